This design comes from an exercise in tuning for small area, a short achievable clock period and few clock cycles on the open sky130 flow, not from production work. At most, simulation tests tie the RTL to the original design; equivalence was not proved. The runs stand in the order in which they began. Some may have run side by side, so a run need not build on the results above it, and the first need not be the original design. Some runs may be left out. An edit can pass the tests and still lose a function that they never use. The RTL of runs 3 to 5 and 7 was laid out without a check of its function.

## run.sh

```bash
#!/bin/bash
# synth_recipe.tcl (not shown) runs the flow's synth.tcl, then flattens the netlist and writes it again
# the make line also repeats each setting of config.mk as NAME=value (left out here)
make -C /OpenROAD-flow-scripts/flow DESIGN_CONFIG=/design/flow/config.mk WORK_HOME=/design/flow/orfs CLKGATE_MAP_FILE= SYNTH_SCRIPT=/design/flow/synth_recipe.tcl finish
```

## config.mk

```make
export PLATFORM = sky130hd
export DESIGN_NAME = rx_framer
export DESIGN_NICKNAME = rx_framer
export VERILOG_FILES = /design/flow/design.v
export SDC_FILE = /design/flow/constraint.sdc
export NUM_CORES = 4
export LEC_CHECK = 0
export CAP_MARGIN = 20
export CORE_MARGIN = 2
export CORE_UTILIZATION = 40
export SLEW_MARGIN = 20
```

## constraint.sdc

```tcl
create_clock -name core_clock -period 10.0 [get_ports {clk}]
set_input_delay 2.0000 -clock core_clock [delete_from_list [all_inputs] [get_ports {clk}]]
set_output_delay 2.0000 -clock core_clock [all_outputs]
set_load 0.01 [all_outputs]
```

## design.v

```verilog
module rx_framer (
    input  wire        clk,
    input  wire        rst,           
    input  wire        cmd_valid,
    input  wire        cmd_step,      
    input  wire [7:0]  cmd_byte,      
    output wire        cmd_ready,
    output wire        idle,
    output wire [8:0]  rx_count,
    output reg         ev_valid,
    output reg         ev_ok,
    output reg  [95:0] ev_payload,    
    output reg  [15:0] ev_rxck,
    output reg  [15:0] ev_ck
);
    localparam [1:0] S_IDLE = 2'd0,
                     S_SCAN = 2'd1,
                     S_READ = 2'd2,
                     S_DONE = 2'd3;
    localparam [7:0] SOF = 8'hFF;
    reg [7:0]  ring [0:255];
    reg [7:0]  head;
    reg [8:0]  count;
    reg [1:0]  state;
    reg [8:0]  idx;           
    reg [3:0]  ridx;          
    reg [19:0] sum;           
    reg        inner_found;   
    reg [3:0]  inner_pos;     
    wire       full      = (count == 9'd256);
    wire       accept    = cmd_valid & cmd_ready;
    assign idle      = (state == S_IDLE);
    assign cmd_ready = idle & (cmd_step | ~full);
    assign rx_count  = count;
    wire [7:0] rd_off  = (state == S_SCAN) ? idx[7:0] : {4'd0, ridx};
    wire [7:0] rd_addr = head + rd_off;
    wire [7:0] rd_byte = ring[rd_addr];
    wire [7:0] wr_addr = head + count[7:0];
    wire [16:0] fold1 = {1'b0, sum[15:0]} + {13'd0, sum[19:16]};
    wire [16:0] fold2 = {1'b0, fold1[15:0]} + {16'd0, fold1[16]};
    wire [15:0] ck    = ~fold2[15:0];
    wire        match = (ck == ev_rxck);
    always @(posedge clk) begin
        if (accept && !cmd_step)
            ring[wr_addr] <= cmd_byte;
    end
    always @(posedge clk) begin
        if (rst) begin
            state       <= S_IDLE;
            head        <= 8'd0;
            count       <= 9'd0;
            idx         <= 9'd0;
            ridx        <= 4'd0;
            sum         <= 20'd0;
            inner_found <= 1'b0;
            inner_pos   <= 4'd0;
            ev_valid    <= 1'b0;
            ev_ok       <= 1'b0;
        end else begin
            ev_valid <= 1'b0;
            case (state)
                S_IDLE: begin
                    if (accept) begin
                        if (cmd_step) begin
                            state <= S_SCAN;
                            idx   <= 9'd0;
                        end else begin
                            count <= count + 9'd1;
                        end
                    end
                end
                S_SCAN: begin
                    if (idx == count) begin
                        if (count > 9'd128) begin
                            head  <= head + count[7:0];
                            count <= 9'd0;
                        end
                        state <= S_IDLE;
                    end else if (rd_byte == SOF) begin
                        head  <= head + idx[7:0];
                        count <= count - idx;
                        if (count - idx < 9'd15) begin
                            state <= S_IDLE;
                        end else begin
                            state       <= S_READ;
                            ridx        <= 4'd0;
                            sum         <= 20'd0;
                            inner_found <= 1'b0;
                            inner_pos   <= 4'd0;
                        end
                    end else begin
                        idx <= idx + 9'd1;
                    end
                end
                S_READ: begin
                    if (ridx != 4'd0 && rd_byte == SOF && !inner_found) begin
                        inner_found <= 1'b1;
                        inner_pos   <= ridx;
                    end
                    case (ridx)
                        4'd0: ;
                        4'd1: ev_rxck[7:0]  <= rd_byte;
                        4'd2: ev_rxck[15:8] <= rd_byte;
                        default: begin
                            ev_payload[8*(ridx-4'd3) +: 8] <= rd_byte;
                            if (ridx[0])    
                                sum <= sum + {12'd0, rd_byte};
                            else            
                                sum <= sum + {4'd0, rd_byte, 8'd0};
                        end
                    endcase
                    if (ridx == 4'd14)
                        state <= S_DONE;
                    else
                        ridx <= ridx + 4'd1;
                end
                S_DONE: begin
                    ev_valid <= 1'b1;
                    ev_ok    <= match;
                    ev_ck    <= ck;
                    if (match || !inner_found) begin
                        head  <= head + 8'd15;
                        count <= count - 9'd15;
                    end else begin
                        head  <= head + {4'd0, inner_pos};
                        count <= count - {5'd0, inner_pos};
                    end
                    state <= S_IDLE;
                end
            endcase
        end
    end
endmodule
```

==> impl_metrics.yaml, run 1 <==
timing:
  tightestPinTransition_ps: 1270
  fmax_ghz: 0.120
  hold_viol: 0
  period_share_pct: 83.7
  finalCriticalPeriod_ps: 8370
  grt_setup_unrepaired: "false"
  setup_viol: 0
  setup-tns-final_ps: 0
  skew_ps: 72.7
  slew_violations: 0
  max_slew_margin_pct: 15.4
placed_design:
  dp_hpwl_um: 151000
  numPortBuffers: 152
  gp_congestion: 0.869
clock_tree:
  clock_sink_count: 2235
  clk_pin_slew_ps: 60
  cts_resized: 0
  cts_inserted_buffers: 224
  h-tree-depth: 4
  clock_path_buffers: 3
  tritoncts: "done"
  postCtsSetupBuffers: 0
  root_buffer: "clkbuf_16"
  holdBufCountCts: 0
  insertion_delay_ps: 900
yosys:
  ys_seq_elements: 2235
  netlist_instances: 4897
  ys.flop_type: "edfxtp_1"
  yosysSeqAreaShare_pct: 72.4
  async_reset_ff_share_pct: 0
  yosys_warnings: 1
  yosysUniqueCellTypes: 89
  syn_avg_cell_area_sq_um: 18.8
  syn_area_sq_um: 91900
  syn_nets: 4997
  synth-edff-count: 2176
setup_path:
  required_ps: 10780
  worst_setup_path_start_kind: "flip-flop"
  cp.arrival_ps: 9150
  crit_path_max_fanout: 44
  setup.worst_path.class: "flip-flop to flip-flop"
  cp-end-kind: "flip-flop"
grt:
  overflow: 0
  grt_pass1_vias: 48400
  grt_usage_pct: 20.7
  grt_max_degree: 165
  antenna_found_initial: 17
  grt_pass1_wl_um: 354000
final_layout:
  final_util_pct: 45.8
  regArea_sq_um: 66500
  multiInputGateArea_sq_um: 23900
  nNetsFinal: 5256
  layout-drive-gt1-share_pct: 21.8
  fill_cells: 19100
  syn_to_final_growth_pct: 13.8
routing:
  routed_wl_um: 245000
  first_iter_violations: 5637
  vias: 48400
  drc: 0
  first_pass_iters: 6
  via_per_inst: 5.79
  ant_nets: 0
  wire_per_inst_um: 29.4
floorplanning:
  initial_utilization_pct: 40.3
  die_h_um: 483
  rows: 175
  die_x_um: 483
  core_sq_um: 228000
  num_io_pins: 153
  dieArea_sq_um: 233000
worst_hold_path:
  min_path_type: "flip-flop to flip-flop"
run_status:
  outcome: "complete, no violations"
job:
  cap_viol_max_count: 0
## worst paths after layout
| path | cells after the start | start | slack (ps) | end |
|---|---|---|---|---|
| setup / recovery | 25 | flip-flop | 1630 | sum[19] |
| hold reg to reg | 2 | ev_ok | 470 | ev_ok |
| hold / removal | 2 | ev_ok | 470 | ev_ok |
| setup reg to reg | 25 | flip-flop | 1630 | sum[19] |
## cell usage after synthesis (all sizes together), types with 11 or more instances
cell | number | share of area [%]
a211oi | 13 | 0.11
a21o | 20 | 0.16
a21oi | 70 | 0.39
a311oi | 11 | 0.10
and3 | 19 | 0.13
buf | 140 | 0.95
clkbuf | 117 | 0.48
dfxtp | 59 | 1.3
edfxtp | 2176 | 71
ha | 79 | 1.1
inv | 70 | 0.29
mux2 | 135 | 1.7
mux2i | 92 | 1.0
mux4 | 547 | 13
nand2 | 385 | 1.6
nand2b | 13 | 0.089
nand3 | 113 | 0.62
nand4 | 28 | 0.19
nor2 | 350 | 1.4
nor2b | 16 | 0.11
nor3 | 37 | 0.20
nor4 | 12 | 0.082
o211ai | 20 | 0.20
o21a | 13 | 0.11
o21ai | 60 | 0.33
o21bai | 18 | 0.15
o22ai | 38 | 0.26
or3 | 18 | 0.12
xnor2 | 54 | 0.56
xor2 | 32 | 0.31
## worst max-delay path: stages (launching register included)
cell and delay [ps]:
dfxtp_1 380, inv_1 90, ha_1 300, buf_4 260, o21ai_0 390, inv_1 120, fa_4 1430, buf_12 310
buf_12 300, mux4_2 260, mux2_2 140, o22ai_1 130, o21ai_0 840, nand4_1 440, mux2i_4 380, buf_4 330
ha_1 320, nor2b_1 150, o21a_1 180, o21ai_0 180, nand2b_1 80, a21oi_1 220, nor2b_1 70, o311ai_0 610
nor4_1 120, o21a_1 190
## metal layers
| metal | up-vias | wire length, um | GRT usage (%) |
|---|---|---|---|
| met4 | 4 | 7500 | 6.37 |
| met1 | 25700 | 101000 | 28.4 |
| li1 | 20300 | - | - |
| met5 | - | 24 | 0 |
| met3 | 391 | 18400 | 4.25 |
| met2 | 1962 | 118000 | 33.4 |
## cell type report
| cell class | count | share of cell area [%] |
|---|---|---|
| Sequential cell | 2235 | 63.7 |
| Antenna cell | 1 | 0.00239 |
| Multi-Input combinational cell | 2334 | 22.9 |
| Timing Repair Buffer | 290 | 2.82 |
| Clock inverter | 132 | 1.20 |
| Tap cell | 3009 | 3.60 |
| Inverter | 71 | 0.255 |
| Clock buffer | 281 | 5.60 |
## sequential cells by signal, summed over array words and instances (netlist names), named ones only
| signal | cells |
|---|---|
| inner_pos | 4 |
| idx | 9 |
| head | 8 |
| sum | 20 |
| ev_valid | 1 |
| ev_rxck | 16 |
| ridx | 4 |
| ev_ck | 16 |
| state | 1 |
| inner_found | 1 |
| ev_ok | 1 |
| count | 9 |
| ring | 2048 |
| ev_payload | 96 |
## cell usage in the layout, fill, tap and decap left out, drive strengths merged, types with 16 or more instances in the layout
| master | instances |
|---|---|
| a21o | 20 |
| mux2i | 92 |
| o211ai | 20 |
| dfxtp | 59 |
| buf | 138 |
| xor2 | 32 |
| nand4 | 28 |
| o21ai | 60 |
| clkdlybuf4s50 | 144 |
| nor2b | 16 |
| nand2 | 385 |
| edfxtp | 2176 |
| clkinv | 109 |
| and3 | 19 |
| inv | 74 |
| nor3 | 37 |
| or3 | 18 |
| ha | 79 |
| clkbuf | 289 |
| mux4 | 547 |
| nand3 | 113 |
| a21oi | 70 |
| o22ai | 38 |
| o21bai | 18 |
| mux2 | 135 |
| xnor2 | 54 |
| nor2 | 350 |
## per-stage QoR
step           instance area (sq um)  hold WS [ps]  worst slack, ps  cells
5_1_grt                       105000           482             1290   8353
6_report                      105000           467             1630   8353
4_1_cts                       104000           471             1700   8350
3_3_place_gp                   97300           453             1800   7937
2_1_floorplan                  91900           458             2800   4897
3_5_place_dp                   97300           461             1710   7937
## cell families after synthesis
family                     share of synthesized area [%]
xor gates and xnor gates                           0.937
and+or+nand+nor                                     4.82
AOI/OAI and AO/OA                                   2.71
adders and majority gates                           1.27
buffers and inverters                               1.72
muxes                                               16.1
DFF                                                 72.4
Testbench counts, summed over its fixed seeds: cycles 86,156.
Power of run 1 is not shown: the default activity estimate is doubtful for this run.
==> run 2, diff against run 1 <==
==> design.v (replaced) <==
module rx_framer (
    input  wire        clk,
    input  wire        rst,           
    input  wire        cmd_valid,
    input  wire        cmd_step,      
    input  wire [7:0]  cmd_byte,      
    output wire        cmd_ready,
    output wire        idle,
    output wire [8:0]  rx_count,
    output reg         ev_valid,
    output reg         ev_ok,
    output wire [95:0] ev_payload,    
    output wire [15:0] ev_rxck,
    output reg  [15:0] ev_ck
);
    localparam QD = 4;                
    localparam QB = 2;                
    localparam [1:0] P_IDLE = 2'd0,
                     P_EVAL = 2'd1,
                     P_WAIT = 2'd2,
                     P_FIN  = 2'd3;
    reg        byte_ok;               
    reg        step_ok;               
    assign cmd_ready = cmd_step ? step_ok : byte_ok;
    wire acc_byte = cmd_valid & ~cmd_step & byte_ok;
    wire acc_step = cmd_valid &  cmd_step & step_ok;
    reg  [8:0] tail;                  
    reg  [8:0] head;                  
    reg  [8:0] sp;                    
    reg  [8:0] tsnap;                 
    reg  [1:0] pstate;
    reg  [2047:0] ring;               
    wire [255:0] wdec = {255'd0, acc_byte} << tail[7:0];
    genvar g, r;
    generate
        for (g = 0; g < 256; g = g + 1) begin : g_wr
            always @(posedge clk)
                if (wdec[g]) ring[8*g +: 8] <= cmd_byte;
        end
    endgenerate
    wire [3:0]  s_lo = sp[3:0];
    wire [15:0] rsel0 = 16'd1 << sp[7:4];
    wire [15:0] rsel1 = {rsel0[14:0], rsel0[15]};
    wire [127:0] bank;                
    generate
        for (g = 0; g < 16; g = g + 1) begin : g_bank
            wire        up  = (g < s_lo);
            wire [15:0] sel = up ? rsel1 : rsel0;
            wire [127:0] terms;
            for (r = 0; r < 16; r = r + 1) begin : g_row
                assign terms[8*r +: 8] = {8{sel[r]}} & ring[8*(16*r+g) +: 8];
            end
            assign bank[8*g +: 8] =
                terms[  7:  0] | terms[ 15:  8] | terms[ 23: 16] | terms[ 31: 24] |
                terms[ 39: 32] | terms[ 47: 40] | terms[ 55: 48] | terms[ 63: 56] |
                terms[ 71: 64] | terms[ 79: 72] | terms[ 87: 80] | terms[ 95: 88] |
                terms[103: 96] | terms[111:104] | terms[119:112] | terms[127:120];
        end
    endgenerate
    wire [127:0] rot0 = s_lo[0] ? {bank[  7:0], bank[127:  8]} : bank;
    wire [127:0] rot1 = s_lo[1] ? {rot0[ 15:0], rot0[127: 16]} : rot0;
    wire [127:0] rot2 = s_lo[2] ? {rot1[ 31:0], rot1[127: 32]} : rot1;
    wire [127:0] rot3 = s_lo[3] ? {rot2[ 63:0], rot2[127: 64]} : rot2;
    reg  [127:0] win;                 
    always @(posedge clk)
        win <= rot3;
    assign ev_rxck    = win[23:8];
    assign ev_payload = win[119:24];
    reg  [18:0] sum;
    always @(posedge clk)
        sum <= {3'd0, win[ 39: 24]} + {3'd0, win[ 55: 40]} + {3'd0, win[ 71: 56]} +
               {3'd0, win[ 87: 72]} + {3'd0, win[103: 88]} + {3'd0, win[119:104]};
    wire [16:0] fold1 = {1'b0, sum[15:0]} + {14'd0, sum[18:16]};
    wire [16:0] fold2 = {1'b0, fold1[15:0]} + {16'd0, fold1[16]};
    wire [15:0] ck    = ~fold2[15:0];
    wire        match = (ck == win[23:8]);
    wire [15:0] ff;
    generate
        for (g = 0; g < 16; g = g + 1) begin : g_ff
            assign ff[g] = &win[8*g +: 8];
        end
    endgenerate
    wire [8:0]  d = tsnap - sp;       
    wire        dbig = |d[8:4];
    wire [15:0] valid;
    generate
        for (g = 0; g < 16; g = g + 1) begin : g_valid
            assign valid[g] = dbig | (d[3:0] > g);
        end
    endgenerate
    wire [15:0] ffv = ff & valid;
    wire        found = |ffv;
    reg  [3:0]  fi;
    integer k;
    always @(*) begin
        fi = 4'd0;
        for (k = 15; k >= 0; k = k - 1)
            if (ffv[k]) fi = k[3:0];
    end
    wire [8:0]  sp_fi   = sp + {5'd0, fi};
    wire [8:0]  cnt_fi  = d - {5'd0, fi};
    wire        short   = (cnt_fi < 9'd15);
    wire [8:0]  sp_16   = sp + 9'd16;
    wire [8:0]  cnt_all = tsnap - head;
    reg  [3:0]  ij;
    always @(*) begin
        ij = 4'd0;
        for (k = 14; k >= 1; k = k - 1)
            if (ff[k]) ij = k[3:0];
    end
    wire        inner = |ff[14:1];
    wire [8:0]  h15 = head + 9'd15;
    wire [8:0]  hij = head + {5'd0, ij};
    reg  [8:0]  qs [0:QD-1];
    reg  [QB:0] qwp, qrp;
    wire        qempty = (qwp == qrp);
    wire        pop    = (pstate == P_IDLE) & ~qempty;
    wire [QB:0] qcnt_n = qwp - qrp + {{QB{1'b0}}, acc_step} - {{QB{1'b0}}, pop};
    always @(posedge clk)
        if (acc_step) qs[qwp[QB-1:0]] <= tail;
    wire [8:0] occ = tail - head;
    assign idle     = (pstate == P_IDLE) & qempty;
    assign rx_count = occ;
    always @(posedge clk) begin
        if (rst) begin
            tail     <= 9'd0;
            head     <= 9'd0;
            sp       <= 9'd0;
            qwp      <= {(QB+1){1'b0}};
            qrp      <= {(QB+1){1'b0}};
            pstate   <= P_IDLE;
            byte_ok  <= 1'b1;
            step_ok  <= 1'b1;
            ev_valid <= 1'b0;
            ev_ok    <= 1'b0;
        end else begin
            ev_valid <= 1'b0;
            if (acc_byte) tail <= tail + 9'd1;
            if (acc_step) qwp  <= qwp + 1'b1;
            if (pop)      qrp  <= qrp + 1'b1;
            byte_ok <= ~(occ[8] | (acc_byte & (&occ[7:0])));
            step_ok <= ~qcnt_n[QB];
            case (pstate)
                P_IDLE: begin
                    if (pop) begin
                        tsnap  <= qs[qrp[QB-1:0]];
                        pstate <= P_EVAL;
                    end
                end
                P_EVAL: begin
                    if (found) begin
                        head <= sp_fi;
                        sp   <= sp_fi;
                        if (short)
                            pstate <= P_IDLE;          
                        else if (fi == 4'd0)
                            pstate <= P_FIN;           
                        else
                            pstate <= P_WAIT;          
                    end else if (d <= 9'd16) begin
                        sp <= tsnap;
                        if (cnt_all > 9'd128)
                            head <= tsnap;             
                        pstate <= P_IDLE;
                    end else begin
                        sp     <= sp_16;
                        pstate <= P_WAIT;
                    end
                end
                P_WAIT: pstate <= P_EVAL;
                P_FIN: begin
                    ev_valid <= 1'b1;
                    ev_ok    <= match;
                    ev_ck    <= ck;
                    if (match || !inner) begin
                        head <= h15;
                        sp   <= h15;
                    end else begin
                        head <= hij;
                        sp   <= hij;
                    end
                    pstate <= P_IDLE;
                end
            endcase
        end
    end
endmodule
==> impl_metrics.yaml, run 2 <==
yosys:
  synth-edff-count: 2109
  netlist_instances: 6456
  synth_top_cell_area_share_pct: 65.5
  syn_nets: 6614
  synth.most_common_cell: "edfxtp_1"
  ys_seq_elements: 2295
  async_reset_ff_share_pct: 0
  syn_area_sq_um: 96800
  yosys_warnings: 1
  synth_top_area_cell: "edfxtp_1"
  yosysSeqAreaShare_pct: 69.3
  syn_avg_cell_area_sq_um: 15.0
  ys_top_cells_by_count: "edfxtp_1, mux2i_1, a22oi_1"
  yosysUniqueCellTypes: 98
  synth_top_cells_by_area: "edfxtp_1, mux2i_1, dfxtp_1"
  ys.flop_type: "edfxtp_1"
final_layout:
  nNetsFinal: 6838
  regMostFlops: "ring"
  final_cell_mix: "edfxtp_1, mux2i_1, a22oi_1"
  largest_reg_flops: 2048
  final_common_cell: "edfxtp_1"
  layout-drive-gt1-share_pct: 11.6
  syn_to_final_growth_pct: 12.9
grt:
  grt_max_degree: 160
  met1_usage_pct: 35.8
  overflow: 0
  grt_usage_pct: 25.5
  antenna_found_initial: 5
  grt.met2_usage_pct: 38.6
  grt.busiest_layer: "met2"
  grt_pass1_wl_um: 450000
  met3_usage_pct: 5.63
  grt_pass1_vias: 58700
clock_tree:
  h-tree-depth: 4
  tritoncts: "done"
  clock_sink_count: 2295
  holdBufCountCts: 0
  cts_inserted_buffers: 221
  postCtsSetupBuffers: 0
  cts_resized: 0
  insertion_delay_ps: 890
  clk_pin_slew_ps: 60
  root_buffer: "clkbuf_16"
  clock_path_buffers: 3
timing:
  skew_ps: 72.3
  max_slew_margin_pct: 14.9
  period_share_pct: 74.1
  grt_setup_unrepaired: "false"
  setup_viol: 0
  fmax_ghz: 0.135
  hold_viol: 0
  whs_ps: 494
  finalCriticalPeriod_ps: 7410
  tightestPinTransition_ps: 1270
  slew_violations: 0
  setup-tns-final_ps: 0
placed_design:
  gp_congestion: 0.943
  dp_hpwl_um: 214000
  numPortBuffers: 152
run_status:
  outcome: "complete, no violations"
floorplanning:
  rows: 180
  die_x_um: 496
  die_h_um: 496
  num_io_pins: 153
  initial_utilization_pct: 40.2
  core_sq_um: 241000
  dieArea_sq_um: 246000
worst_hold_path:
  whs_endpoint: "head[7]"
  min_path_type: "flip-flop to flip-flop"
  holdPathStages: 2
  hp-start: "head[7]"
setup_path:
  crit_path_max_fanout: 6
  required_ps: 10790
  setup.worst_path.class: "flip-flop to flip-flop"
  reg2reg_to: "head[7]"
  worst_setup_path_start_kind: "flip-flop"
  slowest_stage: "nor4_1"
  reg2reg_from: "sum[0]"
  ff2ff_setup_slack_ps: 2590
  slowest_delay_ps: 840
  cp-end-kind: "flip-flop"
  crit_path_frequent_cell: "ha_1"
  r2r_cells: 26
  cp.arrival_ps: 8200
job:
  cap_viol_max_count: 0
routing:
  ant_nets: 0
  via_per_inst: 6.13
  first_iter_violations: 8771
  wire_per_inst_um: 31.9
  vias: 61600
  first_pass_iters: 9
  routed_wl_um: 321000
  drc: 0
[run 2: critical path: cells and delay by family (launching register included)]
family / cells / cell delay (ps)
simple gates: 13 / 3470
compound gates: 6 / 1470
fa+ha+maj: 5 / 1370
xor+xnor: 2 / 650
flops: 1 / 320
[run 2: through the flow]
step           util [%]  instance area [sq um]  worst slack (ps)  cells
2_1_floorplan         -                  96800              3820   6456
3_3_place_gp       42.4                 102000              2690   9638
3_5_place_dp       42.5                 102000              2660   9640
4_1_cts            45.4                 109000              2640  10000
5_1_grt            45.4                 109000              2040  10000
6_report           45.4                 109000              2590  10100
[run 2: logic make-up after synthesis]
family / after synthesis / synth area share, %
DFF: 2295 / 69.3
adders and majority gates: 146 / 2.45
AOI/OAI and AO/OA: 1349 / 10.6
muxes: 668 / 7.23
and+or+nand+nor: 1399 / 6.89
xor gates and xnor gates: 97 / 0.966
buffers and inverters: 502 / 2.52
[run 2: final cells by class]
type	instances	area [sq um]
fillers	20800	131000
flip-flops and latches	2295	67100
multi-input cells	3659	27500
clock buffers	270	5790
well taps	3185	3990
repair buffers	347	3030
clock inverters	135	1280
inverters	156	596
diodes	5	12.5
[run 2: how the worst max path moves through the flow]
stage,to,start
after global routing,head[7],sum[0]
final,head[7],sum[0]
after detailed placement,head[7],sum[0]
after CTS,head[7],sum[0]
after floorplan,pstate[0],sp[1]
after global placement,head[7],sum[0]
[run 2: layer usage]
metal | up-vias | share of wire, % | wire (um)
met5 | - | 0.011 | 34
met4 | 4 | 4.4 | 14100
met3 | 526 | 10 | 33500
met2 | 3656 | 44 | 142000
met1 | 31400 | 41 | 131000
li1 | 26000 | - | -
Testbench counts for the RTL of run 2, summed over its fixed seeds: cycles 32,016.
Power of run 2 is not shown: the default activity estimate is doubtful for this run.
==> run 3, diff against run 2 <==
==> design.v (replaced) <==
module rx_framer (
    input  wire        clk,
    input  wire        rst,           
    input  wire        cmd_valid,
    input  wire        cmd_step,      
    input  wire [7:0]  cmd_byte,      
    output wire        cmd_ready,
    output reg         idle,
    output reg  [8:0]  rx_count,
    output reg         ev_valid,
    output reg         ev_ok,
    output wire [95:0] ev_payload,    
    output wire [15:0] ev_rxck,
    output reg  [15:0] ev_ck
);
    localparam [2:0] P_IDLE = 3'd0,   
                     P_E1   = 3'd1,   
                     P_E2   = 3'd2,   
                     P_WAIT = 3'd3,   
                     P_FIN1 = 3'd4,   
                     P_FIN2 = 3'd5;   
    reg        byte_ok;               
    reg        step_ok;               
    assign cmd_ready = cmd_step ? step_ok : byte_ok;
    wire acc_byte = cmd_valid & ~cmd_step & byte_ok;
    wire acc_step = cmd_valid &  cmd_step & step_ok;
    reg  [8:0]  tail;                 
    reg  [8:0]  head;                 
    reg  [8:0]  sp;                   
    reg  [8:0]  tsnap;                
    reg  [8:0]  dd;                   
    reg  [15:0] vmask;                
    reg  [15:0] rsel;                 
    reg  [15:0] upm;                  
    reg  [2:0]  pstate;
    reg  [2047:0] ring;               
    wire [255:0] wdec = {255'd0, acc_byte} << tail[7:0];
    genvar g, r;
    generate
        for (g = 0; g < 256; g = g + 1) begin : g_wr
            always @(posedge clk)
                if (wdec[g]) ring[8*g +: 8] <= cmd_byte;
        end
    endgenerate
    wire [15:0]  rsel1 = {rsel[14:0], rsel[15]};
    wire [127:0] bank;                
    generate
        for (g = 0; g < 16; g = g + 1) begin : g_bank
            wire [15:0]  sel = upm[g] ? rsel1 : rsel;
            wire [127:0] terms;
            for (r = 0; r < 16; r = r + 1) begin : g_row
                assign terms[8*r +: 8] = {8{sel[r]}} & ring[8*(16*r+g) +: 8];
            end
            assign bank[8*g +: 8] =
                terms[  7:  0] | terms[ 15:  8] | terms[ 23: 16] | terms[ 31: 24] |
                terms[ 39: 32] | terms[ 47: 40] | terms[ 55: 48] | terms[ 63: 56] |
                terms[ 71: 64] | terms[ 79: 72] | terms[ 87: 80] | terms[ 95: 88] |
                terms[103: 96] | terms[111:104] | terms[119:112] | terms[127:120];
        end
    endgenerate
    wire [3:0]   s_lo = sp[3:0];
    wire [127:0] rot0 = s_lo[0] ? {bank[  7:0], bank[127:  8]} : bank;
    wire [127:0] rot1 = s_lo[1] ? {rot0[ 15:0], rot0[127: 16]} : rot0;
    wire [127:0] rot2 = s_lo[2] ? {rot1[ 31:0], rot1[127: 32]} : rot1;
    wire [127:0] rot3 = s_lo[3] ? {rot2[ 63:0], rot2[127: 64]} : rot2;
    reg  [127:0] win;                 
    always @(posedge clk)
        win <= rot3;
    assign ev_rxck    = win[23:8];
    assign ev_payload = win[119:24];
    reg  [18:0] sum;
    always @(posedge clk)
        sum <= {3'd0, win[ 39: 24]} + {3'd0, win[ 55: 40]} + {3'd0, win[ 71: 56]} +
               {3'd0, win[ 87: 72]} + {3'd0, win[103: 88]} + {3'd0, win[119:104]};
    wire [16:0] fa    = {1'b0, sum[15:0]} + {14'd0, sum[18:16]};
    wire [15:0] fb    = sum[15:0] + {13'd0, sum[18:16]} + 16'd1;
    wire [15:0] ck    = ~(fa[16] ? fb : fa[15:0]);
    wire        match = (ck == win[23:8]);
    wire [15:0] ff;
    generate
        for (g = 0; g < 16; g = g + 1) begin : g_ff
            assign ff[g] = &win[8*g +: 8];
        end
    endgenerate
    reg  [15:0] ffv;                  
    always @(posedge clk)
        ffv <= ff & vmask;
    wire        found = |ffv;
    reg  [3:0]  fi;
    integer k;
    always @(*) begin
        fi = 4'd0;
        for (k = 15; k >= 0; k = k - 1)
            if (ffv[k]) fi = k[3:0];
    end
    wire [8:0]  sp_fi   = sp + {5'd0, fi};
    wire [8:0]  dd_fi   = dd - {5'd0, fi};
    wire        short   = (dd_fi < 9'd15);
    wire [8:0]  sp_16   = sp + 9'd16;
    wire [8:0]  dd_16   = dd - 9'd16;
    wire        scanned = (dd <= 9'd16);
    wire        stale   = ((tsnap - head) > 9'd128);
    reg  [3:0]  ij;
    always @(*) begin
        ij = 4'd0;
        for (k = 14; k >= 1; k = k - 1)
            if (ff[k]) ij = k[3:0];
    end
    wire        inner = |ff[14:1];
    reg         ev_far;               
    reg  [8:0]  h_ij;                 
    wire [8:0]  h_fin = (ev_ok | ev_far) ? head + 9'd15 : h_ij;
    reg  [8:0]  qs0, qs1;
    reg         qwp, qrp;
    reg  [1:0]  qcnt;
    wire        pop    = (pstate == P_IDLE) & (qcnt != 2'd0);
    wire [8:0]  qhead  = qrp ? qs1 : qs0;
    wire [8:0]  dd_q   = qhead - sp;
    always @(posedge clk) begin
        if (acc_step & ~qwp) qs0 <= tail;
        if (acc_step &  qwp) qs1 <= tail;
    end
    wire [8:0] occ = tail - head;
    reg         sp_ld;
    reg  [8:0]  sp_n;
    reg         dd_ld;
    reg  [8:0]  dd_n;
    always @(*) begin
        sp_ld = 1'b0;
        sp_n  = sp_fi;
        dd_ld = 1'b0;
        dd_n  = dd_fi;
        case (pstate)
            P_IDLE: begin
                dd_ld = pop;
                dd_n  = dd_q;
            end
            P_E2: begin
                sp_ld = 1'b1;
                dd_ld = 1'b1;
                if (found) begin
                    sp_n = sp_fi;
                    dd_n = dd_fi;
                end else if (scanned) begin
                    sp_n = tsnap;
                    dd_n = 9'd0;
                end else begin
                    sp_n = sp_16;
                    dd_n = dd_16;
                end
            end
            P_FIN2: begin
                sp_ld = 1'b1;
                sp_n  = h_fin;
            end
            default: ;
        endcase
    end
    integer m;
    always @(posedge clk) begin
        if (rst) begin
            tail     <= 9'd0;
            head     <= 9'd0;
            sp       <= 9'd0;
            rsel     <= 16'd1;
            upm      <= 16'd0;
            qwp      <= 1'b0;
            qrp      <= 1'b0;
            qcnt     <= 2'd0;
            pstate   <= P_IDLE;
            byte_ok  <= 1'b1;
            step_ok  <= 1'b1;
            idle     <= 1'b1;
            rx_count <= 9'd0;
            ev_valid <= 1'b0;
            ev_ok    <= 1'b0;
        end else begin
            ev_valid <= 1'b0;
            if (acc_byte) tail <= tail + 9'd1;
            if (acc_step) qwp  <= ~qwp;
            if (pop)      qrp  <= ~qrp;
            qcnt     <= qcnt + {1'b0, acc_step} - {1'b0, pop};
            step_ok  <= ~(((qcnt == 2'd2) | (qcnt == 2'd1 & acc_step)) & ~pop);
            byte_ok  <= ~(occ[8] | (acc_byte & (&occ[7:0])));
            idle     <= (pstate == P_IDLE) & (qcnt == 2'd0) & ~acc_step;
            rx_count <= occ + {8'd0, acc_byte};
            if (sp_ld) begin
                sp   <= sp_n;
                rsel <= 16'd1 << sp_n[7:4];
                for (m = 0; m < 16; m = m + 1)
                    upm[m] <= (m < sp_n[3:0]);
            end
            if (dd_ld) begin
                dd <= dd_n;
                for (m = 0; m < 16; m = m + 1)
                    vmask[m] <= (dd_n > m);
            end
            case (pstate)
                P_IDLE: begin
                    if (pop) begin
                        tsnap  <= qhead;
                        pstate <= P_E1;
                    end
                end
                P_E1: pstate <= P_E2;
                P_E2: begin
                    if (found) begin
                        head <= sp_fi;
                        if (short)
                            pstate <= P_IDLE;          
                        else if (fi == 4'd0)
                            pstate <= P_FIN1;          
                        else
                            pstate <= P_WAIT;          
                    end else if (scanned) begin
                        if (stale)
                            head <= tsnap;             
                        pstate <= P_IDLE;
                    end else begin
                        pstate <= P_WAIT;
                    end
                end
                P_WAIT: pstate <= P_E1;
                P_FIN1: begin
                    ev_ok  <= match;
                    ev_ck  <= ck;
                    ev_far <= ~inner;
                    h_ij   <= head + {5'd0, ij};
                    pstate <= P_FIN2;
                end
                P_FIN2: begin
                    ev_valid <= 1'b1;
                    head     <= h_fin;
                    pstate   <= P_IDLE;
                end
                default: pstate <= P_IDLE;
            endcase
        end
    end
endmodule
--- a/config.mk
+++ b/config.mk
@@ -5,7 +5,9 @@
 export SDC_FILE = /design/flow/constraint.sdc
 export NUM_CORES = 4
 export LEC_CHECK = 0
+export ABC_AREA = 1
 export CAP_MARGIN = 20
 export CORE_MARGIN = 2
 export CORE_UTILIZATION = 40
+export SETUP_SLACK_MARGIN = 5
 export SLEW_MARGIN = 20
==> impl_metrics.yaml, run 3 <==
grt:
  grt_pass1_wl_um: 508000
  grt_max_degree: 160
  antenna_found_initial: 24
  grt_usage_pct: 27.3
  overflow: 0
  grt_pass1_vias: 70300
yosys:
  yosys_warnings: 1
  async_reset_ff_share_pct: 0
  yosysSeqAreaShare_pct: 67.2
  yosysUniqueCellTypes: 71
  ys.flop_type: "edfxtp_1"
  synth_top_cell_area_share_pct: 62.5
  ys_seq_elements: 2367
  ys_top_cells_by_count: "nand2_1, edfxtp_1, nand3_1"
  synth.most_common_cell: "nand2_1"
  synth_top_cells_by_area: "edfxtp_1, nand2_1, dfxtp_1"
  syn_nets: 9442
  netlist_instances: 9293
  synth-edff-count: 2126
  syn_area_sq_um: 102000
  syn_avg_cell_area_sq_um: 11.0
  synth_top_area_cell: "edfxtp_1"
timing:
  grt_setup_unrepaired: "false"
  setup_viol: 0
  period_share_pct: 49.8
  max_slew_margin_pct: 16.9
  skew_ps: 60.0
  hold_viol: 0
  finalCriticalPeriod_ps: 4980
  setup-tns-final_ps: 0
  tightestPinTransition_ps: 1240
  fmax_ghz: 0.201
  slew_violations: 0
setup_path:
  cp-end-kind: "flip-flop"
  reg2reg_to: "win[80]"
  reg2reg_from: "rsel[15]"
  crit_path_max_fanout: 8
  required_ps: 10540
  cp.arrival_ps: 5520
  r2r_cells: 15
  setup.worst_path.class: "primary input to flip-flop"
  ff2ff_setup_slack_ps: 5440
  worst_setup_path_start_kind: "primary input"
  startpoint: "cmd_step"
routing:
  first_pass_iters: 8
  drc: 0
  via_per_inst: 5.70
  wire_per_inst_um: 27.8
  vias: 74000
  routed_wl_um: 361000
  ant_nets: 0
  first_iter_violations: 11500
worst_hold_path:
  min_path_type: "flip-flop to flip-flop"
  whs_endpoint: "ffv[0]"
  hp-start: "win[7]"
  holdPathStages: 2
final_layout:
  nNetsFinal: 9561
  regArea_sq_um: 68700
  syn_to_final_growth_pct: 12.3
  layout-drive-gt1-share_pct: 7.88
  final_common_cell: "nand2_1"
  fill_cells: 23100
  multiInputGateArea_sq_um: 28800
  largest_reg_flops: 2048
  instances_no_fill: 13000
  final_cell_mix: "nand2_1, edfxtp_1, nand3_1"
  regMostFlops: "ring"
placed_design:
  dp_hpwl_um: 240000
  numPortBuffers: 152
  place_inst: 12500
  gp_congestion: 0.983
job:
  cap_viol_max_count: 0
floorplanning:
  dieArea_sq_um: 259000
  core_sq_um: 254000
  num_io_pins: 153
  die_x_um: 509
  rows: 185
  initial_utilization_pct: 40.2
  die_h_um: 509
clock_tree:
  insertion_delay_ps: 940
  h-tree-depth: 4
  root_buffer: "clkbuf_16"
  clk_pin_slew_ps: 60
  cts_inserted_buffers: 228
  tritoncts: "done"
  clock_path_buffers: 3
  clock_sink_count: 2367
  holdBufCountCts: 0
run_status:
  outcome: "complete, no violations"
## run 3: cell types whose count changed in the layout (fill, tap and decap cells not counted), sizes merged, moves of 95 or more
cell and change:
nand2 +2347, nand3 +839, inv +618, mux2i -498, a22oi -459, o21ai +232
a221oi -179, nand4 +176, mux2 -160, a22o -118, nor2 +95
## run 3: layout make-up
cell class	instances	area share, %
sequential	2367	59.9
multi-input combinational	5760	25.1
clock buffer	268	5.17
tap	3366	3.67
inverter	787	2.60
timing repair buffer	268	2.17
clock inverter	159	1.41
antenna	10	0.0218
## run 3: per-stage QoR
step | setup slack (ps) | instance area, sq um | utilization [%] | hold WS, ps
floorplan | 5720 | 102000 | - | 405
global placement | 3770 | 107000 | 42.1 | 447
detailed placement | 3640 | 107000 | 42.1 | 453
CTS | 5000 | 115000 | 45.1 | 462
global route | 5000 | 115000 | 45.2 | 477
finish | 5020 | 115000 | 45.2 | 461
## run 3: worst max path at each step
stage                       to  slack, ps  depth (start not counted)
global placement    ring[1305]       3770                         11
global route        ring[1175]       5000                         15
CTS                 ring[1169]       5000                         15
finish              ring[1175]       5020                         15
floorplan            cmd_ready       5720                          1
detailed placement    ring[63]       3640                         13
## run 3: layer usage
metal,vias up,track usage [%],wire (um)
li1,32500,-,-
met1,36300,36.4,140000
met2,4566,42.1,161000
met3,684,6.31,40400
met4,6,13.2,19200
met5,-,0,44
## run 3: cell families (layout without fill, tap and decap cells)
kind of cell | after synthesis | count (layout) | synth area share, %
AOI/OAI and AO/OA | 800 | 800 | 4.83
and+or+nand+nor | 4740 | 4740 | 20.1
muxes | 1 | 1 | 0.00980
other | 0 | 10 | 0
xor gates and xnor gates | 82 | 82 | 0.703
adders and majority gates | 137 | 137 | 2.21
buffers and inverters | 1166 | 1482 | 4.92
DFF | 2367 | 2367 | 67.2
## run 3: timing repair
| action | 4_1_cts | 5_1_grt |
|---|---|---|
| pin swaps | 0 | 1 |
| setup endpoints to repair | 347 | 495 |
| setup buffers | 0 | 1 |
| resized for setup | 16 | 9 |
## run 3: worst max-delay path, stage by stage
cell,delay (ps)
clkdlybuf4s50_1,480
nor3_4,240
buf_12,150
inv_2,60
nor2_1,80
inv_1,80
nor2_1,290
inv_1,210
nor2_1,290
nand2_1,380
nor2_1,290
inv_1,140
nor2_1,140
nand2_1,100
nor2_1,570
Power of run 3 is not shown: the default activity estimate is doubtful for this run.
==> run 4, diff against run 3 <==
--- a/config.mk
+++ b/config.mk
@@ -5,7 +5,6 @@
 export SDC_FILE = /design/flow/constraint.sdc
 export NUM_CORES = 4
 export LEC_CHECK = 0
-export ABC_AREA = 1
 export CAP_MARGIN = 20
 export CORE_MARGIN = 2
 export CORE_UTILIZATION = 40
==> impl_metrics.yaml, run 4 <==
timing:
  setup-tns-final_ps: 0
  skew_ps: 86.6
  period_share_pct: 49.8
  hold_viol: 0
  grt_setup_unrepaired: "true"
  max_slew_margin_pct: 16.3
  setup_viol: 0
  tightestPinTransition_ps: 1250
  slew_violations: 0
  finalCriticalPeriod_ps: 4980
  fmax_ghz: 0.201
yosys:
  synth-simple-area-share_pct: 6.83
  synth_top_cells_by_area: "edfxtp_1, a22oi_1, dfxtp_1"
  async_reset_ff_share_pct: 0
  synth_comb_area_leader: "compound AO/OA/AOI/OAI gates"
  muxShareOfSynthArea_pct: 7.10
  synth.most_common_cell: "edfxtp_1"
  ys.flop_type: "edfxtp_1"
  syn_area_sq_um: 107000
  synth_top_cell_area_share_pct: 59.5
  synth-compound-area-share_pct: 15.7
  ys_top_cells_by_count: "edfxtp_1, a22oi_1, mux2_2"
  synthAdderAreaFrac_pct: 2.11
  yosysUniqueCellTypes: 91
  synth-xor-area-share_pct: 0.757
  synth-edff-count: 2126
  yosys_warnings: 1
  synth_top_area_cell: "edfxtp_1"
  syn_avg_cell_area_sq_um: 13.6
  syn_nets: 8019
  ys_seq_elements: 2367
  yosysSeqAreaShare_pct: 64.0
  netlist_instances: 7870
setup_path:
  crit_end: "ring[695]"
  path_depth: 8
  cp_cell_sequence: "clkdlybuf4s50_1 -> nand2_1 -> or2_2 -> clkinv_1 -> nand2_1 -> nor2_2 -> nand2_1 -> nor3_2"
  slowest_stage: "nor3_2"
  crit_family: "simple AND/OR/NAND/NOR gates"
  worst_setup_path_start_kind: "primary input"
  cp-end-kind: "flip-flop"
  r2r_cells: 11
  crit_path_max_fanout: 8
  reg2reg_from: "rsel[14]"
  ff2ff_setup_slack_ps: 5160
  crit_path_frequent_cell: "nand2_1"
  reg2reg_to: "win[72]"
  setup.worst_path.class: "primary input to flip-flop"
  required_ps: 10510
  slowest_delay_ps: 720
  startpoint: "cmd_valid"
  cp.arrival_ps: 5490
  cp_num_buf_inv: 2
final_layout:
  layout-drive-gt1-share_pct: 13.7
  syn_to_final_growth_pct: 11.8
  final_common_cell: "edfxtp_1"
  final_area_sq_um: 120000
  nNetsFinal: 7901
  largest_reg_flops: 2048
  final_cell_mix: "edfxtp_1, a22oi_1, mux2_2"
  regMostFlops: "ring"
routing:
  drc: 0
  vias: 76400
  routed_wl_um: 389000
  first_pass_iters: 9
  first_iter_violations: 13200
  via_per_inst: 6.64
  wire_per_inst_um: 33.9
  ant_nets: 0
clock_tree:
  insertion_delay_ps: 950
  root_buffer: "clkbuf_16"
  postCtsSetupBuffers: 0
  tritoncts: "done"
  cts_inserted_buffers: 240
  clk_pin_slew_ps: 70
  h-tree-depth: 4
  clock_sink_count: 2367
  clock_path_buffers: 4
placed_design:
  gp_congestion: 0.974
  dp_hpwl_um: 251000
  place_area_sq_um: 112000
  numPortBuffers: 152
floorplanning:
  num_io_pins: 153
  rows: 190
  initial_utilization_pct: 40.1
  die_x_um: 522
  core_sq_um: 267000
  die_h_um: 522
  dieArea_sq_um: 272000
grt:
  grt_pass1_vias: 71400
  grt_pass1_wl_um: 545000
  grt_max_degree: 151
  antenna_found_initial: 11
  grt_usage_pct: 27.6
  overflow: 0
job:
  cap_viol_max_count: 0
worst_hold_path:
  min_path_type: "flip-flop to flip-flop"
run_status:
  outcome: "complete, no violations"
==> run 4: worst reg2reg max path, stage by stage (launching register included) <==
cell and delay (ps):
dfxtp_4 560, buf_4 460, buf_4 390, and2_1 310, a222oi_1 460, o21ai_0 210
a211oi_2 1050, mux2i_1 350, mux2i_1 480, mux2i_1 180, nand2_1 100, o21ai_0 110
==> run 4: metrics by stage <==
stage	utilization, %	hold slack [ps]	setup slack, ps	cells
after floorplan	-	406	5370	7870
after global placement	41.9	433	3540	11100
after detailed placement	41.9	424	3440	11100
after CTS	44.8	434	4940	11500
after global routing	44.8	463	4950	11500
final	44.8	434	5020	11500
==> run 4: what timing repair did <==
action | 4_1_cts | 5_1_grt
hold buffers | 0 | 0
gates resized for setup | 11 | 10
setup endpoints to repair | 193 | 167
==> run 4: logic make-up (layout without fill, tap and decap cells) <==
logic type | Yosys count | after routing
AO/OA/AOI/OAI | 2211 | 2211
XOR/XNOR | 91 | 91
adder cells (fa/ha/maj) | 138 | 138
buffers and inverters | 860 | 939
flip-flops | 2367 | 2367
multiplexers | 704 | 704
other | 0 | 5
AND/OR/NAND/NOR | 1499 | 1499
==> run 4: worst min path at each step <==
stage,from,endpoint,slack [ps],depth (start not counted)
detailed placement,vmask[9],ffv[9],420,1
global route,vmask[14],ffv[14],460,1
finish,vmask[9],ffv[9],430,1
global placement,vmask[3],ffv[3],430,1
CTS,vmask[9],ffv[9],430,1
floorplan,win[6],ffv[0],410,2
==> run 4: layout make-up <==
| class | count | area [sq um] |
|---|---|---|
| clock buffer | 289 | 6280 |
| fill | 23500 | 147000 |
| multi-input combinational | 4643 | 35200 |
| inverter | 177 | 677 |
| antenna | 5 | 12.5 |
| sequential | 2367 | 68700 |
| clock inverter | 150 | 1430 |
| timing repair buffer | 323 | 3040 |
| tap | 3552 | 4440 |
==> run 4: metal layers <==
layer	share of wire, %	GRT usage [%]	routed length, um
met1	39	38.1	151000
met2	44	41.4	170000
met3	13	6.60	48700
met4	4.9	12.2	19200
met5	0.012	0	45
Power of run 4 is not shown: the default activity estimate is doubtful for this run.
==> run 5, diff against run 4 <==
--- a/design.v
+++ b/design.v
@@ -34,12 +34,23 @@
     reg  [15:0] upm;                  
     reg  [2:0]  pstate;
     reg  [2047:0] ring;               
-    wire [255:0] wdec = {255'd0, acc_byte} << tail[7:0];
+    reg         wv;
+    reg  [7:0]  wa;
+    reg  [7:0]  wb;
+    always @(posedge clk) begin
+        if (rst) wv <= 1'b0;
+        else     wv <= acc_byte;
+        if (acc_byte) begin
+            wa <= tail[7:0];
+            wb <= cmd_byte;
+        end
+    end
+    wire [255:0] wdec = {255'd0, wv} << wa;
     genvar g, r;
     generate
         for (g = 0; g < 256; g = g + 1) begin : g_wr
             always @(posedge clk)
-                if (wdec[g]) ring[8*g +: 8] <= cmd_byte;
+                if (wdec[g]) ring[8*g +: 8] <= wb;
         end
     endgenerate
     wire [15:0]  rsel1 = {rsel[14:0], rsel[15]};
@@ -47,22 +58,24 @@
     generate
         for (g = 0; g < 16; g = g + 1) begin : g_bank
             wire [15:0]  sel = upm[g] ? rsel1 : rsel;
-            wire [127:0] terms;
+            wire [127:0] col;
             for (r = 0; r < 16; r = r + 1) begin : g_row
-                assign terms[8*r +: 8] = {8{sel[r]}} & ring[8*(16*r+g) +: 8];
-            end
-            assign bank[8*g +: 8] =
-                terms[  7:  0] | terms[ 15:  8] | terms[ 23: 16] | terms[ 31: 24] |
-                terms[ 39: 32] | terms[ 47: 40] | terms[ 55: 48] | terms[ 63: 56] |
-                terms[ 71: 64] | terms[ 79: 72] | terms[ 87: 80] | terms[ 95: 88] |
-                terms[103: 96] | terms[111:104] | terms[119:112] | terms[127:120];
-        end
-    endgenerate
-    wire [3:0]   s_lo = sp[3:0];
-    wire [127:0] rot0 = s_lo[0] ? {bank[  7:0], bank[127:  8]} : bank;
-    wire [127:0] rot1 = s_lo[1] ? {rot0[ 15:0], rot0[127: 16]} : rot0;
-    wire [127:0] rot2 = s_lo[2] ? {rot1[ 31:0], rot1[127: 32]} : rot1;
-    wire [127:0] rot3 = s_lo[3] ? {rot2[ 63:0], rot2[127: 64]} : rot2;
+                assign col[8*r +: 8] = ring[8*(16*r+g) +: 8];
+            end
+            rxf_sel16 u_sel (.sel(sel), .d(col), .q(bank[8*g +: 8]));
+        end
+    endgenerate
+    wire [127:0] rot3;
+    generate
+        for (g = 0; g < 8; g = g + 1) begin : g_rot
+            wire [15:0] li, lo;
+            for (r = 0; r < 16; r = r + 1) begin : g_lane
+                assign li[r] = bank[8*r + g];
+                assign rot3[8*r + g] = lo[r];
+            end
+            rxf_rot16 u_rot (.s(sp[3:0]), .d(li), .q(lo));
+        end
+    endgenerate
     reg  [127:0] win;                 
     always @(posedge clk)
         win <= rot3;
@@ -238,3 +251,30 @@
         end
     end
 endmodule
+module rxf_sel16 (
+    input  wire [15:0]  sel,
+    input  wire [127:0] d,
+    output wire [7:0]   q
+);
+    wire [127:0] terms;
+    genvar r;
+    generate
+        for (r = 0; r < 16; r = r + 1) begin : g_row
+            assign terms[8*r +: 8] = {8{sel[r]}} & d[8*r +: 8];
+        end
+    endgenerate
+    assign q = terms[  7:  0] | terms[ 15:  8] | terms[ 23: 16] | terms[ 31: 24] |
+               terms[ 39: 32] | terms[ 47: 40] | terms[ 55: 48] | terms[ 63: 56] |
+               terms[ 71: 64] | terms[ 79: 72] | terms[ 87: 80] | terms[ 95: 88] |
+               terms[103: 96] | terms[111:104] | terms[119:112] | terms[127:120];
+endmodule
+module rxf_rot16 (
+    input  wire [3:0]  s,
+    input  wire [15:0] d,
+    output wire [15:0] q
+);
+    wire [15:0] r0 = s[0] ? {d[0],     d[15:1]}  : d;
+    wire [15:0] r1 = s[1] ? {r0[1:0],  r0[15:2]} : r0;
+    wire [15:0] r2 = s[2] ? {r1[3:0],  r1[15:4]} : r1;
+    assign      q  = s[3] ? {r2[7:0],  r2[15:8]} : r2;
+endmodule
--- a/config.mk
+++ b/config.mk
@@ -10,3 +10,4 @@
 export CORE_UTILIZATION = 40
 export SETUP_SLACK_MARGIN = 5
 export SLEW_MARGIN = 20
+export SYNTH_HIERARCHICAL = 1
==> impl_metrics.yaml, run 5 <==
run_status:
  outcome: "complete, no violations"
final_layout:
  regMostFlops: "ring"
  layout-drive-gt1-share_pct: 15.8
  syn_to_final_growth_pct: 9.98
  largest_reg_flops: 2048
  final_cell_mix: "edfxtp_1, a22o_1, a221oi_1"
  final_common_cell: "edfxtp_1"
  final_util_pct: 44.3
  fill_cells: 21500
  nNetsFinal: 6049
routing:
  routed_wl_um: 292000
  wire_per_inst_um: 30.9
  m1WireLength_um: 120000
  ant_nets: 0
  top_layer: "met5"
  wl_met2_um: 134000
  drc: 0
  vias: 58200
  first_iter_violations: 7494
  wl_met3_um: 26200
  via_per_inst: 6.16
  first_pass_iters: 7
timing:
  fmax_ghz: 0.206
  period_share_pct: 48.5
  skew_ps: 111
  grt_setup_unrepaired: "false"
  max_slew_margin_pct: 21.3
  setup-tns-final_ps: 0
  setup_ws_ps: 5150
  hold_viol: 0
  tightestPinTransition_ps: 1180
  finalCriticalPeriod_ps: 4850
  setup_viol: 0
  slew_violations: 0
setup_path:
  crit_path_max_fanout: 4
  required_ps: 8000
  r2r_cells: 17
  setup.worst_path.class: "primary input to output pin"
  cp-end-kind: "output pin"
  worst_setup_path_start_kind: "primary input"
  cp.arrival_ps: 2850
clock_tree:
  clock_path_buffers: 3
  tritoncts: "done"
  cts_inserted_buffers: 230
  root_buffer: "clkbuf_16"
  holdBufCountCts: 0
  clk_pin_slew_ps: 70
  insertion_delay_ps: 920
  clock_sink_count: 2384
  h-tree-depth: 4
yosys:
  synth_top_area_cell: "edfxtp_1"
  yosys_warnings: 7
  syn_area_sq_um: 101000
  synth-edff-count: 2142
  async_reset_ff_share_pct: 0
  ys.flop_type: "edfxtp_1"
  ys_seq_elements: 2384
  synth_top_cell_area_share_pct: 63.4
  syn_nets: 6168
  yosysUniqueCellTypes: 77
  yosysSeqAreaShare_pct: 68.2
  syn_avg_cell_area_sq_um: 16.9
  ys_top_cells_by_count: "edfxtp_1, a22o_1, a221oi_1"
  netlist_instances: 6018
  synth_top_cells_by_area: "edfxtp_1, dfxtp_1, a22o_1"
  synth.most_common_cell: "edfxtp_1"
placed_design:
  numPortBuffers: 152
  dp_slack_ps: 4610
  dp_hpwl_um: 193000
  gp_congestion: 0.943
floorplanning:
  core_sq_um: 252000
  die_x_um: 508
  die_h_um: 508
  dieArea_sq_um: 258000
  rows: 184
  num_io_pins: 153
  initial_utilization_pct: 40.3
worst_hold_path:
  holdPathStages: 1
  min_path_type: "flip-flop to flip-flop"
grt:
  grt_max_degree: 170
  grt_pass1_wl_um: 412000
  grt_usage_pct: 22.1
  antenna_found_initial: 18
  overflow: 0
  grt_pass1_vias: 55800
job:
  cap_viol_max_count: 0
## run 5: logic make-up (layout without fill, tap and decap cells)
kind of cell | count (synthesis) | in the layout | share of synthesized area [%]
flops | 2384 | 2384 | 68.2
compound gates | 1328 | 1328 | 11.3
simple gates | 889 | 889 | 4.21
buf+inv | 674 | 751 | 4.34
mux | 517 | 517 | 8.93
fa+ha+maj | 138 | 138 | 2.24
xor+xnor | 88 | 88 | 0.760
other cells | 0 | 4 | 0
## run 5: final timing paths
path                            slack (ps)         to      from
worst min-delay path                   440     ffv[7]  vmask[7]
worst max register to register        5470    sum[18]   win[89]
worst max-delay path                  5150  cmd_ready  cmd_step
worst min register to register         440     ffv[7]  vmask[7]
## run 5: what timing repair did
action                     in CTS  in global routing
setup buffers                   0                  1
cloned                          0                  0
setup endpoints to repair       1                  1
pin swaps                       0                  0
gates resized for setup         4                  0
## run 5: worst max-delay path: stages
cell	delay [ps]
clkdlybuf4s15_2	220
mux2_2	340
dlygate4sd2_1	280
## run 5: layout make-up
type	count	area, sq um	share of cell area [%]
diodes	4	10.0	0.00897
clock buffers	274	5950	5.34
clock inverters	154	1680	1.51
inverters	89	334	0.300
multi-input cells	2960	27900	25.0
flip-flops and latches	2384	69200	62.0
well taps	3348	4190	3.76
repair buffers	234	2260	2.02
## run 5: per-module statistics from Yosys, one instance, submodules excluded
module	cells inside	copies in the design	area [sq um]
rx_framer	4290	1	82400
rxf_rot16	40	8	823
rxf_sel16	88	16	778
## run 5: per-stage QoR
step,instance area [sq um],std cells,hold slack (ps)
after floorplan,101000,6018,406
after global placement,104000,9013,433
after detailed placement,104000,9014,427
after CTS,111000,9442,442
after global routing,112000,9444,474
final,112000,9447,443
## run 5: per-layer routing
| layer | GRT usage, % | vias up |
|---|---|---|
| li1 | - | 24400 |
| met1 | 31.0 | 30300 |
| met2 | 34.3 | 3056 |
| met3 | 3.92 | 473 |
| met4 | 8.69 | 2 |
| met5 | 0 | - |
Power of run 5 is not shown: the default activity estimate is doubtful for this run.
==> run 6, diff against run 5 <==
==> design.v (replaced) <==
module rx_framer (
    input  wire        clk,
    input  wire        rst,           
    input  wire        cmd_valid,
    input  wire        cmd_step,      
    input  wire [7:0]  cmd_byte,      
    output wire        cmd_ready,
    output reg         idle,
    output reg  [8:0]  rx_count,
    output reg         ev_valid,
    output reg         ev_ok,
    output wire [95:0] ev_payload,    
    output wire [15:0] ev_rxck,
    output reg  [15:0] ev_ck
);
    localparam [2:0] P_IDLE = 3'd0,   
                     P_E1   = 3'd1,   
                     P_E2   = 3'd2,   
                     P_WAIT = 3'd3,   
                     P_F1   = 3'd5,   
                     P_FIN1 = 3'd6,   
                     P_FIN2 = 3'd7;   
    reg        byte_ok;               
    reg        step_ok;               
    assign cmd_ready = cmd_step ? step_ok : byte_ok;
    wire acc_byte = cmd_valid & ~cmd_step & byte_ok;
    wire acc_step = cmd_valid &  cmd_step & step_ok;
    reg  [8:0]  tail;                 
    reg  [8:0]  head;                 
    reg  [8:0]  sp;                   
    reg  [8:0]  rd;                   
    reg  [8:0]  tsnap;                
    reg  [8:0]  dd;                   
    reg  [7:0]  vmask;                
    reg  [31:0] rsel;                 
    reg  [7:0]  upm;                  
    reg  [2:0]  pstate;
    reg  [2047:0] ring;               
    reg         wv;
    reg  [7:0]  wa;
    reg  [7:0]  wb;
    always @(posedge clk) begin
        if (rst) wv <= 1'b0;
        else     wv <= acc_byte;
        if (acc_byte) begin
            wa <= tail[7:0];
            wb <= cmd_byte;
        end
    end
    wire [255:0] wdec = {255'd0, wv} << wa;
    genvar g, r;
    generate
        for (g = 0; g < 256; g = g + 1) begin : g_wr
            always @(posedge clk)
                if (wdec[g]) ring[8*g +: 8] <= wb;
        end
    endgenerate
    wire [31:0] rsel1 = {rsel[30:0], rsel[31]};
    wire [63:0] bank;                 
    generate
        for (g = 0; g < 8; g = g + 1) begin : g_bank
            wire [31:0]  sel = upm[g] ? rsel1 : rsel;
            wire [255:0] col;
            for (r = 0; r < 32; r = r + 1) begin : g_row
                assign col[8*r +: 8] = ring[8*(8*r+g) +: 8];
            end
            rxf_sel32 u_sel (.sel(sel), .d(col), .q(bank[8*g +: 8]));
        end
    endgenerate
    wire [63:0] rot;
    generate
        for (g = 0; g < 8; g = g + 1) begin : g_rot
            wire [7:0] li, lo;
            for (r = 0; r < 8; r = r + 1) begin : g_lane
                assign li[r] = bank[8*r + g];
                assign rot[8*r + g] = lo[r];
            end
            rxf_rot8 u_rot (.s(rd[2:0]), .d(li), .q(lo));
        end
    endgenerate
    reg  [63:0] winb;                 
    reg  [63:0] wina;                 
    reg         wa_ld;
    always @(posedge clk) begin
        winb <= rot;
        if (wa_ld) wina <= winb;
    end
    wire [127:0] frame = {winb, wina};    
    assign ev_rxck    = frame[23:8];
    assign ev_payload = frame[119:24];
    reg  [18:0] sum;
    always @(posedge clk)
        sum <= {3'd0, frame[ 39: 24]} + {3'd0, frame[ 55: 40]} + {3'd0, frame[ 71: 56]} +
               {3'd0, frame[ 87: 72]} + {3'd0, frame[103: 88]} + {3'd0, frame[119:104]};
    wire [16:0] fa    = {1'b0, sum[15:0]} + {14'd0, sum[18:16]};
    wire [15:0] fb    = sum[15:0] + {13'd0, sum[18:16]} + 16'd1;
    wire [15:0] ck    = ~(fa[16] ? fb : fa[15:0]);
    wire        match = (ev_ck == frame[23:8]);      
    wire [7:0] ffb;                   
    wire [7:0] ffa;                   
    generate
        for (g = 0; g < 8; g = g + 1) begin : g_ff
            assign ffb[g] = &winb[8*g +: 8];
            assign ffa[g] = &wina[8*g +: 8];
        end
    endgenerate
    reg  [7:0]  ffv;                  
    always @(posedge clk)
        ffv <= ffb & vmask;
    wire        found = |ffv;
    reg  [2:0]  fi;
    integer k;
    always @(*) begin
        fi = 3'd0;
        for (k = 7; k >= 0; k = k - 1)
            if (ffv[k]) fi = k[2:0];
    end
    wire [8:0]  sp_fi   = sp + {6'd0, fi};
    wire [8:0]  dd_fi   = dd - {6'd0, fi};
    wire        short   = (dd_fi < 9'd15);
    wire [8:0]  sp_8    = sp + 9'd8;
    wire [8:0]  dd_8    = dd - 9'd8;
    wire        scanned = (dd <= 9'd8);
    wire        stale   = ((tsnap - head) > 9'd128);
    wire [14:1] ffi = {ffb[6:0], ffa[7:1]};
    reg  [3:0]  ij;
    always @(*) begin
        ij = 4'd0;
        for (k = 14; k >= 1; k = k - 1)
            if (ffi[k]) ij = k[3:0];
    end
    wire        inner = |ffi;
    reg         ev_far;               
    reg  [8:0]  h_ij;                 
    wire [8:0]  h_fin = (match | ev_far) ? head + 9'd15 : h_ij;
    reg  [8:0]  qs [0:3];
    reg  [1:0]  qwp, qrp;
    reg  [2:0]  qcnt;
    wire        pop    = (pstate == P_IDLE) & (qcnt != 3'd0);
    wire [8:0]  qhead  = qs[qrp];
    wire [8:0]  dd_q   = qhead - sp;
    always @(posedge clk)
        if (acc_step) qs[qwp] <= tail;
    wire [8:0] occ     = tail - head;
    wire [8:0] occ_inc = tail - head + 9'd1;
    reg         sp_ld;
    reg  [8:0]  sp_n;
    reg         rd_ld;
    reg  [8:0]  rd_n;
    reg         dd_ld;
    reg  [8:0]  dd_n;
    always @(*) begin
        sp_ld = 1'b0;
        sp_n  = sp_fi;
        rd_ld = 1'b0;
        rd_n  = sp_fi;
        dd_ld = 1'b0;
        dd_n  = dd_fi;
        wa_ld = 1'b0;
        case (pstate)
            P_IDLE: begin
                dd_ld = pop;
                dd_n  = dd_q;
            end
            P_E1: begin
                rd_ld = 1'b1;
                rd_n  = sp_8;
            end
            P_E2: begin
                wa_ld = 1'b1;                 
                sp_ld = 1'b1;
                dd_ld = 1'b1;
                if (found) begin
                    sp_n = sp_fi;
                    dd_n = dd_fi;
                    if (!short && fi == 3'd0) begin
                    end else begin
                        rd_ld = 1'b1;
                        rd_n  = sp_fi;
                    end
                end else if (scanned) begin
                    sp_n  = tsnap;
                    rd_ld = 1'b1;
                    rd_n  = tsnap;
                    dd_n  = 9'd0;
                end else begin
                    sp_n = sp_8;              
                    dd_n = dd_8;
                end
            end
            P_FIN2: begin
                sp_ld = 1'b1;
                sp_n  = h_fin;
                rd_ld = 1'b1;
                rd_n  = h_fin;
            end
            default: ;
        endcase
    end
    integer m;
    always @(posedge clk) begin
        if (rst) begin
            tail     <= 9'd0;
            head     <= 9'd0;
            sp       <= 9'd0;
            rd       <= 9'd0;
            rsel     <= 32'd1;
            upm      <= 8'd0;
            qwp      <= 2'd0;
            qrp      <= 2'd0;
            qcnt     <= 3'd0;
            pstate   <= P_IDLE;
            byte_ok  <= 1'b1;
            step_ok  <= 1'b1;
            idle     <= 1'b1;
            rx_count <= 9'd0;
            ev_valid <= 1'b0;
            ev_ok    <= 1'b0;
        end else begin
            ev_valid <= 1'b0;
            if (acc_byte) tail <= tail + 9'd1;
            if (acc_step) qwp  <= qwp + 2'd1;
            if (pop)      qrp  <= qrp + 2'd1;
            qcnt     <= qcnt + {2'b0, acc_step} - {2'b0, pop};
            step_ok  <= ~(((qcnt == 3'd4) | (qcnt == 3'd3 & acc_step)) & ~pop);
            byte_ok  <= ~(occ[8] | (acc_byte & (&occ[7:0])));
            idle     <= (pstate == P_IDLE) & (qcnt == 3'd0) & ~acc_step;
            rx_count <= acc_byte ? occ_inc : occ;
            if (sp_ld) sp <= sp_n;
            if (rd_ld) begin
                rd   <= rd_n;
                rsel <= 32'd1 << rd_n[7:3];
                for (m = 0; m < 8; m = m + 1)
                    upm[m] <= (m < rd_n[2:0]);
            end
            if (dd_ld) begin
                dd <= dd_n;
                for (m = 0; m < 8; m = m + 1)
                    vmask[m] <= (dd_n > m);
            end
            case (pstate)
                P_IDLE: begin
                    if (pop) begin
                        tsnap  <= qhead;
                        pstate <= P_E1;
                    end
                end
                P_E1: pstate <= P_E2;
                P_E2: begin
                    if (found) begin
                        head <= sp_fi;
                        if (short)
                            pstate <= P_IDLE;          
                        else if (fi == 3'd0)
                            pstate <= P_F1;            
                        else
                            pstate <= P_WAIT;          
                    end else if (scanned) begin
                        if (stale)
                            head <= tsnap;             
                        pstate <= P_IDLE;
                    end else begin
                        pstate <= P_E1;
                    end
                end
                P_WAIT: pstate <= P_E1;
                P_F1: pstate <= P_FIN1;
                P_FIN1: begin
                    ev_ck  <= ck;
                    ev_far <= ~inner;
                    h_ij   <= head + {5'd0, ij};
                    pstate <= P_FIN2;
                end
                P_FIN2: begin
                    ev_valid <= 1'b1;
                    ev_ok    <= match;
                    head     <= h_fin;
                    pstate   <= P_IDLE;
                end
                default: pstate <= P_IDLE;
            endcase
        end
    end
endmodule
module rxf_sel32 (
    input  wire [31:0]  sel,
    input  wire [255:0] d,
    output wire [7:0]   q
);
    integer r;
    reg [7:0] acc;
    always @(*) begin
        acc = 8'd0;
        for (r = 0; r < 32; r = r + 1)
            acc = acc | ({8{sel[r]}} & d[8*r +: 8]);
    end
    assign q = acc;
endmodule
module rxf_rot8 (
    input  wire [2:0] s,
    input  wire [7:0] d,
    output wire [7:0] q
);
    wire [7:0] r0 = s[0] ? {d[0],    d[7:1]}  : d;
    wire [7:0] r1 = s[1] ? {r0[1:0], r0[7:2]} : r0;
    assign     q  = s[2] ? {r1[3:0], r1[7:4]} : r1;
endmodule
==> impl_metrics.yaml, run 6 <==
final_layout:
  largest_reg_flops: 2048
  multiInputGateArea_sq_um: 24300
  fill_cells: 21100
  final_common_cell: "edfxtp_1"
  nNetsFinal: 6171
  regArea_sq_um: 70000
  final_cell_mix: "edfxtp_1, a22oi_1, nor2_1"
  layout-drive-gt1-share_pct: 13.2
  regMostFlops: "ring"
  syn_to_final_growth_pct: 11.1
floorplanning:
  rows: 181
  die_h_um: 499
  dieArea_sq_um: 249000
  core_sq_um: 243000
  num_io_pins: 153
  die_x_um: 499
  initial_utilization_pct: 40.2
worst_hold_path:
  min_path_type: "flip-flop to flip-flop"
setup_path:
  required_ps: 8000
  startpoint: "cmd_step"
  crit_end: "cmd_ready"
  reg2reg_to: "upm[6]"
  path_depth: 3
  crit_path_max_fanout: 3
  worst_setup_path_start_kind: "primary input"
  slowest_stage: "mux2_2"
  cp.arrival_ps: 2860
  slowest_delay_ps: 340
  ff2ff_setup_slack_ps: 5640
  cp_num_buf_inv: 2
  r2r_cells: 14
  cp-end-kind: "output pin"
  crit_family: "buffers and inverters"
  cp_cell_sequence: "dlygate4sd2_1 -> mux2_2 -> dlygate4sd2_1"
  reg2reg_from: "ffv[7]"
  setup.worst_path.class: "primary input to output pin"
  crit_path_frequent_cell: "dlygate4sd2_1"
clock_tree:
  postCtsSetupBuffers: 0
  clock_path_buffers: 3
  cts_inserted_buffers: 233
  tritoncts: "done"
  insertion_delay_ps: 910
  h-tree-depth: 4
  clk_pin_slew_ps: 60
  holdBufCountCts: 0
  clock_sink_count: 2394
  root_buffer: "clkbuf_16"
  cts_resized: 2
yosys:
  synth_top_cells_by_area: "edfxtp_1, a22oi_1, dfxtp_1"
  synthAdderAreaFrac_pct: 2.34
  synth_top_area_cell: "edfxtp_1"
  syn_area_sq_um: 97800
  ys_top_cells_by_count: "edfxtp_1, a22oi_1, nor2_1"
  synth_top_cell_area_share_pct: 67.8
  synth-xor-area-share_pct: 0.931
  yosysUniqueCellTypes: 89
  synth-edff-count: 2208
  syn_avg_cell_area_sq_um: 16.1
  synth.most_common_cell: "edfxtp_1"
  yosysSeqAreaShare_pct: 71.6
  ys.flop_type: "edfxtp_1"
  synth-compound-area-share_pct: 10.2
  muxShareOfSynthArea_pct: 5.40
  ys_seq_elements: 2394
  syn_nets: 6226
  synth_comb_area_leader: "compound AO/OA/AOI/OAI gates"
  yosys_warnings: 8
  synth-simple-area-share_pct: 5.94
  netlist_instances: 6076
  async_reset_ff_share_pct: 0
routing:
  via_per_inst: 6.05
  drc: 0
  ant_nets: 0
  wire_per_inst_um: 30.4
  first_pass_iters: 5
  routed_wl_um: 287000
  first_iter_violations: 8624
  vias: 57200
timing:
  setup_ws_ps: 5140
  slew_violations: 0
  hold_viol: 0
  setup_viol: 0
  max_slew_margin_pct: 8.19
  fmax_ghz: 0.206
  period_share_pct: 48.6
  skew_ps: 53.3
  setup-tns-final_ps: 0
  grt_setup_unrepaired: "false"
  finalCriticalPeriod_ps: 4860
  tightestPinTransition_ps: 1380
grt:
  grt_pass1_vias: 55000
  grt_usage_pct: 22.6
  overflow: 0
  grt_max_degree: 189
  grt_pass1_wl_um: 407000
  antenna_found_initial: 27
job:
  cap_viol_max_count: 0
placed_design:
  dp_slack_ps: 4680
  gp_congestion: 0.909
  numPortBuffers: 152
  dp_hpwl_um: 185000
run_status:
  outcome: "complete, no violations"
run 6: layer usage:
layer	part of all wire, %	GRT usage [%]	wire length, um	up-vias
met2	46	35.1	133000	3005
li1	-	-	-	24200
met5	0.0056	0	16	-
met1	40	31.5	116000	29500
met3	10	4.87	28700	469
met4	3.4	7.61	9840	4
run 6: worst min path at each step:
stage	start	slack [ps]	depth (start not counted)	end
floorplan	winb[57]	410	0	wina[57]
global placement	rsel[2]	450	1	rsel[2]
detailed placement	vmask[3]	440	1	ffv[3]
CTS	winb[60]	470	0	wina[60]
global route	winb[63]	490	0	wina[63]
finish	winb[60]	470	0	wina[60]
run 6: cell families (layout without fill, tap and decap cells):
group,Yosys count,count (layout)
xor+xnor,104,104
other cells,0,12
buf+inv,615,771
fa+ha+maj,139,139
compound gates,1320,1320
flops,2394,2394
mux,375,375
simple gates,1129,1129
run 6: final cells by class:
cell class,instances,area share (%)
tap,3202,3.69
timing repair buffer,235,2.04
sequential,2394,64.5
inverter,90,0.311
multi-input combinational,3067,22.3
antenna,12,0.0276
clock inverter,159,1.50
clock buffer,287,5.62
run 6: worst reg2reg max path, delay by kind of cell, from the launching register on:
family,cells,cell delay (ps)
compound gates,6,2030
xor+xnor,1,340
fa+ha+maj,2,600
buf+inv,2,280
flops,1,360
simple gates,3,630
run 6: per-module statistics from Yosys (local to each module, per instance):
module | area [sq um] | times used | cells
rx_framer | 83600 | 1 | 4324
rxf_rot8 | 327 | 8 | 19
rxf_sel32 | 1450 | 8 | 200
run 6: through the flow:
stage	area (sq um)	cells	hold slack, ps	util, %
3_3_place_gp	101000	8987	447	41.5
3_5_place_dp	101000	8987	445	41.5
6_report	109000	9446	468	44.7
4_1_cts	109000	9433	468	44.6
2_1_floorplan	97800	6076	408	-
5_1_grt	109000	9437	487	44.7
Testbench counts for the RTL of run 6, summed over its fixed seeds: cycles 32,075.
Power of run 6 is not shown: the default activity estimate is doubtful for this run.
==> run 7, diff against run 6 <==
--- a/design.v
+++ b/design.v
@@ -32,8 +32,7 @@
     reg  [8:0]  tsnap;                
     reg  [8:0]  dd;                   
     reg  [7:0]  vmask;                
-    reg  [31:0] rsel;                 
-    reg  [7:0]  upm;                  
+    reg  [39:0] brow;                 
     reg  [2:0]  pstate;
     reg  [2047:0] ring;               
     reg         wv;
@@ -55,11 +54,10 @@
                 if (wdec[g]) ring[8*g +: 8] <= wb;
         end
     endgenerate
-    wire [31:0] rsel1 = {rsel[30:0], rsel[31]};
     wire [63:0] bank;                 
     generate
         for (g = 0; g < 8; g = g + 1) begin : g_bank
-            wire [31:0]  sel = upm[g] ? rsel1 : rsel;
+            wire [31:0]  sel = 32'd1 << brow[5*g +: 5];
             wire [255:0] col;
             for (r = 0; r < 32; r = r + 1) begin : g_row
                 assign col[8*r +: 8] = ring[8*(8*r+g) +: 8];
@@ -204,8 +202,7 @@
             head     <= 9'd0;
             sp       <= 9'd0;
             rd       <= 9'd0;
-            rsel     <= 32'd1;
-            upm      <= 8'd0;
+            brow     <= 40'd0;
             qwp      <= 2'd0;
             qrp      <= 2'd0;
             qcnt     <= 3'd0;
@@ -229,9 +226,8 @@
             if (sp_ld) sp <= sp_n;
             if (rd_ld) begin
                 rd   <= rd_n;
-                rsel <= 32'd1 << rd_n[7:3];
                 for (m = 0; m < 8; m = m + 1)
-                    upm[m] <= (m < rd_n[2:0]);
+                    brow[5*m +: 5] <= (m < rd_n[2:0]) ? rd_n[7:3] + 5'd1 : rd_n[7:3];
             end
             if (dd_ld) begin
                 dd <= dd_n;
--- a/config.mk
+++ b/config.mk
@@ -8,6 +8,8 @@
 export CAP_MARGIN = 20
 export CORE_MARGIN = 2
 export CORE_UTILIZATION = 40
+export CTS_CLUSTER_DIAMETER = 100
+export CTS_CLUSTER_SIZE = 30
 export SETUP_SLACK_MARGIN = 5
 export SLEW_MARGIN = 20
 export SYNTH_HIERARCHICAL = 1
==> impl_metrics.yaml, run 7 <==
routing:
  vias: 55500
  first_pass_iters: 6
  first_iter_violations: 7620
  ant_nets: 0
  drc: 0
  wire_per_inst_um: 28.7
  via_per_inst: 5.99
  routed_wl_um: 266000
final_layout:
  final_area_sq_um: 103000
  largest_reg_flops: 2048
  instances_no_fill: 9260
  nNetsFinal: 6183
  final_common_cell: "edfxtp_1"
  syn_to_final_growth_pct: 5.86
  layout-drive-gt1-share_pct: 5.78
  regMostFlops: "ring"
  final_cell_mix: "edfxtp_1, a22oi_1, nor2_1"
timing:
  fmax_ghz: 0.206
  grt_setup_unrepaired: "false"
  slew_violations: 0
  max_slew_margin_pct: 12.9
  tightestPinTransition_ps: 1310
  skew_ps: 65.2
  setup-tns-final_ps: 0
  hold_viol: 0
  finalCriticalPeriod_ps: 4860
  period_share_pct: 48.6
  setup_viol: 0
yosys:
  netlist_instances: 6251
  syn_nets: 6403
  ys_seq_elements: 2396
  ys.flop_type: "edfxtp_1"
  syn_area_sq_um: 97000
  synth_top_area_cell: "edfxtp_1"
  async_reset_ff_share_pct: 0
  synth_top_cell_area_share_pct: 68.4
  synth.most_common_cell: "edfxtp_1"
  synth-edff-count: 2208
  yosys_warnings: 8
  yosysUniqueCellTypes: 82
  synth_top_cells_by_area: "edfxtp_1, a22oi_1, dfxtp_1"
  ys_top_cells_by_count: "edfxtp_1, a22oi_1, nor2_1"
  yosysSeqAreaShare_pct: 72.2
  syn_avg_cell_area_sq_um: 15.5
clock_tree:
  tritoncts: "done"
  insertion_delay_ps: 800
  clock_path_buffers: 3
  clk_pin_slew_ps: 110
  h-tree-depth: 3
  clock_sink_count: 2396
  cts_inserted_buffers: 94
  root_buffer: "clkbuf_16"
grt:
  grt_pass1_wl_um: 382000
  grt_pass1_vias: 53500
  grt_max_degree: 178
  grt_usage_pct: 21.1
  antenna_found_initial: 12
  overflow: 0
setup_path:
  required_ps: 8000
  crit_family: "buffers and inverters"
  worst_setup_path_start_kind: "primary input"
  cp_cell_sequence: "clkdlybuf4s15_2 -> mux2_2 -> dlygate4sd2_1"
  slowest_delay_ps: 350
  slowest_stage: "mux2_2"
  crit_path_max_fanout: 4
  cp.arrival_ps: 2860
  setup.worst_path.class: "primary input to output pin"
  cp_num_buf_inv: 2
  cp-end-kind: "output pin"
run_status:
  outcome: "complete, no violations"
floorplanning:
  die_x_um: 496
  rows: 180
  core_sq_um: 241000
  die_h_um: 496
  num_io_pins: 153
  dieArea_sq_um: 246000
  initial_utilization_pct: 40.3
placed_design:
  place_area_sq_um: 99800
  dp_hpwl_um: 184000
  numPortBuffers: 152
  place_inst: 9120
  gp_congestion: 0.909
job:
  cap_viol_max_count: 0
worst_hold_path:
  min_path_type: "flip-flop to flip-flop"
## run 7: area by class of cell
cell class / count / area (sq um)
inverters: 87 / 327
repair buffers: 210 / 2040
multi-input cells: 3242 / 23400
clock inverters: 19 / 310
well taps: 3185 / 3990
flip-flops and latches: 2396 / 70100
diodes: 5 / 12.5
clock buffers: 116 / 2510
fillers: 21300 / 138000
## run 7: stage by stage
step	util, %	worst slack [ps]	hold WS, ps
floorplan	-	5600	408
CTS	42.6	5130	456
global route	42.6	5000	476
finish	42.7	5140	445
global placement	41.5	4600	434
detailed placement	41.5	4570	430
## run 7: layer usage
metal	up-vias	part of all wire, %	GRT usage (%)
met2	2496	46	33.2
met5	-	0.020	0
met1	28700	43	30.4
met4	6	3.3	6.35
li1	24000	-	-
met3	303	8.3	3.22
## run 7: per-module statistics from Yosys (local to each module, per instance)
module	area, sq um	flip-flops and latches	times used	cells
rx_framer	82800	2396	1	4499
rxf_rot8	327	0	8	19
rxf_sel32	1450	0	8	200
## run 7: worst paths after layout
path,from,cells past startpoint,slack [ps],to
max reg2reg,wina[25],19,5390,sum[16]
min,vmask[5],1,440,ffv[5]
max,cmd_step,3,5140,cmd_ready
min reg2reg,vmask[5],1,440,ffv[5]
## run 7: timing repair
item	in CTS	in global routing
endpoints found under the setup margin	1	2
setup buffers	0	0
endpoints found under the hold margin	0	0
hold buffers	0	0
gates resized for setup	4	2
## run 7: cells by family (layout without fill, tap and decap cells)
kind of cell,count (synthesis),count (layout),share of synthesized area [%]
compound gates,1327,1327,10.2
xor+xnor,115,115,1.04
fa+ha+maj,140,140,2.37
buf+inv,613,432,3.66
flops,2396,2396,72.2
mux,160,160,2.93
other cells,0,5,0
simple gates,1500,1500,7.61
Power of run 7 is not shown: the default activity estimate is doubtful for this run.
==> run 8, diff against run 7 <==
--- a/design.v
+++ b/design.v
@@ -32,7 +32,8 @@
     reg  [8:0]  tsnap;                
     reg  [8:0]  dd;                   
     reg  [7:0]  vmask;                
-    reg  [39:0] brow;                 
+    reg  [31:0] rsel;                 
+    reg  [7:0]  upm;                  
     reg  [2:0]  pstate;
     reg  [2047:0] ring;               
     reg         wv;
@@ -54,10 +55,11 @@
                 if (wdec[g]) ring[8*g +: 8] <= wb;
         end
     endgenerate
+    wire [31:0] rsel1 = {rsel[30:0], rsel[31]};
     wire [63:0] bank;                 
     generate
         for (g = 0; g < 8; g = g + 1) begin : g_bank
-            wire [31:0]  sel = 32'd1 << brow[5*g +: 5];
+            wire [31:0]  sel = upm[g] ? rsel1 : rsel;
             wire [255:0] col;
             for (r = 0; r < 32; r = r + 1) begin : g_row
                 assign col[8*r +: 8] = ring[8*(8*r+g) +: 8];
@@ -202,7 +204,8 @@
             head     <= 9'd0;
             sp       <= 9'd0;
             rd       <= 9'd0;
-            brow     <= 40'd0;
+            rsel     <= 32'd1;
+            upm      <= 8'd0;
             qwp      <= 2'd0;
             qrp      <= 2'd0;
             qcnt     <= 3'd0;
@@ -226,8 +229,9 @@
             if (sp_ld) sp <= sp_n;
             if (rd_ld) begin
                 rd   <= rd_n;
+                rsel <= 32'd1 << rd_n[7:3];
                 for (m = 0; m < 8; m = m + 1)
-                    brow[5*m +: 5] <= (m < rd_n[2:0]) ? rd_n[7:3] + 5'd1 : rd_n[7:3];
+                    upm[m] <= (m < rd_n[2:0]);
             end
             if (dd_ld) begin
                 dd <= dd_n;
==> flow/run.sh (new file) <==
#!/bin/bash
# Standard layout, with two changes to how timing is repaired:
# - the port buffers that buffer_ports inserts are plain buf_4 cells;
# - repair_timing aims for 5.6 ns of setup slack (the design's period is
#   unchanged; the larger margin only makes the repair work harder).
# The make output goes to flow_make.log here; ORFS keeps each step's own
# log under orfs/logs/.
set -euo pipefail
bash standard.sh \
  "BUFFER_PORTS_ARGS=-buffer_cell sky130_fd_sc_hd__buf_4" \
  SETUP_SLACK_MARGIN=5.6 \
  finish > flow_make.log 2>&1
==> standard.sh (new file) <==
#!/bin/bash
# synth_recipe.tcl (not shown) runs the flow's synth.tcl, then flattens the netlist and writes it again
# the make line also repeats each setting of config.mk as NAME=value (left out here)
make -C /OpenROAD-flow-scripts/flow DESIGN_CONFIG=/design/flow/config.mk WORK_HOME=/design/flow/orfs CLKGATE_MAP_FILE= SYNTH_SCRIPT=/design/flow/synth_recipe.tcl "${@:-finish}"
--- a/config.mk
+++ b/config.mk
@@ -8,8 +8,6 @@
 export CAP_MARGIN = 20
 export CORE_MARGIN = 2
 export CORE_UTILIZATION = 40
-export CTS_CLUSTER_DIAMETER = 100
-export CTS_CLUSTER_SIZE = 30
 export SETUP_SLACK_MARGIN = 5
 export SLEW_MARGIN = 20
 export SYNTH_HIERARCHICAL = 1
removed: run.sh
==> impl_metrics.yaml, run 8 <==
timing:
  setup_viol: 0
  hold_viol: 0
  max_slew_margin_pct: 3.83
  finalCriticalPeriod_ps: 4500
  fmax_ghz: 0.222
  tightestPinTransition_ps: 1440
  period_share_pct: 45.0
  slew_violations: 0
  skew_ps: 47.1
  grt_setup_unrepaired: "true"
  setup-tns-final_ps: 0
setup_path:
  cp.arrival_ps: 2500
  setup.worst_path.class: "primary input to output pin"
  crit_family: "multiplexers"
  cp_num_buf_inv: 2
  worst_setup_path_start_kind: "primary input"
  slowest_delay_ps: 290
  cp_cell_sequence: "buf_6 -> mux2_4 -> buf_6"
  crit_path_frequent_cell: "buf_6"
  cp-end-kind: "output pin"
  required_ps: 8000
  slowest_stage: "mux2_4"
  crit_path_max_fanout: 3
yosys:
  synth_top_area_cell: "edfxtp_1"
  syn_area_sq_um: 97800
  syn_nets: 6226
  synth_top_cells_by_area: "edfxtp_1, a22oi_1, dfxtp_1"
  synth.most_common_cell: "edfxtp_1"
  yosysUniqueCellTypes: 89
  ys.flop_type: "edfxtp_1"
  ys_seq_elements: 2394
  ys_top_cells_by_count: "edfxtp_1, a22oi_1, nor2_1"
  synth_top_cell_area_share_pct: 67.8
  syn_avg_cell_area_sq_um: 16.1
  async_reset_ff_share_pct: 0
  synth-edff-count: 2208
  netlist_instances: 6076
  yosys_warnings: 8
  yosysSeqAreaShare_pct: 71.6
floorplanning:
  core_sq_um: 243000
  initial_utilization_pct: 40.2
  die_h_um: 499
  die_x_um: 499
  rows: 181
  num_io_pins: 153
  dieArea_sq_um: 249000
final_layout:
  nNetsFinal: 6190
  final_common_cell: "edfxtp_1"
  syn_to_final_growth_pct: 11.1
  final_cell_mix: "edfxtp_1, a22oi_1, nor2_1"
  largest_reg_flops: 2048
  layout-drive-gt1-share_pct: 15.9
  regMostFlops: "ring"
clock_tree:
  clk_pin_slew_ps: 60
  root_buffer: "clkbuf_16"
  insertion_delay_ps: 890
  cts_inserted_buffers: 240
  tritoncts: "done"
  holdBufCountCts: 0
  clock_sink_count: 2394
  h-tree-depth: 4
  clock_path_buffers: 3
routing:
  first_iter_violations: 7769
  drc: 0
  first_pass_iters: 8
  wire_per_inst_um: 30.7
  vias: 58000
  ant_nets: 0
  routed_wl_um: 291000
  via_per_inst: 6.12
placed_design:
  numPortBuffers: 152
  dp_hpwl_um: 189000
  gp_congestion: 0.896
grt:
  grt_pass1_vias: 55800
  overflow: 0
  antenna_found_initial: 22
  grt_pass1_wl_um: 412000
  grt_max_degree: 193
  grt_usage_pct: 22.8
worst_hold_path:
  min_path_type: "flip-flop to flip-flop"
job:
  cap_viol_max_count: 0
run_status:
  outcome: "complete, no violations"
run 8: Yosys stat by module, one instance, submodules excluded:
| module | times used | area, sq um | cells inside |
|---|---|---|---|
| rx_framer | 1 | 83600 | 4324 |
| rxf_sel32 | 8 | 1450 | 200 |
| rxf_rot8 | 8 | 327 | 19 |
run 8: kinds of logic (layout without fill, tap and decap cells):
logic type      Yosys count  count (layout)  share of synthesized area [%]
other cells               0              15                              0
xor+xnor                104             104                          0.931
simple gates           1129            1129                           5.94
buf+inv                 615             794                           3.65
mux                     375             375                           5.40
flops                  2394            2394                           71.6
compound gates         1320            1320                           10.2
fa+ha+maj               139             139                           2.34
run 8: final cells by class:
type	instances	area (sq um)
tap	3202	4010
antenna	15	37.5
multi-input combinational	3067	24300
fill	21100	135000
clock buffer	317	6610
inverter	90	338
timing repair buffer	247	1980
sequential	2394	70000
clock inverter	140	1410
run 8: stage by stage:
| stage | worst slack (ps) | cell area, sq um | instances | hold WS, ps | utilization [%] |
|---|---|---|---|---|---|
| 6_report | 5500 | 109000 | 9472 | 451 | 44.7 |
| 5_1_grt | 5480 | 109000 | 9458 | 464 | 44.7 |
| 4_1_cts | 5500 | 109000 | 9450 | 452 | 44.6 |
| 3_5_place_dp | 5450 | 101000 | 8993 | 438 | 41.3 |
| 3_3_place_gp | 5450 | 101000 | 8993 | 443 | 41.3 |
| 2_1_floorplan | 5660 | 97800 | 6076 | 408 | - |
run 8: path summary, 6_finish.rpt:
path | start | endpoint | slack, ps | cells after the start
max | cmd_step | cmd_ready | 5500 | 3
min | winb[63] | wina[63] | 450 | 0
max reg2reg | wina[25] | sum[18] | 5810 | 18
min reg2reg | winb[63] | wina[63] | 450 | 0
run 8: timing repair:
action	in CTS	in global routing
setup endpoints to repair	2	34
resized for setup	4	6
pin swaps	0	2
gates cloned	0	0
setup buffers	0	4
run 8: worst register-to-register path, cell delays in order, from the launching register on:
cell and delay, ps:
edfxtp_1 380, inv_1 80, fa_1 530, inv_1 50, fa_1 470, inv_1 50
fa_1 400, inv_1 70, ha_1 180, inv_1 60, fa_1 400, nor2b_1 120
o21ai_0 160, a21boi_1 230, o21ai_0 170, a211oi_2 240, o21ai_1 120, a211o_1 270
a21oi_1 140
run 8: metal layers:
metal / wire length, um / track usage [%] / vias to the layer above
met4: 11300 / 8.59 / 12
li1: - / - / 24300
met1: 117000 / 31.2 / 29900
met3: 29600 / 5.46 / 540
met5: 77 / 0 / -
met2: 133000 / 35.2 / 3245
Testbench counts for the RTL of run 8, summed over its fixed seeds: cycles 32,075.
Power of run 8 is not shown: the default activity estimate is doubtful for this run.
==> run 9, diff against run 8 <==
--- a/design.v
+++ b/design.v
@@ -20,11 +20,11 @@
                      P_F1   = 3'd5,   
                      P_FIN1 = 3'd6,   
                      P_FIN2 = 3'd7;   
-    reg        byte_ok;               
-    reg        step_ok;               
-    assign cmd_ready = cmd_step ? step_ok : byte_ok;
-    wire acc_byte = cmd_valid & ~cmd_step & byte_ok;
-    wire acc_step = cmd_valid &  cmd_step & step_ok;
+    reg        byte_no;               
+    reg        step_no;               
+    assign cmd_ready = ~(cmd_step ? step_no : byte_no);
+    wire acc_byte = cmd_valid & ~cmd_step & ~byte_no;
+    wire acc_step = cmd_valid &  cmd_step & ~step_no;
     reg  [8:0]  tail;                 
     reg  [8:0]  head;                 
     reg  [8:0]  sp;                   
@@ -32,8 +32,7 @@
     reg  [8:0]  tsnap;                
     reg  [8:0]  dd;                   
     reg  [7:0]  vmask;                
-    reg  [31:0] rsel;                 
-    reg  [7:0]  upm;                  
+    reg  [39:0] brow;                 
     reg  [2:0]  pstate;
     reg  [2047:0] ring;               
     reg         wv;
@@ -55,11 +54,10 @@
                 if (wdec[g]) ring[8*g +: 8] <= wb;
         end
     endgenerate
-    wire [31:0] rsel1 = {rsel[30:0], rsel[31]};
     wire [63:0] bank;                 
     generate
         for (g = 0; g < 8; g = g + 1) begin : g_bank
-            wire [31:0]  sel = upm[g] ? rsel1 : rsel;
+            wire [31:0]  sel = 32'd1 << brow[5*g +: 5];
             wire [255:0] col;
             for (r = 0; r < 32; r = r + 1) begin : g_row
                 assign col[8*r +: 8] = ring[8*(8*r+g) +: 8];
@@ -204,14 +202,13 @@
             head     <= 9'd0;
             sp       <= 9'd0;
             rd       <= 9'd0;
-            rsel     <= 32'd1;
-            upm      <= 8'd0;
+            brow     <= 40'd0;
             qwp      <= 2'd0;
             qrp      <= 2'd0;
             qcnt     <= 3'd0;
             pstate   <= P_IDLE;
-            byte_ok  <= 1'b1;
-            step_ok  <= 1'b1;
+            byte_no  <= 1'b0;
+            step_no  <= 1'b0;
             idle     <= 1'b1;
             rx_count <= 9'd0;
             ev_valid <= 1'b0;
@@ -222,16 +219,15 @@
             if (acc_step) qwp  <= qwp + 2'd1;
             if (pop)      qrp  <= qrp + 2'd1;
             qcnt     <= qcnt + {2'b0, acc_step} - {2'b0, pop};
-            step_ok  <= ~(((qcnt == 3'd4) | (qcnt == 3'd3 & acc_step)) & ~pop);
-            byte_ok  <= ~(occ[8] | (acc_byte & (&occ[7:0])));
+            step_no  <= ((qcnt == 3'd4) | (qcnt == 3'd3 & acc_step)) & ~pop;
+            byte_no  <= occ[8] | (acc_byte & (&occ[7:0]));
             idle     <= (pstate == P_IDLE) & (qcnt == 3'd0) & ~acc_step;
             rx_count <= acc_byte ? occ_inc : occ;
             if (sp_ld) sp <= sp_n;
             if (rd_ld) begin
                 rd   <= rd_n;
-                rsel <= 32'd1 << rd_n[7:3];
                 for (m = 0; m < 8; m = m + 1)
-                    upm[m] <= (m < rd_n[2:0]);
+                    brow[5*m +: 5] <= (m < rd_n[2:0]) ? rd_n[7:3] + 5'd1 : rd_n[7:3];
             end
             if (dd_ld) begin
                 dd <= dd_n;
==> flow/run.sh (replaced) <==
#!/bin/bash
# Standard layout, with two changes to how timing is repaired:
# - the port buffers that buffer_ports inserts are plain buf_1 cells
#   (repair resizes the ones on critical paths);
# - repair_timing aims for 5.75 ns of setup slack (the design's period is
#   unchanged; the larger margin only makes the repair work harder).
# The make output goes to flow_make.log here; ORFS keeps each step's own
# log under orfs/logs/.
set -euo pipefail
bash standard.sh \
  "BUFFER_PORTS_ARGS=-buffer_cell sky130_fd_sc_hd__buf_1" \
  SETUP_SLACK_MARGIN=5.75 \
  finish > flow_make.log 2>&1
--- a/config.mk
+++ b/config.mk
@@ -8,6 +8,8 @@
 export CAP_MARGIN = 20
 export CORE_MARGIN = 2
 export CORE_UTILIZATION = 40
+export CTS_CLUSTER_DIAMETER = 100
+export CTS_CLUSTER_SIZE = 24
 export SETUP_SLACK_MARGIN = 5
 export SLEW_MARGIN = 20
 export SYNTH_HIERARCHICAL = 1
==> impl_metrics.yaml, run 9 <==
routing:
  ant_nets: 0
  via_per_inst: 6.02
  routed_wl_um: 267000
  first_iter_violations: 7035
  vias: 56000
  drc: 0
  first_pass_iters: 6
  wire_per_inst_um: 28.7
yosys:
  synth-edff-count: 2208
  ys.flop_type: "edfxtp_1"
  syn_area_sq_um: 96900
  netlist_instances: 6214
  synth_top_area_cell: "edfxtp_1"
  ys_seq_elements: 2396
  async_reset_ff_share_pct: 0
  yosysUniqueCellTypes: 82
  yosys_warnings: 8
  ys_top_cells_by_count: "edfxtp_1, a22oi_1, nor2_1"
  syn_avg_cell_area_sq_um: 15.6
  syn_nets: 6366
  synth_top_cell_area_share_pct: 68.4
  synth.most_common_cell: "edfxtp_1"
  yosysSeqAreaShare_pct: 72.3
  synth_top_cells_by_area: "edfxtp_1, a22oi_1, dfxtp_1"
clock_tree:
  clk_pin_slew_ps: 90
  h-tree-depth: 3
  clock_sink_count: 2396
  clock_path_buffers: 3
  insertion_delay_ps: 830
  cts_inserted_buffers: 111
  root_buffer: "clkbuf_16"
  tritoncts: "done"
setup_path:
  cp.arrival_ps: 2390
  setup.worst_path.class: "primary input to output pin"
  worst_setup_path_start_kind: "primary input"
  cp-end-kind: "output pin"
  crit_path_max_fanout: 2
  required_ps: 8000
floorplanning:
  rows: 180
  num_io_pins: 153
  core_sq_um: 241000
  initial_utilization_pct: 40.2
  die_x_um: 496
  die_h_um: 496
  dieArea_sq_um: 246000
final_layout:
  layout-drive-gt1-share_pct: 6.80
  largest_reg_flops: 2048
  regMostFlops: "ring"
  final_common_cell: "edfxtp_1"
  nNetsFinal: 6212
  syn_to_final_growth_pct: 5.73
  final_cell_mix: "edfxtp_1, a22oi_1, nor2_1"
run_status:
  outcome: "complete, no violations"
grt:
  grt_max_degree: 195
  grt_usage_pct: 21.2
  grt_pass1_vias: 53900
  overflow: 0
  grt_pass1_wl_um: 383000
  antenna_found_initial: 9
timing:
  setup-tns-final_ps: 0
  period_share_pct: 43.9
  setup_viol: 0
  max_slew_margin_pct: 18.7
  slew_violations: 0
  finalCriticalPeriod_ps: 4390
  skew_ps: 44.5
  grt_setup_unrepaired: "true"
  tightestPinTransition_ps: 1220
  fmax_ghz: 0.228
  hold_viol: 0
placed_design:
  numPortBuffers: 152
  gp_congestion: 0.915
  dp_hpwl_um: 182000
worst_hold_path:
  min_path_type: "flip-flop to flip-flop"
job:
  cap_viol_max_count: 0
[run 9: changes by cell type in the layout (fill, tap and decap cells not counted), sizes merged, moves of 12 or more]
cell     change
clkinv      -99
or3         +18
nor2       +292
nand3b      +20
nand3       +12
mux2       -229
o2bb2ai     -31
o21ai       +22
bufinv      -20
o211ai      -12
mux2i       +29
o22ai       +12
clkbuf     -161
[run 9: critical path: stages]
cell	delay, ps
buf_8	70
mux2i_2	170
buf_2	150
[run 9: cells by family (layout without fill, tap and decap cells)]
kind of cell               after synthesis  in the layout  synth area share [%]
AOI/OAI and AO/OA                     1325           1325                  10.2
xor gates and xnor gates               114            114                  1.03
adders and majority gates              140            140                  2.37
buffers and inverters                  604            505                  3.62
DFF                                   2396           2396                  72.3
muxes                                  175            175                  3.08
other                                    0              6                     0
and+or+nand+nor                       1460           1460                  7.42
[run 9: worst paths after layout]
check	slack (ps)	start	endpoint	cells past startpoint
hold / removal	450	winb[63]	wina[63]	0
hold reg to reg	450	winb[63]	wina[63]	0
setup reg to reg	5840	wina[25]	sum[16]	19
setup / recovery	5610	cmd_step	cmd_ready	3
[run 9: metal layers]
metal	routed length, um	share of wire [%]	global-route usage [%]	up-vias
li1	-	-	-	24100
met1	109000	41	29.4	29000
met2	124000	46	33.3	2588
met3	24100	9.0	3.85	401
met4	10200	3.8	7.78	6
met5	39	0.015	0	-
[run 9: layout make-up]
type | instances | area (sq um)
Fill cell | 21300 | 138000
Sequential cell | 2396 | 70100
Multi-Input combinational cell | 3214 | 23500
Tap cell | 3185 | 3990
Clock buffer | 155 | 2960
Timing Repair Buffer | 245 | 1350
Inverter | 92 | 345
Clock inverter | 13 | 164
Antenna cell | 6 | 15.0
[run 9: Yosys stat by module, one instance, submodules excluded]
module / cell area (sq um) / copies in the design
rx_framer: 82700 / 1
rxf_sel32: 1450 / 8
rxf_rot8: 327 / 8
[run 9: per-stage QoR]
step / cells / hold WS, ps / cell area, sq um / util [%] / worst slack (ps)
6_report: 9306 / 448 / 102000 / 42.6 / 5610
5_1_grt: 9301 / 457 / 102000 / 42.5 / 5570
4_1_cts: 9279 / 449 / 102000 / 42.4 / 5610
3_5_place_dp: 9103 / 426 / 98900 / 41.1 / 5150
3_3_place_gp: 9103 / 424 / 98900 / 41.1 / 5100
2_1_floorplan: 6214 / 408 / 96900 / - / 5770
[run 9: timing repair]
action,in CTS,in global routing
setup endpoints to repair,37,37
pin swaps,5,19
cloned,0,0
setup buffers,8,20
hold buffers,0,0
gates resized for setup,23,28
Testbench counts for the RTL of run 9, summed over its fixed seeds: cycles 32,075.
Power of run 9 is not shown: the default activity estimate is doubtful for this run.
==> run 10, diff against run 9 <==
--- a/design.v
+++ b/design.v
@@ -41,10 +41,8 @@
     always @(posedge clk) begin
         if (rst) wv <= 1'b0;
         else     wv <= acc_byte;
-        if (acc_byte) begin
-            wa <= tail[7:0];
-            wb <= cmd_byte;
-        end
+        wa <= tail[7:0];
+        wb <= cmd_byte;
     end
     wire [255:0] wdec = {255'd0, wv} << wa;
     genvar g, r;
@@ -131,6 +129,11 @@
     reg         ev_far;               
     reg  [8:0]  h_ij;                 
     wire [8:0]  h_fin = (match | ev_far) ? head + 9'd15 : h_ij;
+    always @(posedge clk) begin
+        ev_ck  <= ck;
+        ev_far <= ~inner;
+        h_ij   <= head + {5'd0, ij};
+    end
     reg  [8:0]  qs [0:3];
     reg  [1:0]  qwp, qrp;
     reg  [2:0]  qcnt;
@@ -261,12 +264,7 @@
                 end
                 P_WAIT: pstate <= P_E1;
                 P_F1: pstate <= P_FIN1;
-                P_FIN1: begin
-                    ev_ck  <= ck;
-                    ev_far <= ~inner;
-                    h_ij   <= head + {5'd0, ij};
-                    pstate <= P_FIN2;
-                end
+                P_FIN1: pstate <= P_FIN2;
                 P_FIN2: begin
                     ev_valid <= 1'b1;
                     ev_ok    <= match;
--- a/config.mk
+++ b/config.mk
@@ -7,7 +7,7 @@
 export LEC_CHECK = 0
 export CAP_MARGIN = 20
 export CORE_MARGIN = 2
-export CORE_UTILIZATION = 40
+export CORE_UTILIZATION = 55
 export CTS_CLUSTER_DIAMETER = 100
 export CTS_CLUSTER_SIZE = 24
 export SETUP_SLACK_MARGIN = 5
==> impl_metrics.yaml, run 10 <==
run_status:
  outcome: "complete, no violations"
yosys:
  synthAdderAreaFrac_pct: 2.38
  async_reset_ff_share_pct: 0
  synth_top_area_cell: "edfxtp_1"
  ys.flop_type: "edfxtp_1"
  yosys_warnings: 8
  synth_comb_area_leader: "compound AO/OA/AOI/OAI gates"
  synth-compound-area-share_pct: 10.2
  synth.most_common_cell: "edfxtp_1"
  yosysSeqAreaShare_pct: 72.1
  synth_top_cells_by_area: "edfxtp_1, a22oi_1, dfxtp_1"
  yosysUniqueCellTypes: 83
  syn_nets: 6391
  synth-xor-area-share_pct: 1.03
  synth_top_cell_area_share_pct: 67.4
  muxShareOfSynthArea_pct: 3.03
  synth-simple-area-share_pct: 7.59
  syn_avg_cell_area_sq_um: 15.5
  netlist_instances: 6239
  ys_top_cells_by_count: "edfxtp_1, a22oi_1, nor2_1"
  ys_seq_elements: 2396
  synth-edff-count: 2166
  syn_area_sq_um: 96500
placed_design:
  place_area_sq_um: 97400
  dp_slack_ps: 5120
  gp_congestion: 0.917
  numPortBuffers: 152
  dp_hpwl_um: 189000
setup_path:
  reg2reg_to: "sum[17]"
  cp_cell_sequence: "buf_8 -> mux2i_2 -> buf_2"
  slowest_delay_ps: 180
  cp.arrival_ps: 2410
  worst_setup_path_start_kind: "primary input"
  reg2reg_from: "wina[43]"
  ff2ff_setup_slack_ps: 5890
  cp-end-kind: "output pin"
  required_ps: 8000
  crit_family: "buffers and inverters"
  crit_path_max_fanout: 2
  slowest_stage: "mux2i_2"
  r2r_cells: 13
  setup.worst_path.class: "primary input to output pin"
  cp_num_buf_inv: 2
clock_tree:
  clock_path_buffers: 3
  clock_sink_count: 2396
  tritoncts: "done"
  holdBufCountCts: 0
  insertion_delay_ps: 820
  h-tree-depth: 3
  cts_inserted_buffers: 110
  clk_pin_slew_ps: 100
  root_buffer: "clkbuf_16"
final_layout:
  largest_reg_flops: 2048
  final_cell_mix: "edfxtp_1, a22oi_1, nor2_1"
  final_area_sq_um: 101000
  layout-drive-gt1-share_pct: 6.56
  syn_to_final_growth_pct: 4.35
  nNetsFinal: 6204
  regMostFlops: "ring"
  fill_cells: 13700
  final_common_cell: "edfxtp_1"
grt:
  grt_pass1_vias: 53700
  grt_max_degree: 143
  antenna_found_initial: 8
  overflow: 0
  grt_pass1_wl_um: 390000
  grt_usage_pct: 30.1
timing:
  tightestPinTransition_ps: 1220
  finalCriticalPeriod_ps: 4410
  hold_viol: 0
  max_slew_margin_pct: 18.5
  setup-tns-final_ps: 0
  skew_ps: 55.2
  setup_viol: 0
  fmax_ghz: 0.227
  setup_ws_ps: 5590
  slew_violations: 0
  grt_setup_unrepaired: "true"
  period_share_pct: 44.1
routing:
  ant_nets: 0
  vias: 56100
  first_pass_iters: 6
  drc: 0
  first_iter_violations: 8046
  via_per_inst: 6.64
  wire_per_inst_um: 32.3
  routed_wl_um: 272000
floorplanning:
  dieArea_sq_um: 179000
  die_x_um: 423
  rows: 153
  initial_utilization_pct: 55.4
  die_h_um: 423
  core_sq_um: 174000
  num_io_pins: 153
worst_hold_path:
  hp-start: "vmask[5]"
  min_path_type: "flip-flop to flip-flop"
  whs_endpoint: "ffv[5]"
  holdPathStages: 1
job:
  cap_viol_max_count: 0
-- run 10: changes by cell type after synthesis, moves of 7 or more --
cell      before   now
a21oi_1       73    89
clkbuf_1     149   139
nand2_1      145   171
dfxtp_1      188   230
mux2i_1       37    21
and3_1         9    17
o22ai_1       16     9
edfxtp_1    2208  2166
nor2_1       672   658
-- run 10: cell families (layout without fill, tap and decap cells) --
group	after synthesis	after routing
muxes	167	167
and+or+nand+nor	1484	1484
xor gates and xnor gates	113	113
AOI/OAI and AO/OA	1331	1331
buffers and inverters	608	478
DFF	2396	2396
other	0	3
adders and majority gates	140	140
-- run 10: Yosys stat by module, one instance, submodules excluded --
module     copies in the design  flip-flops and latches  cell area, sq um
rx_framer                     1                    2396             82300
rxf_sel32                     8                       0              1450
rxf_rot8                      8                       0               327
-- run 10: cell type report --
type	count	area (sq um)	share of cell area [%]
antenna	3	7.51	0.00745
clock buffer	162	2970	2.95
sequential	2396	69700	69.2
clock inverter	7	85.1	0.0845
inverter	96	360	0.358
tap	2325	2910	2.89
multi-input combinational	3235	23600	23.5
timing repair buffer	213	1090	1.08
-- run 10: what timing repair did --
action                                  CTS  global route
setup buffers                             3             5
hold endpoints to repair                  0             0
endpoints found under the setup margin   24            30
gates resized for setup                  23            35
pin swaps                                 2             7
cloned                                    0             0
-- run 10: routing by layer --
metal  up-vias  global-route usage [%]  part of all wire [%]
met5         -                       0                0.0092
met4         4                    9.38                   3.3
met3       329                    4.10                   8.4
met2      2769                    46.3                    46
met1     28900                    44.9                    42
li1      24000                       -                     -
-- run 10: how the worst max path moves through the flow --
| stage | startpoint | to | cells past startpoint |
|---|---|---|---|
| global route | cmd_step | cmd_ready | 3 |
| detailed placement | ffv[7] | brow[14] | 13 |
| CTS | cmd_step | cmd_ready | 3 |
| floorplan | wb[0] | ring[0] | 0 |
| finish | cmd_step | cmd_ready | 3 |
| global placement | ffv[6] | brow[14] | 13 |
-- run 10: through the flow --
| stage | util [%] | hold WS [ps] | cells |
|---|---|---|---|
| 4_1_cts | 57.7 | 456 | 8429 |
| 2_1_floorplan | - | 408 | 6239 |
| 5_1_grt | 57.8 | 472 | 8434 |
| 3_3_place_gp | 55.9 | 437 | 8255 |
| 3_5_place_dp | 55.9 | 434 | 8257 |
| 6_report | 57.8 | 455 | 8437 |
Testbench counts for the RTL of run 10, summed over its fixed seeds: cycles 32,075.
Power of run 10 is not shown: the default activity estimate is doubtful for this run.
==> run 11, diff against run 10 <==
--- a/config.mk
+++ b/config.mk
@@ -7,9 +7,9 @@
 export LEC_CHECK = 0
 export CAP_MARGIN = 20
 export CORE_MARGIN = 2
-export CORE_UTILIZATION = 55
-export CTS_CLUSTER_DIAMETER = 100
-export CTS_CLUSTER_SIZE = 24
+export CORE_UTILIZATION = 60
+export CTS_CLUSTER_DIAMETER = 70
+export CTS_CLUSTER_SIZE = 28
 export SETUP_SLACK_MARGIN = 5
 export SLEW_MARGIN = 20
 export SYNTH_HIERARCHICAL = 1
==> impl_metrics.yaml, run 11 <==
floorplanning:
  dieArea_sq_um: 164000
  die_x_um: 405
  num_io_pins: 153
  rows: 147
  core_sq_um: 160000
  initial_utilization_pct: 60.3
  die_h_um: 405
yosys:
  netlist_instances: 6239
  synth.most_common_cell: "edfxtp_1"
  yosysUniqueCellTypes: 83
  ys_top_cells_by_count: "edfxtp_1, a22oi_1, nor2_1"
  synth_top_cell_area_share_pct: 67.4
  ys_seq_elements: 2396
  synth_top_area_cell: "edfxtp_1"
  syn_area_sq_um: 96500
  ys.flop_type: "edfxtp_1"
  synth-edff-count: 2166
  yosysSeqAreaShare_pct: 72.1
  yosys_warnings: 8
  async_reset_ff_share_pct: 0
  syn_avg_cell_area_sq_um: 15.5
  syn_nets: 6391
  synth_top_cells_by_area: "edfxtp_1, a22oi_1, dfxtp_1"
final_layout:
  layout-drive-gt1-share_pct: 8.41
  largest_reg_flops: 2048
  nNetsFinal: 6232
  regMostFlops: "ring"
  syn_to_final_growth_pct: 6.06
  fill_cells: 11600
  final_common_cell: "edfxtp_1"
  final_cell_mix: "edfxtp_1, a22oi_1, nor2_1"
routing:
  first_pass_iters: 6
  ant_nets: 0
  drc: 0
  routed_wl_um: 269000
  wire_per_inst_um: 32.2
  first_iter_violations: 8056
  via_per_inst: 6.75
  vias: 56500
clock_tree:
  clock_sink_count: 2396
  clock_path_buffers: 3
  tritoncts: "done"
  clk_pin_slew_ps: 90
  holdBufCountCts: 0
  cts_inserted_buffers: 139
  h-tree-depth: 4
  root_buffer: "clkbuf_16"
  insertion_delay_ps: 800
job:
  cap_viol_max_count: 0
timing:
  grt_setup_unrepaired: "true"
  hold_viol: 0
  max_slew_margin_pct: 15.4
  setup_viol: 0
  period_share_pct: 44.0
  tightestPinTransition_ps: 1270
  skew_ps: 32.4
  finalCriticalPeriod_ps: 4400
  setup-tns-final_ps: 0
  fmax_ghz: 0.227
  slew_violations: 0
grt:
  overflow: 0
  antenna_found_initial: 14
  grt_max_degree: 183
  grt_pass1_wl_um: 385000
  grt_usage_pct: 32.8
  grt_pass1_vias: 53800
run_status:
  outcome: "complete, no violations"
setup_path:
  worst_setup_path_start_kind: "primary input"
  startpoint: "cmd_step"
  crit_path_max_fanout: 2
  reg2reg_from: "ffv[7]"
  required_ps: 8000
  cp-end-kind: "output pin"
  cp.arrival_ps: 2400
  setup.worst_path.class: "primary input to output pin"
placed_design:
  gp_congestion: 0.914
  numPortBuffers: 152
  dp_hpwl_um: 185000
worst_hold_path:
  min_path_type: "flip-flop to flip-flop"
  hp-start: "sum[12]"
==> run 11: cell families after synthesis <==
logic type	share of synthesized area, %
AND/OR/NAND/NOR	7.59
flip-flops	72.1
AO/OA/AOI/OAI	10.2
buffers and inverters	3.66
XOR/XNOR	1.03
multiplexers	3.03
adder cells (fa/ha/maj)	2.38
==> run 11: per-layer routing <==
layer / wire length, um / vias up / global-route usage, % / part of all wire (%)
met5: 101 / - / 0 / 0.037
met3: 24500 / 471 / 5.31 / 9.1
met2: 124000 / 2960 / 50.3 / 46
li1: - / 24200 / - / -
met1: 110000 / 28800 / 47.7 / 41
met4: 11400 / 16 / 12.3 / 4.2
==> run 11: timing repair <==
item                       4_1_cts  5_1_grt
setup endpoints to repair       21       32
hold endpoints to repair         0        0
gates resized for setup         23       27
setup buffers                    3        4
pin swaps                        6        7
==> run 11: through the flow <==
step / cell area (sq um) / std cells / utilization [%] / worst slack [ps] / hold slack [ps]
floorplan: 96500 / 6239 / - / 5770 / 408
global placement: 97200 / 8091 / 60.6 / 5430 / 444
detailed placement: 97200 / 8091 / 60.6 / 5330 / 439
CTS: 102000 / 8351 / 63.8 / 5600 / 452
global route: 102000 / 8356 / 63.9 / 5570 / 478
finish: 102000 / 8371 / 63.9 / 5600 / 450
==> run 11: worst paths after layout <==
kind                     to  slack, ps  depth (start not counted)
hold / removal    ev_ck[12]        450                          1
setup reg to reg   brow[34]       5850                         19
hold reg to reg   ev_ck[12]        450                          1
setup / recovery  cmd_ready       5600                          3
==> run 11: final cells by class <==
cell class | instances | area [sq um] | area share, %
Sequential cell | 2396 | 69700 | 68.1
Multi-Input combinational cell | 3235 | 23600 | 23.0
Clock buffer | 158 | 3790 | 3.71
Clock inverter | 99 | 1130 | 1.10
Tap cell | 2160 | 2700 | 2.64
Antenna cell | 15 | 37.5 | 0.0367
Inverter | 96 | 360 | 0.352
Timing Repair Buffer | 212 | 1090 | 1.07
==> run 11: modules after synthesis, one instance, submodules excluded <==
| module | area, sq um | flops+latches | cells inside | times used |
|---|---|---|---|---|
| rx_framer | 82300 | 2396 | 4487 | 1 |
| rxf_sel32 | 1450 | 0 | 200 | 8 |
| rxf_rot8 | 327 | 0 | 19 | 8 |
==> run 11: worst max-delay path, cell delays in order <==
cell and delay (ps):
buf_8 70, mux2i_2 180, buf_2 150
Power of run 11 is not shown: the default activity estimate is doubtful for this run.
==> run 12, diff against run 11 <==
--- a/config.mk
+++ b/config.mk
@@ -7,9 +7,10 @@
 export LEC_CHECK = 0
 export CAP_MARGIN = 20
 export CORE_MARGIN = 2
-export CORE_UTILIZATION = 60
-export CTS_CLUSTER_DIAMETER = 70
-export CTS_CLUSTER_SIZE = 28
+export CORE_UTILIZATION = 55
+export CTS_BUF_LIST = sky130_fd_sc_hd__clkbuf_8 sky130_fd_sc_hd__clkbuf_16
+export CTS_CLUSTER_DIAMETER = 100
+export CTS_CLUSTER_SIZE = 24
 export SETUP_SLACK_MARGIN = 5
 export SLEW_MARGIN = 20
 export SYNTH_HIERARCHICAL = 1
==> impl_metrics.yaml, run 12 <==
run_status:
  outcome: "complete, no violations"
timing:
  max_slew_margin_pct: 19.9
  tightestPinTransition_ps: 1200
  fmax_ghz: 0.227
  setup_viol: 0
  skew_ps: 52.5
  setup-tns-final_ps: 0
  hold_viol: 0
  grt_setup_unrepaired: "true"
  slew_violations: 0
  finalCriticalPeriod_ps: 4410
  period_share_pct: 44.1
setup_path:
  cp.arrival_ps: 2410
  cp-end-kind: "output pin"
  worst_setup_path_start_kind: "primary input"
  cp_cell_sequence: "buf_8 -> mux2i_2 -> buf_2"
  slowest_stage: "mux2i_2"
  required_ps: 8000
  crit_family: "buffers and inverters"
  slowest_delay_ps: 180
  cp_num_buf_inv: 2
  setup.worst_path.class: "primary input to output pin"
  crit_path_max_fanout: 2
grt:
  grt_pass1_vias: 53700
  antenna_found_initial: 8
  met3_usage_pct: 4.10
  grt.busiest_layer: "met2"
  overflow: 0
  grt_usage_pct: 30.1
  grt.met2_usage_pct: 46.3
  grt_max_degree: 143
  met1_usage_pct: 44.9
  grt_pass1_wl_um: 390000
yosys:
  synth-simple-area-share_pct: 7.59
  synth-xor-area-share_pct: 1.03
  yosysUniqueCellTypes: 83
  synth_top_cells_by_area: "edfxtp_1, a22oi_1, dfxtp_1"
  yosys_warnings: 8
  synth_comb_area_leader: "compound AO/OA/AOI/OAI gates"
  ys.flop_type: "edfxtp_1"
  ys_seq_elements: 2396
  synth.most_common_cell: "edfxtp_1"
  syn_area_sq_um: 96500
  ys_top_cells_by_count: "edfxtp_1, a22oi_1, nor2_1"
  netlist_instances: 6239
  synth-edff-count: 2166
  syn_avg_cell_area_sq_um: 15.5
  synth_top_area_cell: "edfxtp_1"
  syn_nets: 6391
  yosysSeqAreaShare_pct: 72.1
  muxShareOfSynthArea_pct: 3.03
  synth_top_cell_area_share_pct: 67.4
  async_reset_ff_share_pct: 0
  synthAdderAreaFrac_pct: 2.38
  synth-compound-area-share_pct: 10.2
final_layout:
  final_cell_mix: "edfxtp_1, a22oi_1, nor2_1"
  final_common_cell: "edfxtp_1"
  syn_to_final_growth_pct: 4.35
  layout-drive-gt1-share_pct: 6.56
  regMostFlops: "ring"
  largest_reg_flops: 2048
  nNetsFinal: 6204
clock_tree:
  clock_path_buffers: 3
  cts_inserted_buffers: 110
  h-tree-depth: 3
  tritoncts: "done"
  clock_sink_count: 2396
  holdBufCountCts: 0
  root_buffer: "clkbuf_16"
  clk_pin_slew_ps: 100
  insertion_delay_ps: 820
routing:
  ant_nets: 0
  first_iter_violations: 7963
  routed_wl_um: 272000
  via_per_inst: 6.65
  wire_per_inst_um: 32.3
  vias: 56100
  drc: 0
  first_pass_iters: 6
floorplanning:
  die_x_um: 423
  initial_utilization_pct: 55.4
  die_h_um: 423
  rows: 153
  core_sq_um: 174000
  num_io_pins: 153
  dieArea_sq_um: 179000
placed_design:
  gp_congestion: 0.917
  numPortBuffers: 152
  dp_hpwl_um: 189000
worst_hold_path:
  min_path_type: "flip-flop to flip-flop"
job:
  cap_viol_max_count: 0
-- run 12: worst reg2reg max path: stages (launching register included) --
cell,delay [ps]
edfxtp_1,460
fa_1,610
fa_1,450
fa_1,510
ha_1,300
a21o_1,200
a21oi_2,200
o21ai_0,120
o211a_1,180
a211oi_1,260
nor3_1,160
a211o_1,290
a21oi_1,180
xnor2_1,140
-- run 12: metrics by stage --
| stage | util, % | hold WS, ps | setup WS, ps | std cells | instance area [sq um] |
|---|---|---|---|---|---|
| global placement | 55.9 | 437 | 5180 | 8255 | 97300 |
| global route | 57.8 | 472 | 5570 | 8434 | 101000 |
| detailed placement | 55.9 | 434 | 5120 | 8257 | 97400 |
| floorplan | - | 408 | 5770 | 6239 | 96500 |
| CTS | 57.7 | 456 | 5590 | 8429 | 101000 |
| finish | 57.8 | 454 | 5590 | 8438 | 101000 |
-- run 12: worst paths after layout --
path | to | startpoint | cells after the start | slack (ps)
min | ffv[5] | vmask[5] | 1 | 450
max | cmd_ready | cmd_step | 3 | 5590
max reg2reg | sum[17] | wina[27] | 13 | 5880
min reg2reg | ffv[5] | vmask[5] | 1 | 450
-- run 12: repair_timing --
| item | 4_1_cts | 5_1_grt |
|---|---|---|
| endpoints found under the setup margin | 24 | 30 |
| resized for setup | 23 | 35 |
| pin swaps | 2 | 7 |
| setup buffers | 3 | 5 |
| endpoints found under the hold margin | 0 | 0 |
-- run 12: modules after synthesis (local to each module, per instance) --
module	copies in the design	flops+latches	cell area (sq um)
rxf_sel32	8	0	1450
rx_framer	1	2396	82300
rxf_rot8	8	0	327
-- run 12: cells by family after synthesis --
group,after synthesis
flops,2396
simple gates,1484
compound gates,1331
buf+inv,608
mux,167
fa+ha+maj,140
xor+xnor,113
-- run 12: cell type report --
type | instances | area (sq um)
fillers | 13700 | 73500
flip-flops and latches | 2396 | 69700
multi-input cells | 3235 | 23600
well taps | 2325 | 2910
clock buffers | 111 | 2780
repair buffers | 213 | 1090
inverters | 96 | 360
clock inverters | 58 | 277
diodes | 4 | 10.0
-- run 12: layer usage --
| layer | vias to the layer above | wire [um] |
|---|---|---|
| met5 | - | 26 |
| met4 | 4 | 8800 |
| met3 | 320 | 22500 |
| met2 | 2667 | 126000 |
| met1 | 29100 | 115000 |
| li1 | 24000 | - |
Power of run 12 is not shown: the default activity estimate is doubtful for this run.

-- re-timing with driven ports --
The flow's constraints put no driver on any port. The routed layouts listed below were extracted and timed again, unchanged, in two steps. Step 1 assumes that a clkbuf_16 drives the clock port and a buf_2 every other input. Step 2 adds t to the input delays and takes it off the output delays; t is the mean of the earliest and latest rising clock arrival at the registers after step 1. Input paths then give back, and output paths get back, about the clock's delay inside the block. Three values: ideal, step 1, step 2; two values: the first two.
run	t, ns	slack for setup (ns)	worst setup path after step 2	worst register clock-pin slew, ns	cell pins on the clock port's net
run 1	0.946	1.634 / 1.634 / 1.634	register to register	0.07 / 0.07	1
run 2	0.953	2.595 / 2.595 / 2.595	register to register	0.07 / 0.07	1
run 3	1.019	5.018 / 5.105 / 4.085	input to register	0.07 / 0.07	1
run 4	1.007	5.020 / 5.091 / 4.083	input to register	0.07 / 0.07	1
run 5	0.970	5.154 / 5.123 / 5.123	input to output	0.07 / 0.07	1
run 6	0.972	5.138 / 5.116 / 5.116	input to output	0.07 / 0.07	1
run 7	0.853	5.137 / 5.111 / 5.111	input to output	0.12 / 0.12	1
run 8	0.960	5.496 / 5.462 / 5.462	input to output	0.07 / 0.07	1
run 9	0.903	5.612 / 5.558 / 5.558	input to output	0.11 / 0.11	1
run 10	0.879	5.595 / 5.543 / 5.543	input to output	0.11 / 0.11	1
run 11	0.865	5.599 / 5.547 / 5.547	input to output	0.10 / 0.10	1
run 12	0.879	5.595 / 5.543 / 5.543	input to output	0.11 / 0.11	1
After both steps setup and hold are still met in every run listed. The setup slack of run 4, which loses most, moves by +0.071 ns with the drivers and by -0.937 ns with both steps.
